From an optimization exercise on the open Yosys and OpenROAD flow, aimed at a short achievable clock period and few clock cycles; shortcuts taken in it are not production practice. Only simulation tests tie the RTL to the original design; equivalence was not proved. Runs are listed by start time; runs that overlapped did not see each other's results, and the first one shown may already differ from the original design. Not every run is shown, and edits may drop behaviour that the tests do not exercise. Power figures rest on the tool's default switching activity, not on a simulated workload.

File: design/flow/design.v
module urisc_alu (
    input  wire [4:0]  op,
    input  wire [31:0] a,
    input  wire [31:0] b,
    output reg  [31:0] r,
    output wire [3:0]  f
);
    localparam OP_ADD  = 5'd0,  OP_SUB  = 5'd1,  OP_ZEROS = 5'd2,  OP_XOR = 5'd3,
               OP_OR   = 5'd4,  OP_AND  = 5'd5,  OP_NOT   = 5'd6,  OP_PASS = 5'd7,
               OP_MUL  = 5'd8,  OP_DIV  = 5'd9,  OP_MOD   = 5'd10, OP_NEG  = 5'd11,
               OP_INC  = 5'd12, OP_DEC  = 5'd13, OP_SHL   = 5'd14, OP_ASR  = 5'd15,
               OP_LSR  = 5'd16;
    wire [32:0] sum  = {1'b0, a} + {1'b0, b};
    wire [32:0] diff = {1'b0, a} - {1'b0, b};
    wire [4:0]  k    = b[4:0];
    wire        bz   = (b == 32'd0);
    reg c_out, o_out;
    always @(*) begin
        c_out = 1'b0;
        o_out = 1'b0;
        case (op)
            OP_ADD: begin
                r     = sum[31:0];
                c_out = sum[32];
                o_out = (a[31] == b[31]) && (sum[31] != a[31]);
            end
            OP_SUB: begin
                r     = diff[31:0];
                c_out = (a < b);
                o_out = (a[31] != b[31]) && (diff[31] != a[31]);
            end
            OP_ZEROS: r = 32'd0;
            OP_XOR:   r = a ^ b;
            OP_OR:    r = a | b;
            OP_AND:   r = a & b;
            OP_NOT:   r = ~a;
            OP_PASS:  r = a;
            OP_MUL:   r = a * b;
            OP_DIV:   r = bz ? 32'd0 : a / b;
            OP_MOD:   r = bz ? 32'd0 : a % b;
            OP_NEG:   r = 32'd0 - a;
            OP_INC:   r = a + 32'd1;
            OP_DEC:   r = a - 32'd1;
            OP_SHL:   r = a << k;
            OP_ASR:   r = $signed(a) >>> k;
            OP_LSR:   r = a >> k;
            default:  r = 32'd0;
        endcase
    end
    assign f = {r[31], (r == 32'd0), c_out, o_out};
endmodule
module urisc_regfile (
    input  wire        clk,
    input  wire        rst,
    input  wire        we,
    input  wire [4:0]  waddr,
    input  wire [31:0] wdata,
    input  wire [4:0]  ra1,
    input  wire [4:0]  ra2,
    input  wire [4:0]  ra3,
    input  wire [4:0]  ra4,
    output wire [31:0] rd1,
    output wire [31:0] rd2,
    output wire [31:0] rd3,
    output wire [31:0] rd4
);
    reg [31:0] x [0:31];
    integer i;
    always @(posedge clk) begin
        if (rst) begin
            for (i = 0; i < 32; i = i + 1)
                x[i] <= 32'd0;
        end else if (we) begin
            x[waddr] <= wdata;
        end
    end
    assign rd1 = x[ra1];
    assign rd2 = x[ra2];
    assign rd3 = x[ra3];
    assign rd4 = x[ra4];
endmodule
module urisc_core (
    input  wire        clk,
    input  wire        rst,
    input  wire        strict,
    output reg  [15:0] mem_addr,
    input  wire [31:0] mem_rdata,
    output reg  [31:0] mem_wdata,
    output reg         mem_we,
    output wire [31:0] pc,
    output wire [3:0]  flags,
    output wire        retire,
    output wire        halted,
    output wire        faulted,
    output wire [1:0]  fault_cause,
    output wire [31:0] fault_info,
    input  wire [4:0]  dbg_reg_index,
    output wire [31:0] dbg_reg_value
);
    localparam PH_FETCH   = 3'd0,
               PH_DECODE  = 3'd1,
               PH_EXEC    = 3'd2,
               PH_WB      = 3'd3,
               PH_HALTED  = 3'd4,
               PH_FAULTED = 3'd5;
    localparam OPC_ADD   = 8'h01, OPC_SUB   = 8'h02, OPC_ZEROS = 8'h03, OPC_XOR   = 8'h04,
               OPC_OR    = 8'h05, OPC_NOTA  = 8'h06, OPC_AND   = 8'h07, OPC_ASL   = 8'h08,
               OPC_ASR   = 8'h09, OPC_LSL   = 8'h0A, OPC_LSR   = 8'h0B, OPC_PASSA = 8'h0C,
               OPC_LCLM  = 8'h0E, OPC_LCLL  = 8'h0F, OPC_LOAD  = 8'h10, OPC_STORE = 8'h11,
               OPC_JAL   = 8'h12, OPC_JR    = 8'h13, OPC_BEQ   = 8'h14, OPC_BNE   = 8'h15,
               OPC_J     = 8'h16, OPC_MUL   = 8'h17, OPC_DIV   = 8'h18, OPC_MOD   = 8'h19,
               OPC_NEG   = 8'h1A, OPC_INC   = 8'h1B, OPC_DEC   = 8'h1C, OPC_LOADI = 8'h1D,
               OPC_STOREI= 8'h1E, OPC_HALT  = 8'hFF;
    localparam OP_ADD  = 5'd0,  OP_SUB  = 5'd1,  OP_ZEROS = 5'd2,  OP_XOR = 5'd3,
               OP_OR   = 5'd4,  OP_AND  = 5'd5,  OP_NOT   = 5'd6,  OP_PASS = 5'd7,
               OP_MUL  = 5'd8,  OP_DIV  = 5'd9,  OP_MOD   = 5'd10, OP_NEG  = 5'd11,
               OP_INC  = 5'd12, OP_DEC  = 5'd13, OP_SHL   = 5'd14, OP_ASR  = 5'd15,
               OP_LSR  = 5'd16;
    localparam FC_MEMRANGE = 2'd1, FC_REGRANGE = 2'd2, FC_ILLEGAL = 2'd3;
    reg [2:0]  ph;
    reg [31:0] pc_q;
    reg [3:0]  f_q;
    reg        h_q;
    reg        strict_q;
    reg [1:0]  fc_q;
    reg [31:0] fi_q;
    reg        retire_q;
    reg [31:0] ir;
    reg [31:0] va, vb, vc;
    reg        wb_en;
    reg [4:0]  wb_idx;
    reg [31:0] wb_val;
    wire [7:0]  opc   = ir[31:24];
    wire [7:0]  fa    = ir[23:16];
    wire [7:0]  fb    = ir[15:8];
    wire [7:0]  fc    = ir[7:0];
    wire [23:0] imm24 = ir[23:0];
    wire [15:0] imm16 = ir[23:8];
    reg       known;
    reg       use_a, use_b, use_c;
    reg       is_alu;
    reg [4:0] alu_op;
    always @(*) begin
        known  = 1'b1;
        use_a  = 1'b0;
        use_b  = 1'b0;
        use_c  = 1'b0;
        is_alu = 1'b0;
        alu_op = OP_ADD;
        case (opc)
            OPC_ADD:    begin is_alu = 1'b1; alu_op = OP_ADD;   use_a = 1'b1; use_b = 1'b1; use_c = 1'b1; end
            OPC_SUB:    begin is_alu = 1'b1; alu_op = OP_SUB;   use_a = 1'b1; use_b = 1'b1; use_c = 1'b1; end
            OPC_XOR:    begin is_alu = 1'b1; alu_op = OP_XOR;   use_a = 1'b1; use_b = 1'b1; use_c = 1'b1; end
            OPC_OR:     begin is_alu = 1'b1; alu_op = OP_OR;    use_a = 1'b1; use_b = 1'b1; use_c = 1'b1; end
            OPC_AND:    begin is_alu = 1'b1; alu_op = OP_AND;   use_a = 1'b1; use_b = 1'b1; use_c = 1'b1; end
            OPC_MUL:    begin is_alu = 1'b1; alu_op = OP_MUL;   use_a = 1'b1; use_b = 1'b1; use_c = 1'b1; end
            OPC_DIV:    begin is_alu = 1'b1; alu_op = OP_DIV;   use_a = 1'b1; use_b = 1'b1; use_c = 1'b1; end
            OPC_MOD:    begin is_alu = 1'b1; alu_op = OP_MOD;   use_a = 1'b1; use_b = 1'b1; use_c = 1'b1; end
            OPC_ASL:    begin is_alu = 1'b1; alu_op = OP_SHL;   use_a = 1'b1; use_b = 1'b1; use_c = 1'b1; end
            OPC_LSL:    begin is_alu = 1'b1; alu_op = OP_SHL;   use_a = 1'b1; use_b = 1'b1; use_c = 1'b1; end
            OPC_ASR:    begin is_alu = 1'b1; alu_op = OP_ASR;   use_a = 1'b1; use_b = 1'b1; use_c = 1'b1; end
            OPC_LSR:    begin is_alu = 1'b1; alu_op = OP_LSR;   use_a = 1'b1; use_b = 1'b1; use_c = 1'b1; end
            OPC_ZEROS:  begin is_alu = 1'b1; alu_op = OP_ZEROS; use_c = 1'b1; end
            OPC_NOTA:   begin is_alu = 1'b1; alu_op = OP_NOT;   use_a = 1'b1; use_c = 1'b1; end
            OPC_PASSA:  begin is_alu = 1'b1; alu_op = OP_PASS;  use_a = 1'b1; use_c = 1'b1; end
            OPC_NEG:    begin is_alu = 1'b1; alu_op = OP_NEG;   use_a = 1'b1; use_c = 1'b1; end
            OPC_INC:    begin is_alu = 1'b1; alu_op = OP_INC;   use_a = 1'b1; end
            OPC_DEC:    begin is_alu = 1'b1; alu_op = OP_DEC;   use_a = 1'b1; end
            OPC_LCLM:   use_c = 1'b1;
            OPC_LCLL:   use_c = 1'b1;
            OPC_LOAD:   begin use_a = 1'b1; use_c = 1'b1; end
            OPC_STORE:  begin use_a = 1'b1; use_c = 1'b1; end
            OPC_LOADI:  use_c = 1'b1;
            OPC_STOREI: use_c = 1'b1;
            OPC_JR:     use_a = 1'b1;
            OPC_BEQ:    begin use_a = 1'b1; use_b = 1'b1; end
            OPC_BNE:    begin use_a = 1'b1; use_b = 1'b1; end
            OPC_JAL, OPC_J, OPC_HALT: ;
            default:    known = 1'b0;
        endcase
    end
    wire bad_a = use_a && (fa > 8'd31);
    wire bad_b = use_b && (fb > 8'd31);
    wire bad_c = use_c && (fc > 8'd31);
    wire [31:0] rf_a, rf_b, rf_c;
    urisc_regfile u_rf (
        .clk   (clk),
        .rst   (rst),
        .we    (ph == PH_WB && wb_en),
        .waddr (wb_idx),
        .wdata (wb_val),
        .ra1   (fa[4:0]),
        .ra2   (fb[4:0]),
        .ra3   (fc[4:0]),
        .ra4   (dbg_reg_index),
        .rd1   (rf_a),
        .rd2   (rf_b),
        .rd3   (rf_c),
        .rd4   (dbg_reg_value)
    );
    wire        alu_unary_a = (opc == OPC_NOTA) || (opc == OPC_PASSA) || (opc == OPC_NEG) ||
                              (opc == OPC_INC)  || (opc == OPC_DEC);
    wire [31:0] alu_a = alu_unary_a ? va : vb;
    wire [31:0] alu_b = vc;
    wire [31:0] alu_r;
    wire [3:0]  alu_f;
    urisc_alu u_alu (
        .op (alu_op),
        .a  (alu_a),
        .b  (alu_b),
        .r  (alu_r),
        .f  (alu_f)
    );
    wire [31:0] br_target = pc_q + {{24{fc[7]}}, fc};
    always @(*) begin
        mem_addr  = pc_q[15:0];
        mem_wdata = va;
        mem_we    = 1'b0;
        if (ph == PH_EXEC) begin
            case (opc)
                OPC_LOAD:   mem_addr = va[15:0];
                OPC_STORE:  begin mem_addr = vc[15:0]; mem_wdata = va; mem_we = 1'b1; end
                OPC_LOADI:  mem_addr = {fb, fc};
                OPC_STOREI: begin mem_addr = {fb, fc}; mem_wdata = vc; mem_we = 1'b1; end
                default: ;
            endcase
        end
    end
    always @(posedge clk) begin
        if (rst) begin
            ph       <= PH_FETCH;
            pc_q     <= 32'd0;
            f_q      <= 4'd0;
            h_q      <= 1'b0;
            fc_q     <= 2'd0;
            fi_q     <= 32'd0;
            retire_q <= 1'b0;
            wb_en    <= 1'b0;
            strict_q <= strict;
        end else begin
            retire_q <= 1'b0;
            case (ph)
                PH_FETCH: begin
                    if (pc_q[31:16] != 16'd0) begin
                        fc_q <= FC_MEMRANGE;
                        fi_q <= pc_q;
                        ph   <= PH_FAULTED;
                    end else begin
                        ir   <= mem_rdata;
                        pc_q <= pc_q + 32'd1;
                        ph   <= PH_DECODE;
                    end
                end
                PH_DECODE: begin
                    if (!known && strict_q) begin
                        fc_q <= FC_ILLEGAL;
                        fi_q <= ir;
                        ph   <= PH_FAULTED;
                    end else if (bad_a) begin
                        fc_q <= FC_REGRANGE;
                        fi_q <= {22'd0, 2'd1, fa};
                        ph   <= PH_FAULTED;
                    end else if (bad_b) begin
                        fc_q <= FC_REGRANGE;
                        fi_q <= {22'd0, 2'd2, fb};
                        ph   <= PH_FAULTED;
                    end else if (bad_c) begin
                        fc_q <= FC_REGRANGE;
                        fi_q <= {22'd0, 2'd3, fc};
                        ph   <= PH_FAULTED;
                    end else begin
                        va <= rf_a;
                        vb <= rf_b;
                        vc <= rf_c;
                        ph <= PH_EXEC;
                    end
                end
                PH_EXEC: begin
                    wb_en  <= 1'b0;
                    wb_idx <= fc[4:0];
                    wb_val <= alu_r;
                    if (is_alu) begin
                        f_q    <= alu_f;
                        wb_en  <= 1'b1;
                        if (use_b || opc == OPC_INC || opc == OPC_DEC)
                            wb_idx <= fa[4:0];
                    end
                    case (opc)
                        OPC_LCLM: begin
                            wb_en  <= 1'b1;
                            wb_val <= {imm16, vc[15:0]};
                        end
                        OPC_LCLL: begin
                            wb_en  <= 1'b1;
                            wb_val <= {vc[31:16], imm16};
                        end
                        OPC_LOAD, OPC_LOADI: begin
                            wb_en  <= 1'b1;
                            wb_val <= mem_rdata;
                        end
                        OPC_JAL: begin
                            wb_en  <= 1'b1;
                            wb_idx <= 5'd31;
                            wb_val <= pc_q;
                            pc_q   <= {8'd0, imm24};
                        end
                        OPC_J:    pc_q <= {8'd0, imm24};
                        OPC_JR:   pc_q <= va;
                        OPC_BEQ:  if (va == vb) pc_q <= br_target;
                        OPC_BNE:  if (va != vb) pc_q <= br_target;
                        OPC_HALT: h_q <= 1'b1;
                        default: ;
                    endcase
                    ph <= PH_WB;
                end
                PH_WB: begin
                    wb_en    <= 1'b0;
                    retire_q <= 1'b1;
                    ph       <= h_q ? PH_HALTED : PH_FETCH;
                end
                default: ;   
            endcase
        end
    end
    assign pc          = pc_q;
    assign flags       = f_q;
    assign retire      = retire_q;
    assign halted      = (ph == PH_HALTED);
    assign faulted     = (ph == PH_FAULTED);
    assign fault_cause = fc_q;
    assign fault_info  = fi_q;
endmodule
File: design/flow/run.sh
#!/bin/bash
# synth_recipe.tcl (not shown) runs the flow's synth.tcl, then flattens the netlist and writes it again
# the make line also repeats each setting of config.mk as NAME=value (left out here)
make -C /OpenROAD-flow-scripts/flow DESIGN_CONFIG=/design/flow/config.mk WORK_HOME=/design/flow/orfs CLKGATE_MAP_FILE= SYNTH_SCRIPT=/design/flow/synth_recipe.tcl finish
File: design/flow/config.mk
export PLATFORM = sky130hd
export DESIGN_NAME = urisc_core
export DESIGN_NICKNAME = urisc_core
export VERILOG_FILES = /design/flow/design.v
export SDC_FILE = /design/flow/constraint.sdc
export NUM_CORES = 8
export LEC_CHECK = 0
export CAP_MARGIN = 20
export CORE_MARGIN = 2
export CORE_UTILIZATION = 40
export SLEW_MARGIN = 20
File: design/flow/constraint.sdc
create_clock -name core_clock -period 80.0 [get_ports {clk}]
set_input_delay 16.0000 -clock core_clock [delete_from_list [all_inputs] [get_ports {clk}]]
set_output_delay 16.0000 -clock core_clock [all_outputs]
set_load 0.01 [all_outputs]
==> impl_metrics.tcl, run 1 <==
set metrics [dict create \
    wirelength_met1_um 273000 \
    num_vias 134000 \
    io_pins 194 \
    grt_usage 0.422 \
    cp-start-kind "flip-flop" \
    final_net_count 15700 \
    fin_crit_ns 76.82 \
    pre_cts_slack_ns -0.710 \
    hold_viol_final 0 \
    cts_buffers 151 \
    die_h_um 601 \
    placed_area_um2 157000 \
    clock_latency_ns 0.90 \
    grt_pass1_vias 128000 \
    path_common_cell "ha_1" \
    slew_viol_final 0 \
    synth_edf_count 1190 \
    slowest_delay_ns 0.87 \
    gr-total-overflow 0 \
    setup_slack_ns 3.18 \
    hold_path.class "flip-flop to flip-flop" \
    top_layer_used "met5" \
    worstMarginPinSlew_ns 1.31 \
    setup_viol 0 \
    reg2reg_to "f_q[2]" \
    fin_area_um2 163000 \
    wl_met3_um 95500 \
    cts_hold_buf 0 \
    relSlewSlack 0.119 \
    outcome "no timing/DRC/antenna violations" \
    numClockSinks 1266 \
    worstSetupEndpointType "flip-flop" \
    cts.root.buffer_cell "clkbuf_16" \
    r2r_slack_ns 3.18 \
    avgRoutedWirePerCell_um 40.2 \
    dp_hpwl_um 553000 \
    num_rows 219 \
    cp.required_ns 80.81 \
    layout-drive-gt1-share 0.234 \
    vias_per_cell 6.90 \
    reg2reg_depth 300 \
    final_cell_mix "mux4_2 (1352), nand2_1 (1249), buf_4 (1233)" \
    syn_area_um2 143000 \
    clock-skew-final_ns 0.119 \
    dieArea_um2 362000 \
    die_w_um 601 \
    max_cap_viol_count 0 \
    clkSlewWorstSetupHoldPaths_ns 0.07 \
    cp_slowest_cell "a2bb2oi_1" \
    avgSynthCellArea_um2 10.3 \
    crit_type "flip-flop to flip-flop" \
    hold_depth 2 \
    routed_wl_um 782000 \
    cts-htree-levels 4 \
    drtIter0Drc 21700 \
    gp_routability_congestion 1.09 \
    drc 0 \
    coreArea_um2 355000 \
    period_share 0.960 \
    drt_first_pass_iters 11 \
    ctsLongestPathBuffers 4 \
    synth-seq-cells 1266 \
    synthFlopType "edfxtp_1" \
    crit_arrival_ns 77.63 \
    r2r_start "ir[26]" \
    route.antenna.remaining_nets 0 \
    fmax_mhz 13.0 \
    antenna_found_initial 85 \
    hold_start "fc_q[1]" \
    grt_max_degree 126 \
    cts_tree "done" \
    postSynthCellCount 13800 \
    hold_end "fc_q[1]" \
    ys_warn_count 3 \
    layout_commonest_cell "mux4_2" \
    ys_seq_area_frac 0.261 \
    crit_path_max_fanout 18 \
    grt_pass1_wl_um 1060000 \
    postSynth.asyncResetShare 0 \
    area_growth_pct 14.0 \
    routed-wl-met2_um 336000 \
    start_util 0.402 \
    port_buffers 193 \
    synth_cell_types 109 \
    syn_nets 15100 \
]
[worst max-delay path, delay by kind of cell (launching register included)]
| kind | cells | cell delay [ns] |
|---|---|---|
| fa+ha+maj | 32 | 9.96 |
| flops | 1 | 0.71 |
| mux | 3 | 0.80 |
| buf+inv | 22 | 4.34 |
| simple gates | 104 | 23.60 |
| xor+xnor | 1 | 0.16 |
| compound gates | 138 | 36.92 |
[layer usage]
| metal | global-route usage | up-vias |
|---|---|---|
| met4 | 0.338 | 34 |
| met3 | 0.119 | 2993 |
| met5 | 0 | - |
| li1 | - | 53600 |
| met1 | 0.509 | 66700 |
| met2 | 0.631 | 10800 |
[kinds of logic after synthesis]
| logic type | count (synthesis) | synth area share |
|---|---|---|
| xor+xnor | 556 | 0.0341 |
| mux | 1749 | 0.244 |
| fa+ha+maj | 1229 | 0.129 |
| simple gates | 4522 | 0.156 |
| buf+inv | 1736 | 0.0460 |
| flops | 1266 | 0.261 |
| compound gates | 2771 | 0.130 |
[cell usage after synthesis (261+ instances only)]
cell	instances	area [µm²]
and2_1	1085	6790
nand2_1	1256	4710
mux4_2	1352	30400
xnor2_1	378	3310
inv_1	729	2740
ha_1	815	10200
o21ai_0	498	2490
nor2_1	1013	3800
mux2_2	261	2940
clkbuf_1	795	2980
a21oi_1	693	3470
fa_1	413	8270
edfxtp_1	1190	35700
[stage by stage]
step           instances  hold slack [ns]  utilization  setup TNS, ns
3_3_place_gp       19000            0.447        0.442         -0.188
6_report           19400            0.457        0.458              0
3_5_place_dp       19000            0.452        0.442          -1.42
2_1_floorplan      13800            0.437            -              0
4_1_cts            19300            0.458        0.456              0
5_1_grt            19300            0.491        0.457         -0.141
[final cells by class]
class,instances,area [µm²]
Multi-Input combinational cell,10800,100000
Fill cell,33400,193000
Timing Repair Buffer,1452,11700
Tap cell,4751,5940
Clock inverter,70,721
Sequential cell,1266,37300
Inverter,756,2850
Clock buffer,194,3990
Antenna cell,108,270
[flip-flops by register name, summed over array words and instances, names as in the netlist]
register,flops
vb,32
wb_idx,5
retire_q,1
vc,32
u_rf.x,1024
h_q,1
f_q,4
wb_en,1
va,32
fi_q,32
wb_val,32
ir,32
strict_q,1
pc_q,32
fc_q,2
ph,3
[worst max path at each step]
stage / start / endpoint / cells past startpoint
2_1_floorplan: vc[0] / f_q[2] / 302
3_3_place_gp: vc[22] / f_q[2] / 298
3_5_place_dp: ir[29] / f_q[2] / 299
4_1_cts: ir[29] / f_q[2] / 301
5_1_grt: ir[29] / wb_val[24] / 301
6_report: ir[26] / f_q[2] / 300
[repair_timing]
| action | in CTS | in global routing |
|---|---|---|
| pin swaps | 0 | 5 |
| endpoints found under the setup margin | 26 | 34 |
| setup buffers | 0 | 3 |
| resized for setup | 6 | 90 |
| cloned | 0 | 1 |
| endpoints found under the hold margin | 0 | 0 |
Testbench counts, summed over its fixed seeds: cycles 165,256.
Power of run 1 is not shown: the default activity estimate is doubtful for this run.
==> inputs of run 2 (changes only) <==
==> design/flow/design.v (replaced) <==
module urisc_dmul15 (
    input  wire [31:0]  d,
    output wire [539:0] m
);
    wire [35:0] d1  = {4'd0, d};
    wire [35:0] d2  = {3'd0, d, 1'b0};
    wire [35:0] d4  = {2'd0, d, 2'b0};
    wire [35:0] d8  = {1'd0, d, 3'b0};
    wire [35:0] d16 = {d, 4'b0};
    wire [35:0] d3  = d2 + d1;
    wire [35:0] d12 = d8 + d4;
    assign m[ 35:  0] = d1;
    assign m[ 71: 36] = d2;
    assign m[107: 72] = d3;
    assign m[143:108] = d4;
    assign m[179:144] = d4 + d1;
    assign m[215:180] = d4 + d2;
    assign m[251:216] = d8 - d1;
    assign m[287:252] = d8;
    assign m[323:288] = d8 + d1;
    assign m[359:324] = d8 + d2;
    assign m[395:360] = d12 - d1;
    assign m[431:396] = d12;
    assign m[467:432] = d12 + d1;
    assign m[503:468] = d16 - d2;
    assign m[539:504] = d16 - d1;
endmodule
module urisc_div_r16 (
    input  wire [31:0]  r_in,
    input  wire [3:0]   n,
    input  wire [539:0] m,
    output reg  [31:0]  r_out,
    output wire [3:0]   q
);
    wire [35:0] t = {r_in, n};
    wire [15:0] ge;             
    wire [31:0] s [0:15];
    assign ge[0] = 1'b1;
    assign s[0]  = t[31:0];
    genvar k;
    generate
        for (k = 1; k < 16; k = k + 1) begin : sub
            wire [36:0] diff = {1'b0, t} - {1'b0, m[36*k-1 -: 36]};
            assign ge[k] = ~diff[36];
            assign s[k]  = diff[31:0];
        end
    endgenerate
    assign q[3] = ge[8];
    assign q[2] = (ge[4] & ~ge[8]) | ge[12];
    assign q[1] = (ge[2] & ~ge[4]) | (ge[6] & ~ge[8]) | (ge[10] & ~ge[12]) | ge[14];
    assign q[0] = (ge[1] & ~ge[2]) | (ge[3] & ~ge[4]) | (ge[5] & ~ge[6]) | (ge[7] & ~ge[8]) |
                  (ge[9] & ~ge[10]) | (ge[11] & ~ge[12]) | (ge[13] & ~ge[14]) | ge[15];
    integer j;
    always @(*) begin
        r_out = 32'd0;
        for (j = 0; j < 15; j = j + 1)
            if (ge[j] & ~ge[j+1]) r_out = r_out | s[j];
        if (ge[15]) r_out = r_out | s[15];
    end
endmodule
module urisc_mul (
    input  wire [31:0] a,
    input  wire [31:0] b,
    output wire [31:0] p
);
    assign p = a * b;
endmodule
module urisc_regfile (
    input  wire        clk,
    input  wire        rst,
    input  wire        we,
    input  wire [4:0]  waddr,
    input  wire [31:0] wdata,
    input  wire [4:0]  ra1,
    input  wire [4:0]  ra2,
    input  wire [4:0]  ra3,
    input  wire [4:0]  ra4,
    output wire [31:0] rd1,
    output wire [31:0] rd2,
    output wire [31:0] rd3,
    output wire [31:0] rd4
);
    reg [31:0] x [0:31];
    integer i;
    always @(posedge clk) begin
        if (rst) begin
            for (i = 0; i < 32; i = i + 1)
                x[i] <= 32'd0;
        end else if (we) begin
            x[waddr] <= wdata;
        end
    end
    assign rd1 = x[ra1];
    assign rd2 = x[ra2];
    assign rd3 = x[ra3];
    assign rd4 = x[ra4];
endmodule
module urisc_core (
    input  wire        clk,
    input  wire        rst,
    input  wire        strict,
    output reg  [15:0] mem_addr,
    input  wire [31:0] mem_rdata,
    output reg  [31:0] mem_wdata,
    output reg         mem_we,
    output wire [31:0] pc,
    output wire [3:0]  flags,
    output wire        retire,
    output wire        halted,
    output wire        faulted,
    output wire [1:0]  fault_cause,
    output wire [31:0] fault_info,
    input  wire [4:0]  dbg_reg_index,
    output wire [31:0] dbg_reg_value
);
    localparam OPC_ADD   = 8'h01, OPC_SUB   = 8'h02, OPC_ZEROS = 8'h03, OPC_XOR   = 8'h04,
               OPC_OR    = 8'h05, OPC_NOTA  = 8'h06, OPC_AND   = 8'h07, OPC_ASL   = 8'h08,
               OPC_ASR   = 8'h09, OPC_LSL   = 8'h0A, OPC_LSR   = 8'h0B, OPC_PASSA = 8'h0C,
               OPC_LCLM  = 8'h0E, OPC_LCLL  = 8'h0F, OPC_LOAD  = 8'h10, OPC_STORE = 8'h11,
               OPC_JAL   = 8'h12, OPC_JR    = 8'h13, OPC_BEQ   = 8'h14, OPC_BNE   = 8'h15,
               OPC_J     = 8'h16, OPC_MUL   = 8'h17, OPC_DIV   = 8'h18, OPC_MOD   = 8'h19,
               OPC_NEG   = 8'h1A, OPC_INC   = 8'h1B, OPC_DEC   = 8'h1C, OPC_LOADI = 8'h1D,
               OPC_STOREI= 8'h1E, OPC_HALT  = 8'hFF;
    localparam FC_MEMRANGE = 2'd1, FC_REGRANGE = 2'd2, FC_ILLEGAL = 2'd3;
    reg        run_q;       
    reg        ev_q;        
    reg        emf_q;       
    reg [31:0] ir;
    reg [31:0] pc_q;        
    reg [3:0]  f_q;
    reg        retire_q;
    reg        halted_q;
    reg        faulted_q;
    reg        strict_q;
    reg [1:0]  fc_q;
    reg [31:0] fi_q;
    reg         dv_busy;
    reg         dv_cnt;
    reg [31:0]  dv_r;
    reg [31:0]  dv_n;
    reg [15:0]  dv_qh;
    reg [539:0] dv_m;
    reg [31:0] ic_data [0:31];
    reg [10:0] ic_tag  [0:31];
    reg [31:0] ic_v;
    wire [7:0]  opc   = ir[31:24];
    wire [7:0]  fa    = ir[23:16];
    wire [7:0]  fb    = ir[15:8];
    wire [7:0]  fc    = ir[7:0];
    wire [23:0] imm24 = ir[23:0];
    wire [15:0] imm16 = ir[23:8];
    wire o_add  = opc == OPC_ADD;
    wire o_sub  = opc == OPC_SUB;
    wire o_zer  = opc == OPC_ZEROS;
    wire o_xor  = opc == OPC_XOR;
    wire o_or   = opc == OPC_OR;
    wire o_nota = opc == OPC_NOTA;
    wire o_and  = opc == OPC_AND;
    wire o_shl  = (opc == OPC_ASL) || (opc == OPC_LSL);
    wire o_asr  = opc == OPC_ASR;
    wire o_lsr  = opc == OPC_LSR;
    wire o_pass = opc == OPC_PASSA;
    wire o_lclm = opc == OPC_LCLM;
    wire o_lcll = opc == OPC_LCLL;
    wire o_ld   = opc == OPC_LOAD;
    wire o_st   = opc == OPC_STORE;
    wire o_jal  = opc == OPC_JAL;
    wire o_jr   = opc == OPC_JR;
    wire o_beq  = opc == OPC_BEQ;
    wire o_bne  = opc == OPC_BNE;
    wire o_j    = opc == OPC_J;
    wire o_mul  = opc == OPC_MUL;
    wire o_div  = opc == OPC_DIV;
    wire o_mod  = opc == OPC_MOD;
    wire o_neg  = opc == OPC_NEG;
    wire o_inc  = opc == OPC_INC;
    wire o_dec  = opc == OPC_DEC;
    wire o_ldi  = opc == OPC_LOADI;
    wire o_sti  = opc == OPC_STOREI;
    wire o_halt = opc == OPC_HALT;
    wire alu3   = o_add | o_sub | o_xor | o_or | o_and | o_mul | o_div | o_mod |
                  o_shl | o_asr | o_lsr;
    wire alu1   = o_nota | o_pass | o_neg;           
    wire is_alu = alu3 | alu1 | o_zer | o_inc | o_dec;
    wire known  = is_alu | o_lclm | o_lcll | o_ld | o_st | o_ldi | o_sti |
                  o_jal | o_jr | o_j | o_beq | o_bne | o_halt;
    wire use_a  = alu3 | alu1 | o_inc | o_dec | o_ld | o_st | o_jr | o_beq | o_bne;
    wire use_b  = alu3 | o_beq | o_bne;
    wire use_c  = alu3 | alu1 | o_zer | o_lclm | o_lcll | o_ld | o_st | o_ldi | o_sti;
    wire bad_a  = use_a && (fa[7:5] != 3'd0);
    wire bad_b  = use_b && (fb[7:5] != 3'd0);
    wire bad_c  = use_c && (fc[7:5] != 3'd0);
    wire illegal = strict_q && !known;
    wire fault  = emf_q | illegal | bad_a | bad_b | bad_c;
    wire act    = run_q & ev_q;             
    wire ex     = act & ~fault;             
    wire is_st  = o_st | o_sti;
    wire is_ld  = o_ld | o_ldi;
    wire port_busy = ex & (is_st | is_ld);
    wire [31:0] ra, rb, rc;
    reg         rf_we;
    reg  [4:0]  rf_wa;
    reg  [31:0] rf_wd;
    urisc_regfile u_rf (
        .clk   (clk),
        .rst   (rst),
        .we    (rf_we),
        .waddr (rf_wa),
        .wdata (rf_wd),
        .ra1   (fa[4:0]),
        .ra2   (fb[4:0]),
        .ra3   (fc[4:0]),
        .ra4   (dbg_reg_index),
        .rd1   (ra),
        .rd2   (rb),
        .rd3   (rc),
        .rd4   (dbg_reg_value)
    );
    wire [32:0] add_s = {1'b0, rb} + {1'b0, rc};
    wire [32:0] sub_s = {1'b0, rb} - {1'b0, rc};
    wire [31:0] neg_s = 32'd0 - ra;
    wire [31:0] inc_s = ra + 32'd1;
    wire [31:0] dec_s = ra - 32'd1;
    wire [31:0] shl_s = rb << rc[4:0];
    wire [31:0] lsr_s = rb >> rc[4:0];
    wire [31:0] asr_s = $signed(rb) >>> rc[4:0];
    wire [31:0] mul_s;
    urisc_mul u_mul (.a(rb), .b(rc), .p(mul_s));
    wire        dz    = (rc == 32'd0);
    wire        dfast = ({4'd0, rb[31:4]} < rc);
    wire [539:0] dm;
    urisc_dmul15 u_dm (.d(rc), .m(dm));
    wire [31:0] dF_r;
    wire [3:0]  dF_q;
    urisc_div_r16 u_dF (.r_in({4'd0, rb[31:4]}), .n(rb[3:0]), .m(dm), .r_out(dF_r), .q(dF_q));
    wire [31:0] dI_r1, dI_r2, dI_r3, dI_r4;
    wire [15:0] dI_q;
    urisc_div_r16 u_dI1 (.r_in(dv_r),  .n(dv_n[31:28]), .m(dv_m), .r_out(dI_r1), .q(dI_q[15:12]));
    urisc_div_r16 u_dI2 (.r_in(dI_r1), .n(dv_n[27:24]), .m(dv_m), .r_out(dI_r2), .q(dI_q[11:8]));
    urisc_div_r16 u_dI3 (.r_in(dI_r2), .n(dv_n[23:20]), .m(dv_m), .r_out(dI_r3), .q(dI_q[7:4]));
    urisc_div_r16 u_dI4 (.r_in(dI_r3), .n(dv_n[19:16]), .m(dv_m), .r_out(dI_r4), .q(dI_q[3:0]));
    wire        dv_op   = o_div | o_mod;
    wire        dv_long = dv_op & ~dv_busy & ~dz & ~dfast;    
    wire        dv_more = dv_op & dv_busy & ~dv_cnt;          
    reg  [31:0] dv_res;
    always @(*) begin
        if (dv_busy)     dv_res = o_div ? {dv_qh, dI_q} : dI_r4;
        else if (dz)     dv_res = 32'd0;
        else             dv_res = o_div ? {28'd0, dF_q} : dF_r;
    end
    reg [31:0] alu_r;
    reg        alu_c, alu_o;
    always @(*) begin
        alu_c = 1'b0;
        alu_o = 1'b0;
        alu_r = 32'd0;
        if (o_add) begin
            alu_r = add_s[31:0];
            alu_c = add_s[32];
            alu_o = (rb[31] == rc[31]) && (add_s[31] != rb[31]);
        end
        if (o_sub) begin
            alu_r = sub_s[31:0];
            alu_c = sub_s[32];
            alu_o = (rb[31] != rc[31]) && (sub_s[31] != rb[31]);
        end
        if (o_xor)  alu_r = rb ^ rc;
        if (o_or)   alu_r = rb | rc;
        if (o_and)  alu_r = rb & rc;
        if (o_mul)  alu_r = mul_s;
        if (dv_op)  alu_r = dv_res;
        if (o_shl)  alu_r = shl_s;
        if (o_asr)  alu_r = asr_s;
        if (o_lsr)  alu_r = lsr_s;
        if (o_nota) alu_r = ~ra;
        if (o_pass) alu_r = ra;
        if (o_neg)  alu_r = neg_s;
        if (o_inc)  alu_r = inc_s;
        if (o_dec)  alu_r = dec_s;
    end
    wire [3:0] alu_f = {alu_r[31], (alu_r == 32'd0), alu_c, alu_o};
    wire [31:0] seq    = pc_q + 32'd1;
    wire [31:0] br_tgt = seq + {{24{fc[7]}}, fc};
    wire        eq     = (ra == rb);
    wire        taken  = (o_beq & eq) | (o_bne & ~eq);
    reg  [31:0] npc;
    always @(*) begin
        if (o_j | o_jal)  npc = {8'd0, imm24};
        else if (o_jr)    npc = ra;
        else if (taken)   npc = br_tgt;
        else              npc = seq;
    end
    wire        stall   = dv_long | dv_more;                  
    wire        done    = ex & ~stall;              
    wire        stop    = act & (fault | o_halt);   
    wire [31:0] faddr   = ev_q ? npc : pc_q;
    wire        f_oor   = faddr[31:16] != 16'd0;
    wire        want_f  = run_q & ~stop & ~(ev_q & stall);
    wire [15:0] daddr = (o_ldi | o_sti) ? {fb, fc} : o_ld ? ra[15:0] : rc[15:0];
    wire [31:0] sdata = o_sti ? rc : ra;
    wire [4:0]  fidx  = faddr[4:0];
    wire        c_hit = ic_v[fidx] && (ic_tag[fidx] == faddr[15:5]) &&
                        !(ex && is_st && daddr == faddr[15:0]);
    wire        f_ok  = want_f & (f_oor | c_hit | ~port_busy);
    wire        fill  = want_f & ~f_oor & ~port_busy;
    wire [4:0]  sidx  = daddr[4:0];
    wire        s_upd = ex && is_st && ic_v[sidx] && (ic_tag[sidx] == daddr[15:5]);
    always @(*) begin
        mem_addr  = port_busy ? daddr : faddr[15:0];
        mem_wdata = sdata;
        mem_we    = ex & is_st;
    end
    always @(*) begin
        rf_we = done & (is_alu | o_lclm | o_lcll | is_ld | o_jal);
        if (alu3 | o_inc | o_dec) rf_wa = fa[4:0];
        else if (o_jal)           rf_wa = 5'd31;
        else                      rf_wa = fc[4:0];
        if (is_ld)       rf_wd = mem_rdata;
        else if (o_lclm) rf_wd = {imm16, rc[15:0]};
        else if (o_lcll) rf_wd = {rc[31:16], imm16};
        else if (o_jal)  rf_wd = seq;
        else             rf_wd = alu_r;
    end
    integer k;
    always @(posedge clk) begin
        if (rst) begin
            run_q    <= 1'b1;
            ev_q     <= 1'b0;
            emf_q    <= 1'b0;
            pc_q     <= 32'd0;
            f_q      <= 4'd0;
            retire_q <= 1'b0;
            halted_q <= 1'b0;
            faulted_q<= 1'b0;
            fc_q     <= 2'd0;
            fi_q     <= 32'd0;
            strict_q <= strict;
            dv_busy  <= 1'b0;
            dv_cnt   <= 1'b0;
            ic_v     <= 32'd0;
        end else begin
            retire_q <= done;
            if (done) begin
                pc_q <= npc;
                if (is_alu) f_q <= alu_f;
                if (o_halt) begin
                    halted_q <= 1'b1;
                    run_q    <= 1'b0;
                end
            end
            if (act & fault) begin
                run_q     <= 1'b0;
                faulted_q <= 1'b1;
                if (emf_q) begin
                    fc_q <= FC_MEMRANGE;
                    fi_q <= pc_q;
                end else if (illegal) begin
                    fc_q <= FC_ILLEGAL;
                    fi_q <= ir;
                end else if (bad_a) begin
                    fc_q <= FC_REGRANGE;
                    fi_q <= {22'd0, 2'd1, fa};
                end else if (bad_b) begin
                    fc_q <= FC_REGRANGE;
                    fi_q <= {22'd0, 2'd2, fb};
                end else begin
                    fc_q <= FC_REGRANGE;
                    fi_q <= {22'd0, 2'd3, fc};
                end
            end
            if (!(ev_q & stall)) begin
                ev_q  <= f_ok;
                emf_q <= f_oor;
                if (c_hit) ir <= ic_data[fidx];
                else       ir <= mem_rdata;
            end
            dv_busy <= ex & (dv_long | dv_more);
            dv_cnt  <= dv_more;
            if (dv_long) begin
                dv_m <= dm;
                dv_n <= rb;
                dv_r <= 32'd0;
            end
            if (dv_more) begin
                dv_r  <= dI_r4;
                dv_n  <= {dv_n[15:0], 16'd0};
                dv_qh <= dI_q;
            end
            if (fill) begin
                ic_data[fidx] <= mem_rdata;
                ic_tag[fidx]  <= faddr[15:5];
                ic_v[fidx]    <= 1'b1;
            end
            if (s_upd) ic_data[sidx] <= sdata;
        end
    end
    assign pc          = pc_q;
    assign flags       = f_q;
    assign retire      = retire_q;
    assign halted      = halted_q;
    assign faulted     = faulted_q;
    assign fault_cause = fc_q;
    assign fault_info  = fi_q;
endmodule
==> design/flow/flow/run.sh (new file) <==
#!/bin/bash
# Standard layout, with timing repair asked to leave 46 ns of setup slack
# (the clock period and constraints are unchanged).
set -o pipefail
bash standard.sh SETUP_SLACK_MARGIN=46 finish > standard.log 2>&1
==> design/flow/standard.sh (new file) <==
#!/bin/bash
# synth_recipe.tcl (not shown) runs the flow's synth.tcl, then flattens the netlist and writes it again
# the make line also repeats each setting of config.mk as NAME=value (left out here)
make -C /OpenROAD-flow-scripts/flow DESIGN_CONFIG=/design/flow/config.mk WORK_HOME=/design/flow/orfs CLKGATE_MAP_FILE= SYNTH_SCRIPT=/design/flow/synth_recipe.tcl "${@:-finish}"
--- a/design/flow/config.mk
+++ b/design/flow/config.mk
@@ -5,7 +5,7 @@
 export SDC_FILE = /design/flow/constraint.sdc
 export NUM_CORES = 8
 export LEC_CHECK = 0
-export CAP_MARGIN = 20
+export CAP_MARGIN = 40
 export CORE_MARGIN = 2
 export CORE_UTILIZATION = 40
-export SLEW_MARGIN = 20
+export SLEW_MARGIN = 30
removed: design/flow/run.sh
==> impl_metrics.tcl, run 2 <==
set metrics [dict create \
    outcome "no timing/DRC/antenna violations" \
    relSlewSlack 0.263 \
    vias_per_cell 6.98 \
    r2r_start "dv_m[505]" \
    cts.root.buffer_cell "clkbuf_16" \
    cp.required_ns 64.00 \
    antenna_found_initial 224 \
    final_net_count 36500 \
    postSynthCellCount 32200 \
    coreArea_um2 768000 \
    numClockSinks 2903 \
    grt_setup_unrepaired "true" \
    drt_first_pass_iters 10 \
    dp.cells 42800 \
    seq_area_um2 86000 \
    worstSetupEndpointType "output port" \
    max_cap_viol_count 0 \
    routed_wl_um 1850000 \
    placed_area_um2 332000 \
    yosys-top-cells-area "edfxtp_1 (27%), ha_1 (12%), mux4_2 (12%)" \
    drtIter0Drc 40900 \
    layout-drive-gt1-share 0.142 \
    ir_drop_uv 285 \
    multi_input_area_um2 213000 \
    avgSynthCellArea_um2 9.56 \
    yosysTopAreaCellShare 0.271 \
    synthFlopType "edfxtp_1" \
    area_growth_pct 12.3 \
    cts_tree "done" \
    start_util 0.401 \
    synth.most_common_cell "nor2_1" \
    die_w_um 882 \
    cts-htree-levels 5 \
    yosysTopAreaCell "edfxtp_1" \
    ctsLongestPathBuffers 4 \
    ys_top_cells_by_count "nor2_1 (3333), ha_1 (2962), edfxtp_1 (2778)" \
    final.setup.tns_ns 0 \
    crit_type "input pin to output port" \
    fillers 73500 \
    hold_viol_final 0 \
    clkSlewWorstSetupHoldPaths_ns 0.07 \
    grt_pass1_wl_um 2460000 \
    fin_area_um2 346000 \
    hold_path.class "flip-flop to flip-flop" \
    final_core_util 0.450 \
    ys_warn_count 3 \
    route.antenna.remaining_nets 0 \
    synth_cell_types 123 \
    synth_edf_count 2778 \
    postSynth.asyncResetShare 0 \
    hold_slack_ns 0.484 \
    clock_latency_ns 1.10 \
    pre_cts_slack_ns 43.30 \
    avgRoutedWirePerCell_um 42.3 \
    io_pins 194 \
    crit_path_end "dbg_reg_value[24]" \
    fin_cells 43700 \
    reg2reg_to "u_rf.x[22][7]" \
    largestRegisters "ic_data (1024), u_rf.x (1024), ic_tag (352)" \
    crit_arrival_ns 18.28 \
    grt_pass1_vias 297000 \
    final_cell_mix "nor2_1 (3239), ha_1 (2962), edfxtp_1 (2778)" \
    fmax_mhz 29.2 \
    num_vias 305000 \
    clock-skew-final_ns 0.120 \
    num_rows 322 \
    die_h_um 882 \
    reg2reg_depth 86 \
    ys_seq_area_frac 0.279 \
    setup_slack_ns 45.72 \
    dp_hpwl_um 1410000 \
    synth-seq-cells 2903 \
    cts_buffers 306 \
    gr-total-overflow 0 \
    fin_crit_ns 34.28 \
    drc 0 \
    grt_usage 0.460 \
    worstMarginPinSlew_ns 1.11 \
    cp-start-kind "input pin" \
    layout_commonest_cell "nor2_1" \
    setup_viol 0 \
    grt_max_degree 139 \
    hold_start "ic_v[16]" \
    r2r_slack_ns 50.03 \
    crit_path_max_fanout 7 \
    critPathLaunch "dbg_reg_index[0]" \
    dieArea_um2 778000 \
    power.density_nw_per_um2 33.2 \
    port_buffers 193 \
    syn_nets 35700 \
    slew_viol_final 0 \
    syn_area_um2 308000 \
    period_share 0.429 \
    power_mw 11.5 \
    leakage_nw 134 \
    gp_routability_congestion 1.10 \
]
-- run 2: cell types whose count changed after synthesis, moves of 920 or more --
| cell | before | now |
|---|---|---|
| a21oi_1 | 693 | 2428 |
| ha_1 | 815 | 2962 |
| xnor2_1 | 378 | 1496 |
| and2_1 | 1085 | 165 |
| inv_1 | 729 | 1807 |
| nor2_1 | 1013 | 3333 |
| nand2_1 | 1256 | 2407 |
| edfxtp_1 | 1190 | 2778 |
| o21ai_0 | 498 | 1479 |
-- run 2: worst max-delay path, cell delays in order --
cell	delay, ns
buf_16	0.17
buf_16	0.21
buf_12	0.14
buf_16	0.12
mux4_2	0.52
mux4_2	0.56
mux2_4	0.38
buf_6	0.15
-- run 2: what timing repair did --
item,CTS,global route
gates cloned,30,2
hold buffers,0,0
setup buffers,52,11
gates resized for setup,227,37
setup endpoints to repair,32,32
-- run 2: worst min path at each step --
stage / slack [ns] / end / cells past startpoint
after floorplan: 0.43 / ic_v[0] / 2
after global placement: 0.45 / faulted_q / 2
after detailed placement: 0.47 / ic_v[16] / 2
after CTS: 0.48 / ic_v[16] / 2
after global routing: 0.49 / ic_v[16] / 2
final: 0.48 / ic_v[16] / 2
-- run 2: metal layers --
layer | GRT usage | vias to the layer above | share of wire
met4 | 0.537 | 66 | 0.15
met5 | 0.00658 | - | 0.00038
met3 | 0.132 | 8609 | 0.10
li1 | - | 124000 | -
met2 | 0.722 | 22400 | 0.44
met1 | 0.458 | 150000 | 0.31
-- run 2: layout make-up --
type,instances,area share
Antenna cell,184,0.00133
Clock buffer,374,0.0236
Clock inverter,170,0.00501
Inverter,1831,0.0199
Multi-Input combinational cell,26100,0.614
Sequential cell,2903,0.249
Tap cell,10200,0.0369
Timing Repair Buffer,1915,0.0505
-- run 2: where the power goes --
part	switching [mW]	leakage [nW]	internal (mW)
clock	0.668	4.80	0.800
sequential	0.0392	27.5	1.75
combinational	5.57	102	2.64
total	6.28	134	5.19
-- run 2: logic make-up (layout without fill, tap and decap cells) --
family / count (synthesis) / after routing / synth area share
adders and majority gates: 3411 / 3411 / 0.149
xor gates and xnor gates: 2282 / 2282 / 0.0649
buffers and inverters: 3218 / 4290 / 0.0405
muxes: 1982 / 1982 / 0.131
and+or+nand+nor: 9573 / 9573 / 0.144
AOI/OAI and AO/OA: 8865 / 8865 / 0.191
other: 0 / 184 / 0
DFF: 2903 / 2903 / 0.279
Testbench counts for the RTL of run 2, summed over its fixed seeds: cycles 43,142.
==> inputs of run 3 (changes only) <==
--- a/design/flow/design.v
+++ b/design/flow/design.v
@@ -58,6 +58,53 @@
         if (ge[15]) r_out = r_out | s[15];
     end
 endmodule
+module urisc_div_small #(
+    parameter W = 8
+) (
+    input  wire [31:0]  n,
+    input  wire [W-1:0] d,
+    output wire [31:0]  q,
+    output wire [W-1:0] r
+);
+    wire [W+3:0] m [1:15];
+    genvar k, i;
+    generate
+        for (k = 1; k < 16; k = k + 1) begin : mul
+            assign m[k] = d * k;
+        end
+    endgenerate
+    wire [W-1:0] rr [0:8];
+    assign rr[0] = {W{1'b0}};
+    generate
+        for (i = 0; i < 8; i = i + 1) begin : st
+            wire [W+3:0] t = {rr[i], n[31-4*i -: 4]};
+            wire [15:0]  ge;
+            wire [W-1:0] s [0:15];
+            assign ge[0] = 1'b1;
+            assign s[0]  = t[W-1:0];
+            for (k = 1; k < 16; k = k + 1) begin : sub
+                wire [W+4:0] diff = {1'b0, t} - {1'b0, m[k]};
+                assign ge[k] = ~diff[W+4];
+                assign s[k]  = diff[W-1:0];
+            end
+            assign q[31-4*i]   = ge[8];
+            assign q[30-4*i]   = (ge[4] & ~ge[8]) | ge[12];
+            assign q[29-4*i]   = (ge[2] & ~ge[4]) | (ge[6] & ~ge[8]) | (ge[10] & ~ge[12]) | ge[14];
+            assign q[28-4*i]   = (ge[1] & ~ge[2]) | (ge[3] & ~ge[4]) | (ge[5] & ~ge[6]) | (ge[7] & ~ge[8]) |
+                                 (ge[9] & ~ge[10]) | (ge[11] & ~ge[12]) | (ge[13] & ~ge[14]) | ge[15];
+            reg [W-1:0] ro;
+            integer j;
+            always @(*) begin
+                ro = {W{1'b0}};
+                for (j = 0; j < 15; j = j + 1)
+                    if (ge[j] & ~ge[j+1]) ro = ro | s[j];
+                if (ge[15]) ro = ro | s[15];
+            end
+            assign rr[i+1] = ro;
+        end
+    endgenerate
+    assign r = rr[8];
+endmodule
 module urisc_mul (
     input  wire [31:0] a,
     input  wire [31:0] b,
@@ -143,6 +190,8 @@
     reg [31:0] ic_data [0:31];
     reg [10:0] ic_tag  [0:31];
     reg [31:0] ic_v;
+    localparam PF_W = 8;
+    reg [16:0] pf_q;
     wire [7:0]  opc   = ir[31:24];
     wire [7:0]  fa    = ir[23:16];
     wire [7:0]  fb    = ir[15:8];
@@ -239,14 +288,18 @@
     urisc_div_r16 u_dI2 (.r_in(dI_r1), .n(dv_n[27:24]), .m(dv_m), .r_out(dI_r2), .q(dI_q[11:8]));
     urisc_div_r16 u_dI3 (.r_in(dI_r2), .n(dv_n[23:20]), .m(dv_m), .r_out(dI_r3), .q(dI_q[7:4]));
     urisc_div_r16 u_dI4 (.r_in(dI_r3), .n(dv_n[19:16]), .m(dv_m), .r_out(dI_r4), .q(dI_q[3:0]));
+    wire        dsm = (rc[31:8] == 24'd0);
+    wire [31:0] dS_q;
+    wire [7:0]  dS_r;
+    urisc_div_small #(.W(8)) u_dS (.n(rb), .d(rc[7:0]), .q(dS_q), .r(dS_r));
     wire        dv_op   = o_div | o_mod;
-    wire        dv_long = dv_op & ~dv_busy & ~dz & ~dfast;    
+    wire        dv_long = dv_op & ~dv_busy & ~dz & ~dfast & ~dsm;    
     wire        dv_more = dv_op & dv_busy & ~dv_cnt;          
     reg  [31:0] dv_res;
     always @(*) begin
-        if (dv_busy)     dv_res = o_div ? {dv_qh, dI_q} : dI_r4;
-        else if (dz)     dv_res = 32'd0;
-        else             dv_res = o_div ? {28'd0, dF_q} : dF_r;
+        if (dz)          dv_res = 32'd0;
+        else if (dfast)  dv_res = o_div ? {28'd0, dF_q} : dF_r;
+        else             dv_res = o_div ? dS_q : {24'd0, dS_r};
     end
     reg [31:0] alu_r;
     reg        alu_c, alu_o;
@@ -278,7 +331,9 @@
         if (o_inc)  alu_r = inc_s;
         if (o_dec)  alu_r = dec_s;
     end
-    wire [3:0] alu_f = {alu_r[31], (alu_r == 32'd0), alu_c, alu_o};
+    wire [31:0] dI_res = o_div ? {dv_qh, dI_q} : dI_r4;
+    wire [3:0]  alu_f  = dv_busy ? {dI_res[31], (dI_res == 32'd0), 2'b00}
+                                 : {alu_r[31], (alu_r == 32'd0), alu_c, alu_o};
     wire [31:0] seq    = pc_q + 32'd1;
     wire [31:0] br_tgt = seq + {{24{fc[7]}}, fc};
     wire        eq     = (ra == rb);
@@ -301,12 +356,43 @@
     wire [4:0]  fidx  = faddr[4:0];
     wire        c_hit = ic_v[fidx] && (ic_tag[fidx] == faddr[15:5]) &&
                         !(ex && is_st && daddr == faddr[15:0]);
-    wire        f_ok  = want_f & (f_oor | c_hit | ~port_busy);
-    wire        fill  = want_f & ~f_oor & ~port_busy;
+    wire        seq_in  = seq[31:16] == 16'd0;
+    wire [4:0]  qidx    = seq[4:0];
+    wire        seq_hit = seq_in && ic_v[qidx] && (ic_tag[qidx] == seq[15:5]);
+    wire        ctrl    = o_j | o_jal | o_jr | o_beq | o_bne | o_halt;
+    wire        pf_slot = act & ~fault & ~port_busy & (stall | (~ctrl & seq_hit));
+    reg  [16:0] pf_addr;
+    reg         pf_found;
+    reg         pf_all;        
+    integer     pj;
+    always @(*) begin
+        pf_addr  = pf_q;
+        pf_found = 1'b0;
+        pf_all   = seq_in;
+        for (pj = 3; pj >= 0; pj = pj - 1) begin : probe
+            reg [16:0] a;
+            reg [16:0] d;
+            reg        win, hit;
+            a   = pf_q + pj;
+            d   = a - {1'b0, seq[15:0]};
+            win = seq_in && !a[16] && d != 17'd0 && d <= PF_W;
+            hit = ic_v[a[4:0]] && (ic_tag[a[4:0]] == a[15:5]);
+            if (win && !hit) begin
+                pf_addr  = a;
+                pf_found = 1'b1;
+            end
+            if (!(win && hit)) pf_all = 1'b0;
+        end
+    end
+    wire        pf_go = pf_slot & pf_found;
+    wire        f_ok  = want_f & (f_oor | c_hit | (~port_busy & ~pf_go));
+    wire        fill  = want_f & ~f_oor & ~port_busy & ~pf_go;
+    wire [16:0] f_dist = pf_q - {1'b0, faddr[15:0]};
+    wire        f_win  = ~f_oor && f_dist != 17'd0 && f_dist <= PF_W;
     wire [4:0]  sidx  = daddr[4:0];
     wire        s_upd = ex && is_st && ic_v[sidx] && (ic_tag[sidx] == daddr[15:5]);
     always @(*) begin
-        mem_addr  = port_busy ? daddr : faddr[15:0];
+        mem_addr  = port_busy ? daddr : pf_go ? pf_addr[15:0] : faddr[15:0];
         mem_wdata = sdata;
         mem_we    = ex & is_st;
     end
@@ -315,7 +401,8 @@
         if (alu3 | o_inc | o_dec) rf_wa = fa[4:0];
         else if (o_jal)           rf_wa = 5'd31;
         else                      rf_wa = fc[4:0];
-        if (is_ld)       rf_wd = mem_rdata;
+        if (dv_busy)     rf_wd = dI_res;
+        else if (is_ld)  rf_wd = mem_rdata;
         else if (o_lclm) rf_wd = {imm16, rc[15:0]};
         else if (o_lcll) rf_wd = {rc[31:16], imm16};
         else if (o_jal)  rf_wd = seq;
@@ -391,6 +478,14 @@
                 ic_tag[fidx]  <= faddr[15:5];
                 ic_v[fidx]    <= 1'b1;
             end
+            if (pf_go) begin
+                ic_data[pf_addr[4:0]] <= mem_rdata;
+                ic_tag[pf_addr[4:0]]  <= pf_addr[15:5];
+                ic_v[pf_addr[4:0]]    <= 1'b1;
+            end
+            if (pf_go)            pf_q <= pf_addr + 17'd1;
+            else if (pf_slot & pf_all) pf_q <= pf_q + 17'd4;
+            else if (!f_win)      pf_q <= {1'b0, faddr[15:0]} + 17'd1;
             if (s_upd) ic_data[sidx] <= sdata;
         end
     end
==> design/flow/run.sh (new file) <==
#!/bin/bash
# synth_recipe.tcl (not shown) runs the flow's synth.tcl, then flattens the netlist and writes it again
# the make line also repeats each setting of config.mk as NAME=value (left out here)
make -C /OpenROAD-flow-scripts/flow DESIGN_CONFIG=/design/flow/config.mk WORK_HOME=/design/flow/orfs CLKGATE_MAP_FILE= SYNTH_SCRIPT=/design/flow/synth_recipe.tcl finish
removed: design/flow/flow/run.sh
removed: design/flow/standard.sh
==> impl_metrics.tcl, run 3 <==
set metrics [dict create \
    outcome "no timing/DRC/antenna violations" \
    layout-drive-gt1-share 0.138 \
    ys_warn_count 4 \
    clock_latency_ns 1.13 \
    area_growth_pct 11.1 \
    setup_slack_ns 42.40 \
    die_h_um 956 \
    final_core_util 0.446 \
    relSlewSlack 0.179 \
    cp-start-kind "flip-flop" \
    largestRegisters "ic_data (1024), u_rf.x (1024), ic_tag (352)" \
    coreArea_um2 903000 \
    gp_routability_congestion 1.10 \
    grt_pass1_vias 347000 \
    synth_cell_types 128 \
    grt_setup_unrepaired "false" \
    final_cell_mix "ha_1 (4085), nor2_1 (3423), nand2_1 (2960)" \
    grt_max_degree 132 \
    cp.required_ns 80.74 \
    clkSlewWorstSetupHoldPaths_ns 0.06 \
    worstSetupEndpointType "flip-flop" \
    yosysTopAreaCell "edfxtp_1" \
    hold_depth 2 \
    cts_buffers 324 \
    ctsLongestPathBuffers 4 \
    crit_arrival_ns 38.34 \
    avgSynthCellArea_um2 9.41 \
    reg2reg_depth 137 \
    slew_viol_final 0 \
    antenna_found_initial 240 \
    clock-skew-final_ns 0.133 \
    die_w_um 956 \
    fin_crit_ns 37.60 \
    routed_wl_um 2140000 \
    pre_cts_slack_ns 43.33 \
    syn_area_um2 363000 \
    gr-total-overflow 0 \
    period_share 0.470 \
    cts_setup_buffers 0 \
    start_util 0.402 \
    hold_viol_final 0 \
    synth.most_common_cell "ha_1" \
    route.antenna.remaining_nets 0 \
    synthFlopType "edfxtp_1" \
    cts_hold_buf 0 \
    port_buffers 193 \
    hold_path.class "flip-flop to flip-flop" \
    fin_cells 51700 \
    final.setup.tns_ns 0 \
    num_rows 349 \
    fmax_mhz 26.6 \
    fillers 86100 \
    io_pins 194 \
    postSynth.asyncResetShare 0 \
    grt_usage 0.449 \
    dp_hpwl_um 1620000 \
    synth-seq-cells 2925 \
    worstMarginPinSlew_ns 1.23 \
    grt_pass1_wl_um 2860000 \
    drtIter0Drc 49500 \
    cts-htree-levels 5 \
    cts_resized 0 \
    avgRoutedWirePerCell_um 41.3 \
    vias_per_cell 6.99 \
    syn_nets 43200 \
    cp_slowest_cell "nor4b_1" \
    numClockSinks 2925 \
    synth_edf_count 2795 \
    postSynthCellCount 38600 \
    layout_commonest_cell "ha_1" \
    setup_viol 0 \
    num_vias 361000 \
    cts_tree "done" \
    drc 0 \
    ys_seq_area_frac 0.238 \
    max_cap_viol_count 0 \
    crit_type "flip-flop to flip-flop" \
    yosys-top-cells-area "edfxtp_1 (23%), ha_1 (14%), mux4_2 (13%)" \
    ys_top_cells_by_count "ha_1 (4089), nor2_1 (3493), nand2_1 (3030)" \
    yosysTopAreaCellShare 0.231 \
    dp.cells 50800 \
    cts.root.buffer_cell "clkbuf_16" \
    path_common_cell "a21oi_1" \
    crit_path_max_fanout 42 \
    slowest_delay_ns 0.88 \
    drt_first_pass_iters 8 \
    final_net_count 43900 \
    dieArea_um2 915000 \
]
-- run 3: cell types whose count changed in the layout (fill, tap and decap cells not counted), sizes merged, moves of 168 or more --
cell and delta:
ha +1127, inv +650, o21ai +602, nor2b +203, a21boi +472, nor3 +321, o21a +168, nor2 +179
mux4 +532, nand2 +619
-- run 3: worst max-delay path, delay by kind of cell (launching register included) --
kind / cells / cell delay, ns
simple gates: 33 / 7.06
compound gates: 68 / 17.39
mux: 3 / 1.03
xor+xnor: 2 / 0.60
flops: 1 / 0.75
buf+inv: 21 / 6.14
fa+ha+maj: 10 / 3.89
-- run 3: metrics by stage --
step | hold slack [ns] | area, µm²
3_3_place_gp | 0.458 | 388000
6_report | 0.494 | 403000
2_1_floorplan | 0.476 | 363000
5_1_grt | 0.524 | 403000
3_5_place_dp | 0.480 | 391000
4_1_cts | 0.499 | 402000
-- run 3: cell type report --
type                            instances  area, µm²  share of cell area
Multi-Input combinational cell      31500     263000               0.654
Clock buffer                          380       8360              0.0207
Sequential cell                      2925      86600               0.215
Antenna cell                          194        485             0.00120
Clock inverter                        212       2550             0.00632
Timing Repair Buffer                 2027      17300              0.0429
Inverter                             2490       9390              0.0233
Tap cell                            11900      14900              0.0371
-- run 3: routing by layer --
metal / vias up / global-route usage / routed length, µm
met5: - / 0.00321 / 1060
met4: 84 / 0.407 / 242000
met3: 7957 / 0.126 / 242000
met2: 26800 / 0.676 / 907000
met1: 179000 / 0.520 / 743000
li1: 148000 / - / -
-- run 3: final timing paths --
path	startpoint	to	slack, ns
worst max-delay path	flip-flop	u_rf.x[11][4]	42.40
worst min-delay path	faulted_q	faulted_q	0.49
worst max register to register	flip-flop	u_rf.x[11][4]	42.40
worst min register to register	faulted_q	faulted_q	0.49
-- run 3: kinds of logic after synthesis --
family / Yosys count / share of synthesized area
AO/OA/AOI/OAI: 10500 / 0.193
XOR/XNOR: 2569 / 0.0620
adder cells (fa/ha/maj): 4627 / 0.171
buffers and inverters: 4129 / 0.0441
flip-flops: 2925 / 0.238
multiplexers: 2617 / 0.147
AND/OR/NAND/NOR: 11200 / 0.145
Testbench counts for the RTL of run 3, summed over its fixed seeds: cycles 42,696.
Power of run 3 is left out: the tool's default activity adds up to more than one toggle a clock period on the data nets, which glitch-free logic cannot reach.
==> inputs of run 4 (changes only) <==
--- a/design/flow/design.v
+++ b/design/flow/design.v
@@ -182,11 +182,11 @@
     reg [1:0]  fc_q;
     reg [31:0] fi_q;
     reg         dv_busy;
-    reg         dv_cnt;
+    reg [1:0]   dv_cnt;
     reg [31:0]  dv_r;
-    reg [31:0]  dv_n;
-    reg [15:0]  dv_qh;
-    reg [539:0] dv_m;
+    reg [23:0]  dv_n;
+    reg [15:0]  dv_q;
+    reg [31:0]  dv_d;
     reg [31:0] ic_data [0:31];
     reg [10:0] ic_tag  [0:31];
     reg [31:0] ic_v;
@@ -282,19 +282,20 @@
     wire [31:0] dF_r;
     wire [3:0]  dF_q;
     urisc_div_r16 u_dF (.r_in({4'd0, rb[31:4]}), .n(rb[3:0]), .m(dm), .r_out(dF_r), .q(dF_q));
-    wire [31:0] dI_r1, dI_r2, dI_r3, dI_r4;
-    wire [15:0] dI_q;
-    urisc_div_r16 u_dI1 (.r_in(dv_r),  .n(dv_n[31:28]), .m(dv_m), .r_out(dI_r1), .q(dI_q[15:12]));
-    urisc_div_r16 u_dI2 (.r_in(dI_r1), .n(dv_n[27:24]), .m(dv_m), .r_out(dI_r2), .q(dI_q[11:8]));
-    urisc_div_r16 u_dI3 (.r_in(dI_r2), .n(dv_n[23:20]), .m(dv_m), .r_out(dI_r3), .q(dI_q[7:4]));
-    urisc_div_r16 u_dI4 (.r_in(dI_r3), .n(dv_n[19:16]), .m(dv_m), .r_out(dI_r4), .q(dI_q[3:0]));
-    wire        dsm = (rc[31:8] == 24'd0);
+    wire        dsm  = (rc[31:8] == 24'd0);
+    wire        dbig = (rc[31:16] != 16'd0);
     wire [31:0] dS_q;
     wire [7:0]  dS_r;
     urisc_div_small #(.W(8)) u_dS (.n(rb), .d(rc[7:0]), .q(dS_q), .r(dS_r));
+    wire [539:0] dIm;
+    urisc_dmul15 u_dIm (.d(dv_d), .m(dIm));
+    wire [31:0] dI_r1, dI_r2;
+    wire [3:0]  dI_q1, dI_q2;
+    urisc_div_r16 u_dI1 (.r_in(dv_r),  .n(dv_n[23:20]), .m(dIm), .r_out(dI_r1), .q(dI_q1));
+    urisc_div_r16 u_dI2 (.r_in(dI_r1), .n(dv_n[19:16]), .m(dIm), .r_out(dI_r2), .q(dI_q2));
     wire        dv_op   = o_div | o_mod;
     wire        dv_long = dv_op & ~dv_busy & ~dz & ~dfast & ~dsm;    
-    wire        dv_more = dv_op & dv_busy & ~dv_cnt;          
+    wire        dv_more = dv_op & dv_busy & (dv_cnt != 2'd1);         
     reg  [31:0] dv_res;
     always @(*) begin
         if (dz)          dv_res = 32'd0;
@@ -331,7 +332,7 @@
         if (o_inc)  alu_r = inc_s;
         if (o_dec)  alu_r = dec_s;
     end
-    wire [31:0] dI_res = o_div ? {dv_qh, dI_q} : dI_r4;
+    wire [31:0] dI_res = o_div ? {8'd0, dv_q, dI_q1, dI_q2} : dI_r2;
     wire [3:0]  alu_f  = dv_busy ? {dI_res[31], (dI_res == 32'd0), 2'b00}
                                  : {alu_r[31], (alu_r == 32'd0), alu_c, alu_o};
     wire [31:0] seq    = pc_q + 32'd1;
@@ -423,7 +424,8 @@
             fi_q     <= 32'd0;
             strict_q <= strict;
             dv_busy  <= 1'b0;
-            dv_cnt   <= 1'b0;
+            dv_cnt   <= 2'd0;
+            pf_q     <= 17'd0;
             ic_v     <= 32'd0;
         end else begin
             retire_q <= done;
@@ -462,16 +464,24 @@
                 else       ir <= mem_rdata;
             end
             dv_busy <= ex & (dv_long | dv_more);
-            dv_cnt  <= dv_more;
             if (dv_long) begin
-                dv_m <= dm;
-                dv_n <= rb;
-                dv_r <= 32'd0;
+                dv_d <= rc;
+                dv_q <= 16'd0;
+                if (dbig) begin
+                    dv_r   <= {16'd0, rb[31:16]};
+                    dv_n   <= {rb[15:0], 8'd0};
+                    dv_cnt <= 2'd2;
+                end else begin
+                    dv_r   <= {24'd0, rb[31:24]};
+                    dv_n   <= rb[23:0];
+                    dv_cnt <= 2'd3;
+                end
             end
             if (dv_more) begin
-                dv_r  <= dI_r4;
-                dv_n  <= {dv_n[15:0], 16'd0};
-                dv_qh <= dI_q;
+                dv_r   <= dI_r2;
+                dv_n   <= {dv_n[15:0], 8'd0};
+                dv_q   <= {dv_q[7:0], dI_q1, dI_q2};
+                dv_cnt <= dv_cnt - 2'd1;
             end
             if (fill) begin
                 ic_data[fidx] <= mem_rdata;
==> design/flow/flow/run.sh (new file) <==
#!/bin/bash
# Standard layout (standard.sh, standard synthesis), with timing
# repair asked to leave 47 ns of setup slack and allowed to resize cells
# to other footprints, and more antenna repair passes. The clock period and
# constraints are unchanged.
set -o pipefail
bash standard.sh SETUP_SLACK_MARGIN=47 MATCH_CELL_FOOTPRINT=0 \
    MAX_REPAIR_ANTENNAS_ITER_GRT=10 MAX_REPAIR_ANTENNAS_ITER_DRT=10 finish > standard.log 2>&1
==> design/flow/standard.sh (new file) <==
#!/bin/bash
# synth_recipe.tcl (not shown) runs the flow's synth.tcl, then flattens the netlist and writes it again
# the make line also repeats each setting of config.mk as NAME=value (left out here)
make -C /OpenROAD-flow-scripts/flow DESIGN_CONFIG=/design/flow/config.mk WORK_HOME=/design/flow/orfs CLKGATE_MAP_FILE= SYNTH_SCRIPT=/design/flow/synth_recipe.tcl "${@:-finish}"
--- a/design/flow/config.mk
+++ b/design/flow/config.mk
@@ -5,6 +5,7 @@
 export SDC_FILE = /design/flow/constraint.sdc
 export NUM_CORES = 8
 export LEC_CHECK = 0
+export ABC_AREA = 1
 export CAP_MARGIN = 40
 export CORE_MARGIN = 2
 export CORE_UTILIZATION = 40
removed: design/flow/run.sh
==> impl_metrics.tcl, run 4 <==
set metrics [dict create \
    fin_crit_ns 34.23 \
    route.antenna.remaining_nets 0 \
    syn_nets 48800 \
    cp.required_ns 64.00 \
    numClockSinks 2685 \
    yosys-top-cells-area "edfxtp_1 (24%), ha_1 (13%), a21oi_1 (8.6%)" \
    grt_pass1_vias 326000 \
    synth-seq-cells 2685 \
    hold_slack_ns 0.476 \
    multi_input_area_um2 221000 \
    synth_cell_types 98 \
    crit_path_max_fanout 7 \
    drtIter0Drc 58200 \
    ys_top_cells_by_count "nand2_1 (5875), a21oi_1 (5593), o21ai_0 (5295)" \
    hold_path.class "flip-flop to flip-flop" \
    outcome "no timing/DRC/antenna violations" \
    yosysTopAreaCellShare 0.235 \
    ctsLongestPathBuffers 4 \
    port_buffers 193 \
    period_share 0.428 \
    worstSetupEndpointType "output port" \
    crit_arrival_ns 18.23 \
    clkSlewWorstSetupHoldPaths_ns 0.06 \
    yosysTopAreaCell "edfxtp_1" \
    largestRegisters "ic_data (1024), u_rf.x (1024), ic_tag (352)" \
    antenna_found_initial 154 \
    dieArea_um2 817000 \
    layout-drive-gt1-share 0.0688 \
    synth.most_common_cell "nand2_1" \
    io_pins 194 \
    setup_viol 0 \
    grt_pass1_wl_um 2580000 \
    clock-skew-final_ns 0.129 \
    synth_edf_count 2537 \
    seq_area_um2 79200 \
    ys_seq_area_frac 0.244 \
    cts_tree "done" \
    start_util 0.401 \
    final.setup.tns_ns 0 \
    final_core_util 0.446 \
    cts.root.buffer_cell "clkbuf_16" \
    slew_viol_final 0 \
    cts_hold_buf 0 \
    fmax_mhz 29.2 \
    die_h_um 904 \
    postSynthCellCount 44700 \
    worstMarginPinSlew_ns 1.26 \
    coreArea_um2 807000 \
    synthFlopType "edfxtp_1" \
    avgSynthCellArea_um2 7.24 \
    drc 0 \
    cp-start-kind "input pin" \
    dp_hpwl_um 1330000 \
    postSynth.asyncResetShare 0 \
    cts-htree-levels 5 \
    final_net_count 48500 \
    grt_setup_unrepaired "true" \
    grt_usage 0.440 \
    num_rows 330 \
    max_cap_viol_count 0 \
    fillers 81200 \
    syn_area_um2 324000 \
    drt_first_pass_iters 9 \
    final_cell_mix "nand2_1 (5780), a21oi_1 (5536), o21ai_0 (5069)" \
    vias_per_cell 6.47 \
    grt_max_degree 195 \
    num_vias 360000 \
    ys_warn_count 4 \
    hold_viol_final 0 \
    area_growth_pct 11.1 \
    crit_type "input pin to output port" \
    gp_routability_congestion 1.08 \
    avgRoutedWirePerCell_um 34.1 \
    die_w_um 904 \
    relSlewSlack 0.158 \
    clock_latency_ns 1.11 \
    layout_commonest_cell "nand2_1" \
    gr-total-overflow 0 \
    cts_buffers 320 \
    routed_wl_um 1900000 \
]
==> run 4: cell types whose count changed after synthesis, moves of 1174 or more <==
cell	before	now
o21ai_0	2071	5295
nor2_1	3493	4667
nand3_1	643	2640
nand2_1	3030	5875
a21oi_1	2349	5593
inv_1	2458	4534
mux4_2	2148	0
==> run 4: layer usage <==
| metal | track usage | wire length [µm] | share of wire | vias up |
|---|---|---|---|---|
| li1 | - | - | - | 156000 |
| met1 | 0.553 | 711000 | 0.37 | 171000 |
| met2 | 0.630 | 759000 | 0.40 | 26500 |
| met3 | 0.142 | 250000 | 0.13 | 6693 |
| met4 | 0.326 | 177000 | 0.093 | 98 |
| met5 | 0.00289 | 1110 | 0.00058 | - |
==> run 4: worst paths after layout <==
kind,slack (ns),end,start,cells after the start
max,45.77,dbg_reg_value[22],dbg_reg_index[1],14
min,0.48,fi_q[5],fi_q[5],2
max reg2reg,48.27,u_rf.x[15][6],flip-flop,167
min reg2reg,0.48,fi_q[5],fi_q[5],2
==> run 4: area by class of cell <==
type / count / share of cell area
well taps: 10800 / 0.0375
clock buffers: 375 / 0.0232
inverters: 4661 / 0.0495
diodes: 129 / 0.000897
repair buffers: 1725 / 0.0475
clock inverters: 209 / 0.00685
repair inverters: 16 / 0.000755
multi-input cells: 35100 / 0.614
flip-flops and latches: 2685 / 0.220
==> run 4: logic make-up (layout without fill, tap and decap cells) <==
kind of cell | Yosys count | count (layout) | synth area share
buffers and inverters | 6971 | 6986 | 0.0845
XOR/XNOR | 2362 | 2362 | 0.0639
other | 0 | 129 | 0
AND/OR/NAND/NOR | 14400 | 14400 | 0.187
multiplexers | 12 | 12 | 0.000379
AO/OA/AOI/OAI | 14300 | 14300 | 0.250
adder cells (fa/ha/maj) | 3988 | 3988 | 0.170
flip-flops | 2685 | 2685 | 0.244
==> run 4: through the flow <==
| stage | setup WS, ns | instance area, µm² | cells |
|---|---|---|---|
| after floorplan | 46.84 | 324000 | 44700 |
| final | 45.77 | 360000 | 55700 |
| after detailed placement | 42.94 | 344000 | 54700 |
| after CTS | 45.90 | 358000 | 55500 |
| after global routing | 45.83 | 359000 | 55600 |
| after global placement | 42.60 | 341000 | 54600 |
==> run 4: repair_timing <==
item                                    4_1_cts  5_1_grt
endpoints found under the setup margin      289      289
gates resized for setup                     481      170
pin swaps                                    70       68
setup buffers                                57       26
cloned                                       72       11
==> run 4: worst max-delay path: stages <==
cell and delay (ns):
buf_12 0.08, buf_12 0.14, clkinv_16 0.08, buf_16 0.14, buf_16 0.15, clkbuf_16 0.19
a21oi_2 0.10, o21ai_1 0.07, o21ai_1 0.11, nor2_1 0.06, nor2_1 0.13, o21ai_2 0.09
a32oi_4 0.56, buf_2 0.26
Testbench counts for the RTL of run 4, summed over its fixed seeds: cycles 42,743.
Power of run 4 is left out for the same reason.

## afterwards: timing with drivers on the ports
In the flow no input, the clock included, has a driving cell. The finished layouts below were timed again as built, in two steps.
Step 1 sets driving cells, clkbuf_16 on the clock port and buf_2 on the other inputs (assumed; they add their load-dependent delay and slew).
Step 2 also shifts input and output timing later by t, the mid clock arrival at the registers, as if the neighbouring blocks saw the same clock.
Slacks: ideal / step 1 / step 2; pairs: ideal / step 1.
run | t (ns) | setup WS [ns] | worst hold slack (ns) | worst register clock-pin slew, ns
run 1 | 0.943 | 3.182 / 3.182 / 3.182 | 0.457 / 0.457 / 0.457 | 0.07 / 0.07
run 2 | 1.194 | 45.715 / 45.404 / 45.404 | 0.484 / 0.484 / 0.484 | 0.08 / 0.08
run 3 | 1.216 | 42.397 / 42.397 / 42.397 | 0.494 / 0.494 / 0.494 | 0.08 / 0.08
run 4 | 1.198 | 45.770 / 45.503 / 45.503 | 0.476 / 0.476 / 0.476 | 0.08 / 0.08
After both steps setup and hold are still met in every run listed. The setup slack of run 2, which loses most, moves by -0.311 ns with the drivers and by -0.311 ns with both steps.
